Context: an optimization exercise on an open-source flow, tuned for a short achievable clock period and few clock cycles. The choices shown serve that exercise and are no tape-out recipe.
Where RTL was checked, it was by simulation tests only, not by an equivalence proof against the original.
The runs stand in the order in which they began. Some may have run side by side, so a run need not build on the results above it, and the first need not be the original design.
The series may have gaps, and a smaller design here may also do less where the tests do not look.
Only the layout flow was run in run 1; the RTL was not checked for function there.

$ cat flow/config.mk
export PLATFORM = sky130hd
export DESIGN_NAME = mt_engine
export DESIGN_NICKNAME = mt_engine
export VERILOG_FILES = /design/flow/design.v
export SDC_FILE = /design/flow/constraint.sdc
export NUM_CORES = 8
export LEC_CHECK = 0
export CAP_MARGIN = 20
export CORE_MARGIN = 2
export CORE_UTILIZATION = 45
export SLEW_MARGIN = 20
$ cat flow/constraint.sdc
create_clock -name core_clock -period 12.0 [get_ports {clk}]
set_input_delay 2.4000 -clock core_clock [delete_from_list [all_inputs] [get_ports {clk}]]
set_output_delay 2.4000 -clock core_clock [all_outputs]
set_load 0.01 [all_outputs]
$ cat flow/design.v
module mt_engine (
    input  wire        clk,
    input  wire        rst,
    input  wire        wr_en,
    input  wire [12:0] wr_addr,
    input  wire [31:0] wr_data,
    input  wire [12:0] rd_addr,
    output reg  [31:0] rd_data,
    output wire        busy
);
    localparam KEYMAX = 4;
    localparam XWORDS = 2;
    localparam N      = 624;
    localparam M      = 397;
    localparam [31:0] INIT_SEED = 32'd19650218;
    localparam [31:0] INIT_MULT = 32'd1812433253;
    localparam [31:0] MIX1_MULT = 32'd1664525;
    localparam [31:0] MIX2_MULT = 32'd1566083941;
    localparam [31:0] MATRIX_A  = 32'h9908B0DF;
    localparam [3:0] OP_SEED = 4'd1, OP_RANDOM = 4'd2, OP_GETBITS = 4'd3,
                     OP_RANDBELOW = 4'd4, OP_RANDINT = 4'd5;
    localparam [3:0] ERR_OK = 4'd0, ERR_INVALID = 4'd1, ERR_NOT_SEEDED = 4'd2,
                     ERR_RANGE = 4'd3, ERR_ILLEGAL = 4'd4;
    localparam [2:0] S_IDLE = 3'd0, S_INIT = 3'd1, S_MIX1 = 3'd2, S_MIX2 = 3'd3,
                     S_ALIGN = 3'd4, S_GEN = 3'd5;
    reg        busy_r;
    reg        seeded;
    reg        ovr;
    reg [3:0]  err;
    reg [31:0] arg_k;
    reg [31:0] key_len;
    reg [31:0] key [0:KEYMAX-1];
    reg [63:0] opa;
    reg [63:0] opb;
    reg [63:0] out;
    assign busy = busy_r;
    wire [31:0] status = {24'd0, err, 1'b0, ovr, seeded, busy_r};
    wire [31:0] info   = {5'd0, 11'd2, 5'd0, 11'd4};    
    reg [2:0]  state;
    reg [3:0]  cur_op;
    reg [6:0]  cur_k;
    reg [63:0] cur_d;
    reg [63:0] cur_base;
    reg        wcnt;           
    reg [31:0] acc0;           
    reg [32*N-1:0] ring;
    reg [9:0]  pos;            
    reg [10:0] cnt;            
    reg [1:0]  kj;             
    reg [31:0] prev;           
    reg        first;
    function [31:0] temper;
        input [31:0] y;
        reg   [31:0] t;
        begin
            t = y ^ (y >> 11);
            t = t ^ ((t << 7) & 32'h9D2C5680);
            t = t ^ ((t << 15) & 32'hEFC60000);
            temper = t ^ (t >> 18);
        end
    endfunction
    function [6:0] bitlen64;
        input [63:0] v;
        integer i;
        begin
            bitlen64 = 7'd0;
            for (i = 0; i < 64; i = i + 1)
                if (v[i]) bitlen64 = i + 1;
        end
    endfunction
    function [63:0] f64;
        input [52:0] m;
        reg   [5:0]  p;
        reg   [52:0] mn;
        integer i;
        begin
            p = 6'd0;
            for (i = 0; i < 53; i = i + 1)
                if (m[i]) p = i;
            mn = m << (6'd52 - p);
            if (m == 53'd0)
                f64 = 64'd0;
            else
                f64 = {1'b0, 11'd970 + {5'd0, p}, mn[51:0]};
        end
    endfunction
    wire [31:0] s0 = ring[31:0];
    wire [31:0] s1 = ring[63:32];
    wire [31:0] sm = ring[32*M +: 32];
    wire [31:0] ty = {s0[31], s1[30:0]};
    wire [31:0] twisted = sm ^ (ty >> 1) ^ (ty[0] ? MATRIX_A : 32'd0);
    wire [31:0] word = temper(twisted);
    reg  [31:0] mul_c;
    always @* begin
        case (state)
            S_INIT:  mul_c = INIT_MULT;
            S_MIX1:  mul_c = MIX1_MULT;
            default: mul_c = MIX2_MULT;
        endcase
    end
    wire [31:0] mul_in = prev ^ (prev >> 30);
    wire [31:0] prod   = mul_in * mul_c;
    wire [31:0] key_j  = key[kj];
    wire [31:0] init_v = (cnt == 11'd0) ? INIT_SEED : prod + {21'd0, cnt};
    wire [31:0] mix1_v = (s0 ^ prod) + key_j + {30'd0, kj};
    wire [31:0] mix2_v = (s0 ^ prod) - {22'd0, pos};
    wire [9:0]  pos_nx = (pos == N - 1) ? 10'd0 : pos + 10'd1;
    wire        kj_wrap = ({30'd0, kj} + 32'd1 == key_len);
    wire [1:0]  nwords = (cur_op == OP_RANDOM) ? 2'd2 :
                         (cur_k == 7'd0) ? 2'd0 :
                         (cur_k <= 7'd32) ? 2'd1 : 2'd2;
    wire        last_word = (nwords == 2'd1) || wcnt;
    wire [4:0]  kmod  = cur_k[4:0];
    wire [5:0]  shamt = (kmod == 5'd0) ? 6'd0 : 6'd32 - {1'b0, kmod};
    wire [31:0] wshift = word >> shamt;
    wire [63:0] cand  = (nwords == 2'd1) ? {32'd0, wshift} : {wshift, acc0};
    wire [52:0] fm    = {acc0[31:5], word[31:6]};
    wire        accept = (cand <= cur_d);
    wire wr_cmd    = wr_en && (wr_addr == 13'h000);
    wire wr_status = wr_en && (wr_addr == 13'h001);
    wire wr_argk   = wr_en && (wr_addr == 13'h002);
    wire wr_keylen = wr_en && (wr_addr == 13'h003);
    wire wr_key    = wr_en && (wr_addr[12:2] == 11'h100);        
    wire wr_opa    = wr_en && (wr_addr[12:1] == 12'h400);        
    wire wr_opb    = wr_en && (wr_addr[12:1] == 12'h600);        
    wire droppable = wr_cmd | wr_argk | wr_keylen | wr_key | wr_opa | wr_opb;
    wire        legal_op  = (wr_data[31:4] == 28'd0) &&
                            (wr_data[3:0] >= OP_SEED) && (wr_data[3:0] <= OP_RANDINT);
    wire [3:0]  op        = wr_data[3:0];
    wire signed [31:0] k_s = arg_k;
    wire signed [63:0] a_s = opa;
    wire signed [63:0] b_s = opb;
    wire [63:0] d_below   = opa - 64'd1;
    wire [63:0] d_range   = opb - opa;
    reg  [3:0]  acc_err;
    always @* begin
        acc_err = ERR_OK;
        if (!legal_op)
            acc_err = ERR_ILLEGAL;
        else if (op == OP_SEED) begin
            if (key_len == 32'd0 || key_len > KEYMAX) acc_err = ERR_RANGE;
        end else if (!seeded)
            acc_err = ERR_NOT_SEEDED;
        else if (op == OP_GETBITS) begin
            if (k_s < 0)        acc_err = ERR_INVALID;
            else if (k_s > 64)  acc_err = ERR_RANGE;
        end else if (op == OP_RANDBELOW) begin
            if (a_s <= 0)       acc_err = ERR_INVALID;
        end else if (op == OP_RANDINT) begin
            if (a_s > b_s)      acc_err = ERR_INVALID;
        end
    end
    integer i;
    always @(posedge clk) begin
        if (rst) begin
            busy_r  <= 1'b0;
            seeded  <= 1'b0;
            ovr     <= 1'b0;
            err     <= ERR_OK;
            arg_k   <= 32'd0;
            key_len <= 32'd0;
            for (i = 0; i < KEYMAX; i = i + 1)
                key[i] <= 32'd0;
            opa     <= 64'd0;
            opb     <= 64'd0;
            out     <= 64'd0;
            state   <= S_IDLE;
            cur_op  <= 4'd0;
        end else begin
            if (wr_status && wr_data[2])
                ovr <= 1'b0;
            if (busy_r) begin
                if (droppable)
                    ovr <= 1'b1;
            end else begin
                if (wr_argk)   arg_k   <= wr_data;
                if (wr_keylen) key_len <= wr_data;
                if (wr_key)    key[wr_addr[1:0]] <= wr_data;
                if (wr_opa && !wr_addr[0]) opa[31:0]  <= wr_data;
                if (wr_opa &&  wr_addr[0]) opa[63:32] <= wr_data;
                if (wr_opb && !wr_addr[0]) opb[31:0]  <= wr_data;
                if (wr_opb &&  wr_addr[0]) opb[63:32] <= wr_data;
                if (wr_cmd) begin
                    err <= acc_err;
                    if (acc_err == ERR_OK) begin
                        busy_r <= 1'b1;
                        cur_op <= op;
                        wcnt   <= 1'b0;
                        case (op)
                            OP_SEED: begin
                                state <= S_INIT;
                                cnt   <= 11'd0;
                            end
                            OP_GETBITS: begin
                                state    <= S_GEN;
                                cur_k    <= arg_k[6:0];
                                cur_base <= 64'd0;
                            end
                            OP_RANDBELOW: begin
                                state    <= S_GEN;
                                cur_d    <= d_below;
                                cur_k    <= bitlen64(d_below);
                                cur_base <= 64'd0;
                            end
                            OP_RANDINT: begin
                                state    <= S_GEN;
                                cur_d    <= d_range;
                                cur_k    <= bitlen64(d_range);
                                cur_base <= opa;
                            end
                            default: begin
                                state <= S_GEN;
                                cur_k <= 7'd64;
                            end
                        endcase
                    end
                end
            end
            case (state)
                S_INIT: begin
                    ring <= {init_v, ring[32*N-1:32]};
                    prev <= init_v;
                    cnt  <= cnt + 11'd1;
                    if (cnt == N - 1) begin
                        state <= S_MIX1;
                        cnt   <= 11'd0;
                        pos   <= 10'd0;
                        kj    <= 2'd0;
                        first <= 1'b1;
                    end
                end
                S_MIX1: begin
                    pos   <= pos_nx;
                    first <= 1'b0;
                    if (pos == 10'd0) begin
                        ring <= {(first ? s0 : prev), ring[32*N-1:32]};
                        prev <= first ? s0 : prev;
                    end else begin
                        ring <= {mix1_v, ring[32*N-1:32]};
                        prev <= mix1_v;
                        kj   <= kj_wrap ? 2'd0 : kj + 2'd1;
                        cnt  <= cnt + 11'd1;
                        if (cnt == N - 1) begin
                            state <= S_MIX2;
                            cnt   <= 11'd0;
                        end
                    end
                end
                S_MIX2: begin
                    pos <= pos_nx;
                    if (pos == 10'd0) begin
                        ring <= {prev, ring[32*N-1:32]};
                    end else begin
                        ring <= {mix2_v, ring[32*N-1:32]};
                        prev <= mix2_v;
                        cnt  <= cnt + 11'd1;
                        if (cnt == N - 2)
                            state <= S_ALIGN;
                    end
                end
                S_ALIGN: begin
                    if (pos == 10'd0) begin
                        ring[31:0] <= 32'h80000000;
                        seeded <= 1'b1;
                        busy_r <= 1'b0;
                        state  <= S_IDLE;
                    end else begin
                        ring <= {s0, ring[32*N-1:32]};
                        pos  <= pos_nx;
                    end
                end
                S_GEN: begin
                    if (nwords == 2'd0) begin
                        out    <= cur_base;      
                        busy_r <= 1'b0;
                        state  <= S_IDLE;
                    end else begin
                        ring <= {twisted, ring[32*N-1:32]};
                        if (!last_word) begin
                            acc0 <= word;
                            wcnt <= 1'b1;
                        end else begin
                            wcnt <= 1'b0;
                            if (cur_op == OP_RANDOM) begin
                                out    <= f64(fm);
                                busy_r <= 1'b0;
                                state  <= S_IDLE;
                            end else if (cur_op == OP_GETBITS) begin
                                out    <= cand;
                                busy_r <= 1'b0;
                                state  <= S_IDLE;
                            end else if (accept) begin
                                out    <= cur_base + cand;
                                busy_r <= 1'b0;
                                state  <= S_IDLE;
                            end
                        end
                    end
                end
                default: ;
            endcase
        end
    end
    always @* begin
        rd_data = 32'd0;
        case (rd_addr)
            13'h001: rd_data = status;
            13'h002: rd_data = arg_k;
            13'h003: rd_data = key_len;
            13'h004: rd_data = info;
            13'h400: rd_data = key[0];
            13'h401: rd_data = key[1];
            13'h402: rd_data = key[2];
            13'h403: rd_data = key[3];
            13'h800: rd_data = opa[31:0];
            13'h801: rd_data = opa[63:32];
            13'hC00: rd_data = opb[31:0];
            13'hC01: rd_data = opb[63:32];
            13'h1000: rd_data = out[31:0];
            13'h1001: rd_data = out[63:32];
            default: rd_data = 32'd0;
        endcase
    end
endmodule
$ cat flow/run.sh
#!/bin/bash
# synth_recipe.tcl (not shown) runs the flow's synth.tcl, then flattens the netlist and writes it again
# the make line also repeats each setting of config.mk as NAME=value (left out here)
make -C /OpenROAD-flow-scripts/flow DESIGN_CONFIG=/design/flow/config.mk WORK_HOME=/design/flow/orfs CLKGATE_MAP_FILE= SYNTH_SCRIPT=/design/flow/synth_recipe.tcl finish
==> flow_metrics.env, run 1 <==
export IMPL_cp_slowest_stage_delay_ps=570
export IMPL_chipWidth_um=1220
export IMPL_dp_hpwl_um=798000
export IMPL_synth_top_area_cell="edfxtp_1"
export IMPL_clock_skew_ps=203
export IMPL_ys_flop_type="edfxtp_1"
export IMPL_drv_slew=0
export IMPL_insertion_delay_ps=1420
export IMPL_num_vias=262000
export IMPL_layout_min_cycle_time_ps=10860
export IMPL_slowest_stage="fa_1"
export IMPL_syn_inst=28200
export IMPL_cap_violations=0
export IMPL_drt_iter0_markers=26400
export IMPL_seq_area_frac_synth=0.923
export IMPL_rows=447
export IMPL_synthTopCellsByArea="edfxtp_1, ha_1, fa_1"
export IMPL_synthDominantCellAreaShare=0.915
export IMPL_path_clk_slew_ps=70
export IMPL_grt_pass1_wl_um=1850000
export IMPL_async_flop_share=0
export IMPL_synth_seq_cells=20600
export IMPL_wl_per_cell_um=24.9
export IMPL_yosysWarnings=1
export IMPL_die_area_um2=1490000
export IMPL_die_h_um=1220
export IMPL_synth_edf_count=20300
export IMPL_critPathBufInv=13
export IMPL_antenna_found_initial=125
export IMPL_clockRootBuffer="clkbuf_16"
export IMPL_path_class="flip-flop to flip-flop"
export IMPL_post_cts_resized=0
export IMPL_finalHoldViolCount=0
export IMPL_cp_required_ps=13030
export IMPL_numCtsBuffers=1986
export IMPL_worstSetupEndpointType="flip-flop"
export IMPL_rsz0062_at_grt="no"
export IMPL_area_growth_pct=14.3
export IMPL_antenna_left=0
export IMPL_core_um2=1480000
export IMPL_cts_buffer_depth=6
export IMPL_drive_gt1_frac=0.124
export IMPL_period_share=0.905
export IMPL_top_level_ports=94
export IMPL_cts_tree="built"
export IMPL_worst_pin_slew_ps=1340
export IMPL_synthesis_area_um2=667000
export IMPL_synth_most_common_cell="edfxtp_1"
export IMPL_cp_common_cell="fa_1"
export IMPL_gp_routability_congestion=0.902
export IMPL_synth_cell_types=116
export IMPL_first_pass_iters=6
export IMPL_grt_pass1_vias=257000
export IMPL_post_cts_buffers=0
export IMPL_post_route_drc_count=0
export IMPL_hp_class="flip-flop to flip-flop"
export IMPL_wl_um=1300000
export IMPL_synth_common_cells="edfxtp_1, nand2_1, inv_1, nor2_1, a21oi_1"
export IMPL_setup_tns_ps=0
export IMPL_fillers=114000
export IMPL_status="timing/DRC/antenna clean"
export IMPL_critPathMaxFanout=12
export IMPL_placement_io_buffers=93
export IMPL_num_nets_final=31700
export IMPL_htreeDepth=7
export IMPL_cts_hold_buffers=0
export IMPL_syn_avg_cell_area_um2=23.7
export IMPL_worstPathArrival_ps=11890
export IMPL_viasPerCell=5.02
export IMPL_slew_headroom=0.0981
export IMPL_overflow=0
export IMPL_cp_start_kind="flip-flop"
export IMPL_cts_sinks=20600
export IMPL_fmax_mhz=92.0
export IMPL_grt_max_degree=228
export IMPL_start_util=0.451
export IMPL_crit_family="adder cells"
export IMPL_setup_violations=0
export IMPL_grtUsageTotal=0.169
## metal layers
metal / GRT usage / share of wire
met2: 0.244 / 0.43
met5: 0 / 0.00013
met1: 0.262 / 0.48
met3: 0.0281 / 0.047
met4: 0.0588 / 0.037
## final cells by class
class	count	area [um2]	share of cell area
inverters	847	3180	0.00417
diodes	97	243	0.000318
well taps	19800	24700	0.0324
clock buffers	2368	51500	0.0675
clock inverters	1207	10900	0.0143
repair buffers	1070	9640	0.0126
multi-input cells	6260	46900	0.0615
flip-flops and latches	20600	616000	0.807
## kinds of logic (layout without fill, tap and decap cells)
logic type | count (synthesis) | count (layout) | share of synthesized area
buf+inv | 1312 | 5492 | 0.00753
simple gates | 2647 | 2647 | 0.0182
flops | 20600 | 20600 | 0.923
xor+xnor | 468 | 468 | 0.00702
mux | 222 | 222 | 0.00461
other cells | 0 | 97 | 0
compound gates | 2058 | 2058 | 0.0202
fa+ha+maj | 865 | 865 | 0.0195
## sequential cells by signal (all words and copies together), names as in the netlist, 11 cells and up, named ones only
name	flops
cnt	11
cur_base	64
opb	64
opa	64
acc0	32
arg_k	32
out	64
cur_d	64
ring	19968
prev	32
key_len	32
key	128
## worst register-to-register path: cells and delay by family, from the launching register on
family | cells | cell delay [ps]
DFF | 1 | 310
adders and majority gates | 11 | 4710
xor gates and xnor gates | 2 | 330
buffers and inverters | 13 | 1560
AOI/OAI and AO/OA | 8 | 1950
and+or+nand+nor | 10 | 1800
## path summary, 6_finish.rpt
| kind | start | end | slack, ps | depth (start not counted) |
|---|---|---|---|---|
| setup / recovery | state[2] | ring[19966] | 1140 | 44 |
| hold / removal | ring[13193] | ring[13161] | 300 | 0 |
| setup reg to reg | state[2] | ring[19966] | 1140 | 44 |
| hold reg to reg | ring[13193] | ring[13161] | 300 | 0 |
## cells in the final DEF, fill, tap and decap left out, types with 72 or more instances in the layout
| cell type | instances |
|---|---|
| buf_12 | 99 |
| xor2_1 | 106 |
| o211ai_1 | 126 |
| bufinv_16 | 183 |
| mux2i_1 | 124 |
| edfxtp_1 | 20300 |
| nand2_1 | 956 |
| ha_1 | 572 |
| nand4_1 | 90 |
| clkinvlp_4 | 72 |
| buf_4 | 864 |
| nor2b_1 | 90 |
| clkbuf_1 | 363 |
| nor2_1 | 747 |
| o21ai_0 | 343 |
| dfxtp_1 | 268 |
| a21oi_1 | 619 |
| fa_1 | 293 |
| a221oi_1 | 96 |
| nor3_1 | 137 |
| clkinv_2 | 356 |
| diode_2 | 97 |
| inv_1 | 829 |
| clkbuf_16 | 1998 |
| clkinv_1 | 505 |
| clkdlybuf4s50_1 | 88 |
| nand3_1 | 130 |
| xnor2_1 | 312 |
| a22oi_1 | 81 |
| a211oi_1 | 72 |
| nor4_1 | 85 |
| a21o_1 | 135 |
## through the flow
stage / cell area, um2 / setup WS, ps / std cells / hold slack, ps / util
final: 763000 / 1140 / 52200 / 303 / 0.515
after global routing: 763000 / 604 / 52200 / 287 / 0.515
after CTS: 762000 / 1110 / 52100 / 277 / 0.515
after detailed placement: 700000 / 1130 / 48500 / 405 / 0.473
after global placement: 700000 / 950 / 48500 / 400 / 0.473
after floorplan: 667000 / -461880 / 28200 / 400 / -
Power of run 1 is not shown: the default activity estimate is doubtful for this run.
--- run 2: outline of the changes from run 1 ---
flow/design.v: 324 -> 7520 lines; modules unchanged: 0
  mt_engine: edited, 324 -> 346 lines
  mt_bound: new, 27 lines
  mt_sample: new, 57 lines
  mt_step_c1: new, 2677 lines, not shown
  mt_step_c2: new, 2698 lines, shown in part
  mt_mul_c1: new, 847 lines, not shown
  mt_mul_c2: new, 868 lines, not shown
==> module mt_engine as of run 2 <==
module mt_engine (
    input  wire        clk,
    input  wire        rst,
    input  wire        wr_en,
    input  wire [12:0] wr_addr,
    input  wire [31:0] wr_data,
    input  wire [12:0] rd_addr,
    output reg  [31:0] rd_data,
    output wire        busy
);
    localparam KEYMAX = 4;
    localparam N      = 624;
    localparam [31:0] MIX1_MULT = 32'd1664525;
    localparam [31:0] MIX2_MULT = 32'd1566083941;
    localparam [31:0] MATRIX_A  = 32'h9908B0DF;
    localparam [31:0] NEGC1     = 32'h0008a204;
    localparam [31:0] NEGC2     = 32'h22a804a0;
    localparam [31:0] U1        = 32'hff8909b1;
    localparam [32*N-1:0] MTI = {32'had2949e2, 32'h6174ebf6, 32'hb94b6eea, 32'h94b3b13b, 32'haf30ee21, 32'h417f5c7f, 32'h92dbdaf3, 32'hae1032c0, 32'h58509579, 32'h9bc79ea8, 32'hfc8e8819, 32'h82e8eda6, 32'h553d2b1b, 32'h97a6565a, 32'h6a0dc099, 32'h7335fdd9, 32'hf4309286, 32'ha348e099, 32'h240c1f1f, 32'h5df93e9b, 32'hb90626d1, 32'hf7a8863d, 32'h9059a7a5, 32'hf971615f, 32'hc850f5f8, 32'h65803b8c, 32'h7c035bff, 32'hb3722d60, 32'hefc2541f, 32'hab42d3de, 32'h32d9389c, 32'h14099def, 32'h8aaec2b1, 32'hee08e9b9, 32'h1ee8088f, 32'h365baa1a, 32'h61fd72b7, 32'h50beddfd, 32'hc0450b34, 32'h07424c0f, 32'hf9a4e9b8, 32'h95a70b1f, 32'h52034464, 32'h2d3aa733, 32'hb2b7b9c1, 32'heb8820a5, 32'hffce7024, 32'h2d7e49a7, 32'h7affe6da, 32'h2529d5ff, 32'h24e7a92d, 32'hae9a1432, 32'h7264a5bf, 32'h237b9f34, 32'hbcced670, 32'h7433db6a, 32'h359c7a4a, 32'h75d0a016, 32'h41c33861, 32'h3cd410bc, 32'hcb4e2feb, 32'h77657759, 32'h0b4e619b, 32'hfb43a021, 32'h8d7abf9f, 32'hac7aa8b2, 32'h885ae636, 32'ha8af97d7, 32'h8d0039cd, 32'h3c58affa, 32'hee2a0193, 32'h62c6c023, 32'h0e8463df, 32'h8f799b5a, 32'hdec03b27, 32'h98c945d8, 32'hf6ebd3a7, 32'h380a3534, 32'hadd0bea8, 32'hb7abc579, 32'hf746ace6, 32'h940236b9, 32'h7325e5fe, 32'ha84a86cf, 32'hd33c0034, 32'h2b0fb0a5, 32'hcd5ad12c, 32'h455bab16, 32'h2815f426, 32'hc7a79060, 32'h45ac9583, 32'ha841c5d4, 32'hd7e058c3, 32'h2c5ce8f0, 32'heb8d4c85, 32'h31c2b364, 32'h8aef80c6, 32'hd95c73e8, 32'h68f979d3, 32'ha56aff4c, 32'hd32dd443, 32'h9fde81da, 32'h27246b90, 32'h0ecc6e7b, 32'h9e6bacf5, 32'h215ec756, 32'ha1820312, 32'h9db8f28b, 32'h5789e97a, 32'h957b0da9, 32'h91bf7619, 32'h3dd06e38, 32'h041a13d8, 32'hd57e1966, 32'h0123f748, 32'h115cf0ef, 32'h83333d75, 32'hf93d52f1, 32'h379ef92b, 32'h89384048, 32'h0d9a8810, 32'h094f98a5, 32'h4282a882, 32'hb1bf6a0b, 32'ha192d1c9, 32'h0e3d7e1e, 32'hbfe3debe, 32'h0d438349, 32'hd7e292e6, 32'ha3fb3929, 32'h147c041f, 32'h80d5ef48, 32'ha5e4102e, 32'h09e39287, 32'h9e8b12db, 32'h8a9f3708, 32'hff599ea3, 32'hf8a5bc0f, 32'h7a9cc374, 32'hb6cde9e1, 32'hc70246ba, 32'he76acf88, 32'h2f9c8fae, 32'haf66e04b, 32'h776a338e, 32'h5956a782, 32'hb09686d6, 32'h6f0b1e04, 32'h6e8efd09, 32'h7687f297, 32'hd798007a, 32'hd43fea8e, 32'hdf61157d, 32'h36785dae, 32'h066b1af8, 32'h49d333e6, 32'h87e551a8, 32'hc9257db2, 32'hbbe5be62, 32'h14d1c9bd, 32'h5b209fe8, 32'h5767d0a4, 32'hc16e111d, 32'h9d048512, 32'hd7dee4cd, 32'h2fd7a7da, 32'he559b4d3, 32'h86e63b40, 32'h6f027819, 32'h6d2560eb, 32'ha69402c3, 32'hf9136c25, 32'hddaccb4e, 32'h4fbf502e, 32'h0b4a63fc, 32'h0eb1531f, 32'h60f72572, 32'h8c3bb335, 32'h1a2e0fab, 32'haca2ee54, 32'hc8eabcbb, 32'hd1719f03, 32'h29fc7815, 32'he7cc652f, 32'h5fc9d9aa, 32'h54127276, 32'h2e3a01c0, 32'h231f84af, 32'h6ed044de, 32'h33aa194f, 32'h33928dd9, 32'h5439ad09, 32'h53b274e4, 32'h1e2d8d91, 32'h3afe0fa7, 32'hafd8f370, 32'h1320f074, 32'h9e622b97, 32'h8e9a59eb, 32'hde489419, 32'h2cd6da1d, 32'h01852a3e, 32'h2b3e48b8, 32'h3b35c317, 32'hc9c4ddf4, 32'hfeb24e7e, 32'h5078b9ad, 32'hea0c5d1f, 32'h42ca7512, 32'h4d14a7f6, 32'h1836d378, 32'hf22cda3c, 32'hac683c22, 32'h6d2c6b7a, 32'h19d91460, 32'h40587eba, 32'hefae4779, 32'he594c139, 32'h8dcf1865, 32'hca14b693, 32'h67189092, 32'hdebc6290, 32'h12444c26, 32'h8af64173, 32'h4672b3a6, 32'hc6e953c8, 32'h532502b3, 32'h6ba47d2f, 32'ha0822465, 32'hc485d6d1, 32'hd9274f38, 32'ha4db9381, 32'hcef1a706, 32'h8d6af711, 32'hd9b80c2c, 32'he7380918, 32'hd7053a07, 32'hde5b1037, 32'h79b7c310, 32'hd54ce9e0, 32'h5aeef0e1, 32'hf8dcecb9, 32'h7295a81e, 32'h6640728c, 32'hdd7823d3, 32'h70929f79, 32'h3734c593, 32'h05347f12, 32'h2bd67a92, 32'h36c7107f, 32'h6a3de6d4, 32'h05d22973, 32'hb8428791, 32'ha1f21ac4, 32'h96adc7e8, 32'h2f4100ab, 32'h05322c1f, 32'hc2342cf3, 32'h391107a1, 32'ha2b9a426, 32'haf174930, 32'h51e40ee0, 32'hfaa4bb3d, 32'hf36d1f47, 32'h672d37f2, 32'he9edb92c, 32'had6a3f4c, 32'hd9b7db58, 32'h45a1cce5, 32'h3c14a65a, 32'h4d863d99, 32'h1c83a3d8, 32'hcf882d1b, 32'h2bf89f0c, 32'h79c22317, 32'h45355c33, 32'hfe2b2d88, 32'hd6504f2a, 32'h4c992191, 32'h098eb7d8, 32'h5903b481, 32'h8d5848e0, 32'hd48b75c1, 32'hf93691ff, 32'h3bf918cf, 32'hdfecffcf, 32'hc07edb3a, 32'h93ef4837, 32'h7cdcb05a, 32'h3de407af, 32'h987f374f, 32'h859afed8, 32'he063f49f, 32'hf6989ac7, 32'h1d0fda39, 32'h60b75e31, 32'hb57f0f37, 32'h7a90ef31, 32'h6412cd0e, 32'h5bdd4494, 32'h585da911, 32'hdcd772b5, 32'hf39ccdf4, 32'hc944a834, 32'h831515e6, 32'hb8d54b19, 32'hd1a5f23c, 32'h5def1c92, 32'heb49a39d, 32'hf0fb23b9, 32'h21f53013, 32'h0881f2d2, 32'hadd0de90, 32'h0212bee5, 32'h491a4382, 32'he02cbaca, 32'h4ca604df, 32'h3a25903c, 32'hafb2e740, 32'h5f7b7462, 32'he0190c49, 32'h99e6ba10, 32'hc11db839, 32'h27ccf01c, 32'h4e39bc31, 32'h9967a18c, 32'ha2c049b8, 32'h196e64e3, 32'h68c5f69e, 32'h030d03ab, 32'h48e492a0, 32'h36f7715f, 32'h3e60491f, 32'h1a1ca64c, 32'h2df752e2, 32'h33664f2d, 32'hba6dbb8b, 32'h4d8e5ffd, 32'h9fd5e4f1, 32'h0e5c0144, 32'h9600110a, 32'h6c4648c2, 32'h5a808289, 32'hb9ef1cb2, 32'hfe4bc091, 32'h84ad86f0, 32'h447efdd3, 32'h46009ce7, 32'hd453d8d4, 32'h9bcb5d2f, 32'h27fcb859, 32'ha9fe09aa, 32'h8326a990, 32'h9dee3eef, 32'hbc98d8cf, 32'h9764dd98, 32'h2ad7e79c, 32'h96edabbf, 32'h7e242f10, 32'hf7f318f8, 32'hfaf93133, 32'hc5cf82bf, 32'hc0aebbc6, 32'h57fe042c, 32'h997b580a, 32'h288f8dfb, 32'hc8138606, 32'hf9ea2322, 32'hdd318879, 32'h1083aef2, 32'he46b10e7, 32'h60bac6a3, 32'ha8e1a819, 32'hde3327c5, 32'h9d95046d, 32'h538c7865, 32'hcc5d596a, 32'h6b2028f6, 32'h70b10801, 32'h1186001c, 32'hb661a40a, 32'ha025f0c9, 32'h991a9e89, 32'h086119b8, 32'hb97b8d2a, 32'hfea0351c, 32'he25d3795, 32'h61c44589, 32'hc337b6da, 32'hcff7f6c0, 32'hb24eac1c, 32'h964064b5, 32'h1e28fe49, 32'h2f94e2ba, 32'h51ae2745, 32'h7f5656e1, 32'h70191cb8, 32'h2d3359b1, 32'ha28c5021, 32'h335dbe40, 32'h6a99a1e1, 32'h985a8dd8, 32'h77bb0673, 32'h9a3c60dc, 32'hdbb4e003, 32'h3c570408, 32'hd8b35a95, 32'hba5b350e, 32'h02c03afe, 32'hdb744298, 32'h9fd0ff98, 32'h8805f905, 32'he75b2cde, 32'h2c3f40af, 32'hed34b11a, 32'had8b8f17, 32'h6517143a, 32'h85f0c48d, 32'h252ad853, 32'he850c40d, 32'h183ba2ad, 32'hf7c4ed39, 32'hb7582b41, 32'hc006151b, 32'he0e82754, 32'he2f6ea0a, 32'hf6a351f7, 32'hbb129248, 32'h1c89f534, 32'hcfad941e, 32'h5ab5be2d, 32'h35b7a6fc, 32'h376fc78c, 32'h18d62549, 32'h15db0f2f, 32'hca6e2689, 32'ha6a4984b, 32'hc75c8853, 32'h75aa3c24, 32'he898cc8c, 32'h3d58c944, 32'hffebe40a, 32'hdb79cac7, 32'h17d409aa, 32'h4392d0bf, 32'hb828951e, 32'h731d31fd, 32'hecb3fd5f, 32'h97421681, 32'h43fc4a6b, 32'hf6a1e57a, 32'h202ceb49, 32'h78c664d8, 32'he667272a, 32'h192b6480, 32'h3a6d028b, 32'hcd034da4, 32'h063e47b9, 32'h7a35c316, 32'ha8d44a1f, 32'h2c08c95f, 32'h353b780c, 32'ha136d820, 32'h9de14111, 32'h27d8f01d, 32'ha6acf8a4, 32'h38f89a8e, 32'h718a0b9c, 32'hc546af03, 32'h6d0c4249, 32'h77577782, 32'h14aa2135, 32'hfd1662da, 32'hb4515685, 32'h47e116c2, 32'h5dc4f128, 32'hbd846f06, 32'h73c486f6, 32'h8bbf3896, 32'h4b855a20, 32'hcc0f2253, 32'hae336076, 32'hc693d5cb, 32'h7120cb67, 32'h424bdf3e, 32'hc2cf5234, 32'h144ac562, 32'h3bba5065, 32'h8c9a811b, 32'hf672bf07, 32'h90539cef, 32'h94fe9920, 32'h86d4fa6e, 32'h430be90e, 32'h66f8039d, 32'hef4752ef, 32'h9cdd9941, 32'had2b0a98, 32'hb2104d10, 32'hd9621a94, 32'h61111c39, 32'h47b7cfe7, 32'haed1d16b, 32'hd8bef709, 32'haa4f7bbf, 32'h693b7da9, 32'hd215ceb4, 32'h623050d2, 32'h9f513804, 32'h8f1528bf, 32'h6f00a8c8, 32'h647b2d0a, 32'h5c6efd93, 32'h51b3c855, 32'hc2079d58, 32'h711b500e, 32'h27e1e7fa, 32'h603f17e2, 32'hf8d8fe1b, 32'h3e2d04ca, 32'h5ccbddbb, 32'h13d73cc4, 32'h5963b407, 32'h20b47bfa, 32'h17739ede, 32'h885ffa5d, 32'hcec2efdc, 32'hf5a5775c, 32'h0211a94c, 32'h87d36ceb, 32'he823b80a, 32'h3ee3b4a9, 32'h2ff244c9, 32'hf86e22d5, 32'h750a2e5e, 32'heb701822, 32'hdacf2101, 32'h7bb5e863, 32'h01524d89, 32'h1204df24, 32'hb8fade92, 32'hb9b820d1, 32'ha96d5611, 32'h106d82c0, 32'he85889b3, 32'hd8447f97, 32'hf2c6b216, 32'h61763294, 32'hc83768ab, 32'h08c770e0, 32'hfa05efdd, 32'h8cb10206, 32'h1dccbde6, 32'hb3c43cb1, 32'h922b398d, 32'h90cb63aa, 32'hda9c526d, 32'hd2d3fbe1, 32'hf6d9a2b0, 32'h7e29a942, 32'hb0adf5d8, 32'h94561227, 32'ha2922037, 32'hc2e49d71, 32'hbb896f93, 32'h7c706879, 32'he7c3e2d0, 32'haabafa49, 32'hd85cf93e, 32'h2fa187fb, 32'h2cc14ee1, 32'hb3447f3e, 32'h39df1742, 32'h04cc5163, 32'hac4f11df, 32'hb8918714, 32'h73486f15, 32'h539a37ef, 32'hfcc23d2e, 32'hab6c796f, 32'h02792187, 32'hd261342f, 32'h7c7da620, 32'hdc832a28, 32'ha8d8e202, 32'h0f2daa3f, 32'h26f5eca5, 32'h48f5b281, 32'h6c237198, 32'h2369ced1, 32'hbbac8081, 32'h7da2a8e1, 32'hd2da5a2e, 32'h7147d862, 32'h4e9914f5, 32'h20d9dff8, 32'hccd250af, 32'hb6364f06, 32'h48359a7d, 32'he9e4bc97, 32'h9a6bc211, 32'h8b8e9770, 32'h8f137150, 32'hfaccb61c, 32'ha5ed816a, 32'habd39209, 32'h9a18a629, 32'h54cab839, 32'hc55ce976, 32'he5cae0d8, 32'hcff6b601, 32'hac6578e6, 32'h4f5174d3, 32'h3bd2b928, 32'he7d7d1c5, 32'ha8e24d0e, 32'h6c2dcb8f, 32'h2b03a8e8, 32'h826fe838, 32'h2ae75db7, 32'h54846536, 32'h342096b7, 32'h82d2ab13, 32'h012bd6aa};
    localparam [3:0] OP_SEED = 4'd1, OP_RANDOM = 4'd2, OP_GETBITS = 4'd3,
                     OP_RANDBELOW = 4'd4, OP_RANDINT = 4'd5;
    localparam [3:0] ERR_OK = 4'd0, ERR_INVALID = 4'd1, ERR_NOT_SEEDED = 4'd2,
                     ERR_RANGE = 4'd3, ERR_ILLEGAL = 4'd4;
    reg        busy_r;
    reg        seeded;
    reg        ovr;
    reg [3:0]  err;
    reg [31:0] arg_k;
    reg [31:0] key_len;
    reg [31:0] key [0:KEYMAX-1];
    reg [63:0] opa;
    reg [63:0] opb;
    reg [63:0] out;
    assign busy = busy_r;
    wire [31:0] status = {24'd0, err, 1'b0, ovr, seeded, busy_r};
    wire [31:0] info   = {5'd0, 11'd2, 5'd0, 11'd4};    
    reg [63:0] bb_d, bi_d;
    reg [4:0]  bb_sh, bi_sh;
    reg        bb_single, bi_single;
    reg        bb_zero, bi_zero;
    function [31:0] temper;
        input [31:0] y;
        reg   [31:0] t;
        begin
            t = y ^ (y >> 11);
            t = t ^ ((t << 7) & 32'h9D2C5680);
            t = t ^ ((t << 15) & 32'hEFC60000);
            temper = t ^ (t >> 18);
        end
    endfunction
    function [63:0] f64;
        input [52:0] m;
        reg   [63:0] v;
        reg   [7:0]  any;
        reg   [2:0]  pos [0:7];
        reg   [2:0]  grp;
        reg   [5:0]  p;
        reg   [52:0] mn;
        integer g, b;
        begin
            v = {11'd0, m};
            for (g = 0; g < 8; g = g + 1) begin
                any[g] = |v[8*g +: 8];
                pos[g] = 3'd0;
                for (b = 0; b < 8; b = b + 1)
                    if (v[8*g + b]) pos[g] = b;
            end
            grp = 3'd0;
            for (g = 0; g < 8; g = g + 1)
                if (any[g]) grp = g;
            p = {grp, pos[grp]};
            mn = m << (6'd52 - p);
            if (any == 8'd0)
                f64 = 64'd0;
            else
                f64 = {1'b0, 11'd970 + {5'd0, p}, mn[51:0]};
        end
    endfunction
    wire wr_cmd    = wr_en && (wr_addr == 13'h000);
    wire wr_status = wr_en && (wr_addr == 13'h001);
    wire wr_argk   = wr_en && (wr_addr == 13'h002);
    wire wr_keylen = wr_en && (wr_addr == 13'h003);
    wire wr_key    = wr_en && (wr_addr[12:2] == 11'h100);        
    wire wr_opa    = wr_en && (wr_addr[12:1] == 12'h400);        
    wire wr_opb    = wr_en && (wr_addr[12:1] == 12'h600);        
    wire droppable = wr_cmd | wr_argk | wr_keylen | wr_key | wr_opa | wr_opb;
    wire        legal_op  = (wr_data[31:4] == 28'd0) &&
                            (wr_data[3:0] >= OP_SEED) && (wr_data[3:0] <= OP_RANDINT);
    wire [3:0]  op        = wr_data[3:0];
    wire        opw       = !busy_r;
    wire [63:0] opa_n = {(opw && wr_opa &&  wr_addr[0]) ? wr_data : opa[63:32],
                         (opw && wr_opa && !wr_addr[0]) ? wr_data : opa[31:0]};
    wire [63:0] opb_n = {(opw && wr_opb &&  wr_addr[0]) ? wr_data : opb[63:32],
                         (opw && wr_opb && !wr_addr[0]) ? wr_data : opb[31:0]};
    wire [63:0] opa_v  = rst ? 64'd0 : opa_n;
    wire [63:0] opb_v  = rst ? 64'd0 : opb_n;
    wire [63:0] dbel_n = opa_v - 64'd1;
    wire [63:0] drng_n = opb_v - opa_v;
    wire [4:0]  bb_sh_n, bi_sh_n;
    wire        bb_single_n, bi_single_n, bb_zero_n, bi_zero_n;
    mt_bound bnd_b (.d(dbel_n), .sh(bb_sh_n), .single(bb_single_n), .zero(bb_zero_n));
    mt_bound bnd_i (.d(drng_n), .sh(bi_sh_n), .single(bi_single_n), .zero(bi_zero_n));
    wire signed [31:0] k_s = arg_k;
    wire signed [63:0] a_s = opa;
    wire signed [63:0] b_s = opb;
    wire bad_keylen = (key_len == 32'd0) || (key_len > KEYMAX);
    wire k_neg      = k_s < 0;
    wire k_big      = k_s > 64;
    wire n_bad      = a_s <= 0;
    wire ab_bad     = a_s > b_s;
    reg  [3:0]  acc_err;
    always @* begin
        acc_err = ERR_OK;
        if (!legal_op)
            acc_err = ERR_ILLEGAL;
        else if (op == OP_SEED) begin
            if (bad_keylen) acc_err = ERR_RANGE;
        end else if (!seeded)
            acc_err = ERR_NOT_SEEDED;
        else if (op == OP_GETBITS) begin
            if (k_neg)          acc_err = ERR_INVALID;
            else if (k_big)     acc_err = ERR_RANGE;
        end else if (op == OP_RANDBELOW) begin
            if (n_bad)          acc_err = ERR_INVALID;
        end else if (op == OP_RANDINT) begin
            if (ab_bad)         acc_err = ERR_INVALID;
        end
    end
    wire accept     = !busy_r && wr_cmd && (acc_err == ERR_OK);
    wire acc_seed   = accept && (op == OP_SEED);
    wire acc_prod   = accept && (op != OP_SEED);
    reg         seeding;       
    reg         sfirst;        
    reg         gen_on;        
    reg  [31:0] R [0:N-1];
    reg  [3:0]  vcnt;          
    reg  [31:0] W [0:7];       
    wire gen_adv  = gen_on && (vcnt < 4'd8);
    wire seed_adv = seeding;
    wire ring_adv = gen_adv || seed_adv;
    wire [31:0] ty      = {R[0][31], R[622][30:0]};
    wire [31:0] twisted = R[395] ^ (ty >> 1) ^ (ty[0] ? MATRIX_A : 32'd0);
    wire [31:0] tword   = temper(twisted);
    reg  [31:0] su;            
    reg  [31:0] skp;           
    reg  [31:0] sk;            
    reg  [31:0] se;            
    reg  [10:0] sn;            
    reg  [1:0]  sj;            
    reg  [9:0]  ss;            
    wire [31:0] snew = su + skp;
    integer ri;
    always @(posedge clk) begin
        if (sfirst)
            R[0] <= 32'h80000000;
        if (ring_adv) begin
            for (ri = 1; ri <= 620; ri = ri + 1)
                R[ri] <= R[ri+1];
            R[623] <= R[1];
            if (seeding) begin
                R[621] <= R[622];
                R[622] <= snew;
            end else begin
                R[621] <= twisted;
                R[622] <= R[623];
                R[0]   <= R[622];
            end
        end
    end
    wire [31:0] mti_sn = MTI >> {sn[9:0], 5'd0};
    wire [31:0] sold = (sn <= 11'd623) ? mti_sn : R[1];
    wire [31:0] un1, un2;
    mt_step_c1 step1 (.u(su), .k(skp), .e0(se), .old(sold), .un(un1));
    mt_step_c2 step2 (.u(su), .k(skp), .e0(se), .old(sold), .un(un2));
    wire [31:0] em1, em2;
    mt_mul_c1 mul1 (.x(sk), .kk(NEGC1), .y(em1));
    mt_mul_c2 mul2 (.x(sk), .kk(NEGC2), .y(em2));
    wire [31:0] e2i;
    mt_mul_c1 mul0 (.x(key[0]), .kk(NEGC1), .y(e2i));
    wire [1:0]  kl1   = key_len[1:0] - 2'd1;           
    wire [1:0]  sj_nx = (sj == kl1) ? 2'd0 : sj + 2'd1;
    wire [9:0]  ss_nx = (ss == 10'd623) ? 10'd1 : ss + 10'd1;
    wire [31:0] kmix1 = key[sj] + {30'd0, sj};
    wire [31:0] k_nx  = (sn < 11'd624) ? kmix1 : (32'd0 - {22'd0, ss});
    reg        pbusy;          
    reg [2:0]  cur_op;
    wire [2:0] eop = pbusy ? cur_op : op[2:0];
    reg         wstab;
    reg  [63:0] r_res;
    reg  [63:0] g_res;
    wire [6:0]  gk     = arg_k[6:0];
    wire [4:0]  g_sh   = 5'd0 - gk[4:0];
    wire [1:0]  g_nw   = (gk == 7'd0) ? 2'd0 : (gk <= 7'd32) ? 2'd1 : 2'd2;
    wire [31:0] g_w0s  = W[0] >> g_sh;
    wire [31:0] g_w1s  = W[1] >> g_sh;
    wire [63:0] g_res_n = (gk == 7'd0) ? 64'd0 :
                          (gk <= 7'd32) ? {32'd0, g_w0s} : {g_w1s, W[0]};
    wire        r_done = wstab;
    wire        g_done = wstab || (gk == 7'd0);
    wire        b_done, i_done;
    wire [3:0]  b_used, i_used;
    wire [63:0] b_res,  i_res;
    mt_sample samp_b (.d(bb_d), .sh(bb_sh), .single(bb_single), .zero(bb_zero),
                      .base(64'd0), .vcnt(vcnt),
                      .w0(W[0]), .w1(W[1]), .w2(W[2]), .w3(W[3]),
                      .w4(W[4]), .w5(W[5]), .w6(W[6]), .w7(W[7]),
                      .done(b_done), .used(b_used), .res(b_res));
    mt_sample samp_i (.d(bi_d), .sh(bi_sh), .single(bi_single), .zero(bi_zero),
                      .base(opa), .vcnt(vcnt),
                      .w0(W[0]), .w1(W[1]), .w2(W[2]), .w3(W[3]),
                      .w4(W[4]), .w5(W[5]), .w6(W[6]), .w7(W[7]),
                      .done(i_done), .used(i_used), .res(i_res));
    reg         e_done;
    reg  [3:0]  e_used;
    reg  [63:0] e_res;
    always @* begin
        case (eop)
            3'd2: begin
                e_done = r_done; e_used = r_done ? 4'd2 : 4'd0; e_res = r_res;
            end
            3'd3: begin
                e_done = g_done; e_used = g_done ? {2'd0, g_nw} : 4'd0; e_res = g_res;
            end
            3'd4: begin
                e_done = b_done; e_used = b_used; e_res = b_res;
            end
            default: begin
                e_done = i_done; e_used = i_used; e_res = i_res;
            end
        endcase
    end
    wire        p_act  = pbusy || acc_prod;
    wire [3:0]  used   = p_act ? e_used : 4'd0;
    integer wi;
    always @(posedge clk) begin
        for (wi = 0; wi < 8; wi = wi + 1)
            W[wi] <= (wi + used < vcnt) ? W[(wi + used) & 7] : tword;
    end
    integer i;
    always @(posedge clk) begin
        bb_d <= dbel_n;           bi_d <= drng_n;
        bb_sh <= bb_sh_n;         bi_sh <= bi_sh_n;
        bb_single <= bb_single_n; bi_single <= bi_single_n;
        bb_zero <= bb_zero_n;     bi_zero <= bi_zero_n;
        r_res <= f64({W[0][31:5], W[1][31:6]});
        g_res <= g_res_n;
        wstab <= !rst && !acc_seed && (used == 4'd0) && (vcnt >= 4'd2) && !(wr_argk && !busy_r);
        su  <= (sn <= 11'd624) ? un1 : un2;
        skp <= sk;
        sk  <= k_nx;
        se  <= (sn < 11'd624) ? em1 : em2;
        sn  <= sn + 11'd1;
        sj  <= sj_nx;
        ss  <= ss_nx;
        sfirst <= 1'b0;
        if (rst) begin
            busy_r  <= 1'b0;
            seeded  <= 1'b0;
            ovr     <= 1'b0;
            err     <= ERR_OK;
            arg_k   <= 32'd0;
            key_len <= 32'd0;
            for (i = 0; i < KEYMAX; i = i + 1)
                key[i] <= 32'd0;
            opa     <= 64'd0;
            opb     <= 64'd0;
            out     <= 64'd0;
            seeding <= 1'b0;
            sfirst  <= 1'b0;
            gen_on  <= 1'b0;
            pbusy   <= 1'b0;
            vcnt    <= 4'd0;
        end else begin
            if (wr_status && wr_data[2])
                ovr <= 1'b0;
            if (busy_r) begin
                if (droppable)
                    ovr <= 1'b1;
            end else begin
                if (wr_argk)   arg_k   <= wr_data;
                if (wr_keylen) key_len <= wr_data;
                if (wr_key)    key[wr_addr[1:0]] <= wr_data;
                opa <= opa_n;
                opb <= opb_n;
                if (wr_cmd)
                    err <= acc_err;
            end
            vcnt <= vcnt - used + {3'd0, gen_adv};
            if (acc_seed) begin
                busy_r  <= 1'b1;
                seeding <= 1'b1;
                sfirst  <= 1'b1;
                gen_on  <= 1'b0;
                vcnt    <= 4'd0;
                su  <= U1;
                skp <= key[0];
                sk  <= kmix1_2;
                se  <= e2i;
                sn  <= 11'd2;
                sj  <= sj_3;
                ss  <= 10'd3;
            end
            if (seeding && sn == 11'd1248) begin
                seeding <= 1'b0;
                gen_on  <= 1'b1;
                seeded  <= 1'b1;
                busy_r  <= 1'b0;
            end
            if (p_act) begin
                if (e_done) begin
                    out    <= e_res;
                    busy_r <= 1'b0;
                    pbusy  <= 1'b0;
                end else begin
                    busy_r <= 1'b1;
                    pbusy  <= 1'b1;
                end
                if (acc_prod)
                    cur_op <= op[2:0];
            end
        end
    end
    wire [1:0]  sj_2    = (kl1 == 2'd0) ? 2'd0 : 2'd1;
    wire [31:0] kmix1_2 = key[sj_2] + {30'd0, sj_2};
    wire [1:0]  sj_3    = (sj_2 == kl1) ? 2'd0 : sj_2 + 2'd1;
    always @* begin
        rd_data = 32'd0;
        case (rd_addr)
            13'h001: rd_data = status;
            13'h002: rd_data = arg_k;
            13'h003: rd_data = key_len;
            13'h004: rd_data = info;
            13'h400: rd_data = key[0];
            13'h401: rd_data = key[1];
            13'h402: rd_data = key[2];
            13'h403: rd_data = key[3];
            13'h800: rd_data = opa[31:0];
            13'h801: rd_data = opa[63:32];
            13'hC00: rd_data = opb[31:0];
            13'hC01: rd_data = opb[63:32];
            13'h1000: rd_data = out[31:0];
            13'h1001: rd_data = out[63:32];
            default: rd_data = 32'd0;
        endcase
    end
endmodule
==> module mt_bound as of run 2 <==
module mt_bound (
    input  wire [63:0] d,
    output wire [4:0]  sh,
    output wire        single,
    output wire        zero
);
    reg [7:0]  any;
    reg [2:0]  pos [0:7];
    reg [2:0]  grp;
    reg [5:0]  top;
    integer g, b;
    always @* begin
        for (g = 0; g < 8; g = g + 1) begin
            any[g] = |d[8*g +: 8];
            pos[g] = 3'd0;
            for (b = 0; b < 8; b = b + 1)
                if (d[8*g + b]) pos[g] = b;
        end
        grp = 3'd0;
        for (g = 0; g < 8; g = g + 1)
            if (any[g]) grp = g;
        top = {grp, pos[grp]};
    end
    assign sh     = ~top[4:0];
    assign zero   = ~|any;
    assign single = zero | ~top[5];
endmodule
==> module mt_sample as of run 2 <==
module mt_sample (
    input  wire [63:0] d,
    input  wire [4:0]  sh,
    input  wire        single,
    input  wire        zero,
    input  wire [63:0] base,
    input  wire [3:0]  vcnt,
    input  wire [31:0] w0, w1, w2, w3, w4, w5, w6, w7,
    output reg         done,
    output reg  [3:0]  used,
    output reg  [63:0] res
);
    wire [255:0] w = {w7, w6, w5, w4, w3, w2, w1, w0};
    reg [31:0] s    [0:7];
    reg        ok1  [0:7];
    reg [63:0] sum1 [0:7];
    reg        ok2  [0:3];
    reg [63:0] sum2 [0:3];
    integer i;
    always @* begin
        for (i = 0; i < 8; i = i + 1) begin
            s[i]    = w[32*i +: 32] >> sh;
            ok1[i]  = (i < vcnt) && (s[i] <= d[31:0]);
            sum1[i] = base + {32'd0, s[i]};
        end
        for (i = 0; i < 4; i = i + 1) begin
            ok2[i]  = (2*i + 1 < vcnt) &&
                      ((s[2*i+1] < d[63:32]) ||
                       ((s[2*i+1] == d[63:32]) && (w[64*i +: 32] <= d[31:0])));
            sum2[i] = base + {s[2*i+1], w[64*i +: 32]};
        end
    end
    always @* begin
        done = 1'b0;
        used = 4'd0;
        res  = base;
        if (zero) begin
            done = 1'b1;
        end else if (single) begin
            used = vcnt;
            for (i = 7; i >= 0; i = i - 1)
                if (ok1[i]) begin
                    done = 1'b1;
                    used = i + 1;
                    res  = sum1[i];
                end
        end else begin
            used = {vcnt[3:1], 1'b0};
            for (i = 3; i >= 0; i = i - 1)
                if (ok2[i]) begin
                    done = 1'b1;
                    used = 2 * i + 2;
                    res  = sum2[i];
                end
        end
    end
endmodule
==> module mt_step_c2 as of run 2, first 59 of 2698 lines <==
module mt_step_c2 (
    input  wire [31:0] u,
    input  wire [31:0] k,
    input  wire [31:0] e0,
    input  wire [31:0] old,
    output wire [31:0] un
);
    wire n1 = u[0] ^ k[0];
    wire n2 = u[1] ^ k[1];
    wire n3 = u[2] ^ k[2];
    wire n4 = u[3] ^ k[3];
    wire n5 = u[4] ^ k[4];
    wire n6 = u[5] ^ k[5];
    wire n7 = u[6] ^ k[6];
    wire n8 = u[7] ^ k[7];
    wire n9 = u[8] ^ k[8];
    wire n10 = u[9] ^ k[9];
    wire n11 = u[10] ^ k[10];
    wire n12 = u[11] ^ k[11];
    wire n13 = u[12] ^ k[12];
    wire n14 = u[13] ^ k[13];
    wire n15 = u[14] ^ k[14];
    wire n16 = u[15] ^ k[15];
    wire n17 = u[16] ^ k[16];
    wire n18 = u[17] ^ k[17];
    wire n19 = u[18] ^ k[18];
    wire n20 = u[19] ^ k[19];
    wire n21 = u[20] ^ k[20];
    wire n22 = u[21] ^ k[21];
    wire n23 = u[22] ^ k[22];
    wire n24 = u[23] ^ k[23];
    wire n25 = u[24] ^ k[24];
    wire n26 = u[25] ^ k[25];
    wire n27 = u[26] ^ k[26];
    wire n28 = u[27] ^ k[27];
    wire n29 = u[28] ^ k[28];
    wire n30 = u[29] ^ k[29];
    wire n31 = u[30] ^ k[30];
    wire n32 = u[31] ^ k[31];
    wire n33 = n1 ? 1'b0 : u[0];
    wire n34 = n2 ? 1'b0 : u[1];
    wire n35 = n3 ? 1'b0 : u[2];
    wire n36 = n4 ? 1'b0 : u[3];
    wire n37 = n5 ? 1'b0 : u[4];
    wire n38 = n6 ? 1'b0 : u[5];
    wire n39 = n7 ? 1'b0 : u[6];
    wire n40 = n8 ? 1'b0 : u[7];
    wire n41 = n9 ? 1'b0 : u[8];
    wire n42 = n10 ? 1'b0 : u[9];
    wire n43 = n11 ? 1'b0 : u[10];
    wire n44 = n12 ? 1'b0 : u[11];
    wire n45 = n13 ? 1'b0 : u[12];
    wire n46 = n14 ? 1'b0 : u[13];
    wire n47 = n15 ? 1'b0 : u[14];
    wire n48 = n16 ? 1'b0 : u[15];
    wire n49 = n17 ? 1'b0 : u[16];
    wire n50 = n18 ? 1'b0 : u[17];
    wire n51 = n19 ? 1'b0 : u[18];
    wire n52 = n20 ? 1'b0 : u[19];
removed: flow/run.sh
==> flow/flow/run.sh (new file) <==
#!/bin/bash
set -euo pipefail
bash standard.sh SETUP_SLACK_MARGIN=6.0 TNS_END_PERCENT=100 finish > flow_make.log 2>&1
==> flow/standard.sh (new file) <==
#!/bin/bash
# synth_recipe.tcl (not shown) runs the flow's synth.tcl, then flattens the netlist and writes it again
# the make line also repeats each setting of config.mk as NAME=value (left out here)
make -C /OpenROAD-flow-scripts/flow DESIGN_CONFIG=/design/flow/config.mk WORK_HOME=/design/flow/orfs CLKGATE_MAP_FILE= SYNTH_SCRIPT=/design/flow/synth_recipe.tcl "${@:-finish}"
--- a/flow/config.mk
+++ b/flow/config.mk
@@ -5,7 +5,8 @@
 export SDC_FILE = /design/flow/constraint.sdc
 export NUM_CORES = 8
 export LEC_CHECK = 0
+export ABC_CLOCK_PERIOD_IN_PS = 5000
 export CAP_MARGIN = 20
 export CORE_MARGIN = 2
-export CORE_UTILIZATION = 45
+export CORE_UTILIZATION = 55
 export SLEW_MARGIN = 20
==> flow_metrics.env, run 2 <==
export IMPL_gp_routability_congestion=1.16
export IMPL_synthDominantCellAreaShare=0.743
export IMPL_rows=448
export IMPL_flow_stopped_at="detailed placement (3_5_place_dp)"
export IMPL_synth_common_cells="edfxtp_1, nand2_1, nor2_1, a21oi_1, ha_1"
export IMPL_synth_most_common_cell="edfxtp_1"
export IMPL_synth_cell_types=121
export IMPL_synthesis_area_um2=821000
export IMPL_chipWidth_um=1230
export IMPL_async_flop_share=0
export IMPL_error="[ERROR DPL-0033] detailed placement checks failed during check placement."
export IMPL_seq_area_frac_synth=0.760
export IMPL_synth_seq_cells=21000
export IMPL_start_util=0.552
export IMPL_die_h_um=1230
export IMPL_syn_inst=50700
export IMPL_synth_edf_count=20300
export IMPL_yosysWarnings=15
export IMPL_top_level_ports=94
export IMPL_syn_avg_cell_area_um2=16.2
export IMPL_status="aborted with a tool error"
export IMPL_synth_top_area_cell="edfxtp_1"
export IMPL_synthTopCellsByArea="edfxtp_1, ha_1, xnor2_1"
export IMPL_dp_hpwl_um=2950000
export IMPL_ys_flop_type="edfxtp_1"
export IMPL_placement_io_buffers=93
==> run 2: kinds of logic after synthesis <==
group                      after synthesis  share of synthesized area
AOI/OAI and AO/OA                     9880                     0.0777
xor gates and xnor gates              2434                     0.0276
adders and majority gates             2685                     0.0398
buffers and inverters                 3478                     0.0161
DFF                                  21000                      0.760
muxes                                 1797                     0.0269
other                                    1                 0.00000457
and+or+nand+nor                       9393                     0.0520
==> run 2: worst max path at each step <==
stage / start / to / slack [ps] / cells after the start
global placement: wr_addr[5] / bi_sh[2] / -570 / 36
floorplan: seeding / R[100][0] / -68290 / 5
==> run 2: per-stage QoR <==
step	hold slack, ps	worst slack (ps)
after global placement	400	-570
after floorplan	400	-68290
Testbench counts for the RTL of run 2, summed over its fixed seeds: cycles 47,384.
==> inputs of run 3 (changes only) <==
--- a/flow/config.mk
+++ b/flow/config.mk
@@ -8,5 +8,5 @@
 export ABC_CLOCK_PERIOD_IN_PS = 5000
 export CAP_MARGIN = 20
 export CORE_MARGIN = 2
-export CORE_UTILIZATION = 55
+export CORE_UTILIZATION = 45
 export SLEW_MARGIN = 20
==> flow_metrics.env, run 3 <==
export IMPL_status="aborted with a tool error"
export IMPL_top_level_ports=94
export IMPL_chipWidth_um=1350
export IMPL_synth_cell_types=121
export IMPL_seq_area_frac_synth=0.760
export IMPL_start_util=0.451
export IMPL_synth_most_common_cell="edfxtp_1"
export IMPL_async_flop_share=0
export IMPL_error="[ERROR DPL-0033] detailed placement checks failed during check placement."
export IMPL_yosysWarnings=15
export IMPL_synthDominantCellAreaShare=0.743
export IMPL_die_h_um=1350
export IMPL_synthTopCellsByArea="edfxtp_1, ha_1, xnor2_1"
export IMPL_syn_inst=50700
export IMPL_synth_seq_cells=21000
export IMPL_synth_common_cells="edfxtp_1, nand2_1, nor2_1, a21oi_1, ha_1"
export IMPL_ys_flop_type="edfxtp_1"
export IMPL_flow_stopped_at="detailed placement (3_5_place_dp)"
export IMPL_placement_io_buffers=93
export IMPL_synth_top_area_cell="edfxtp_1"
export IMPL_synth_edf_count=20300
export IMPL_gp_routability_congestion=1.14
export IMPL_synthesis_area_um2=821000
export IMPL_syn_avg_cell_area_um2=16.2
export IMPL_dp_hpwl_um=2420000
export IMPL_rows=496
==> run 3: cell counts after synthesis <==
No cell type changed its count.
==> run 3: worst max-delay path by stage <==
stage / endpoint / cells past startpoint / startpoint / slack, ps
2_1_floorplan: R[100][0] / 5 / seeding / -68290
3_3_place_gp: bi_sh[0] / 34 / wr_addr[2] / -350
==> run 3: metrics by stage <==
step           cells  instance area (um2)  hold WS, ps  setup slack, ps
2_1_floorplan  50700               821000          400           -68290
3_3_place_gp   75900               876000          400             -349
==> run 3: cells by family after synthesis <==
kind of cell	after synthesis	share of synthesized area
AND/OR/NAND/NOR	9393	0.0520
XOR/XNOR	2434	0.0276
buffers and inverters	3478	0.0161
other	1	0.00000457
multiplexers	1797	0.0269
flip-flops	21000	0.760
AO/OA/AOI/OAI	9880	0.0777
adder cells (fa/ha/maj)	2685	0.0398
==> run 4: too many edits to list; what changed since run 3 <==
flow/design.v: 7520 -> 4519 lines; modules unchanged: 2
  mt_engine: edited, 346 -> 321 lines
  mt_bound: edited, 27 -> 30 lines
  mt_shr32: new, 3 lines
  mt_le: new, 25 lines
  mt_add64: new, 33 lines
  mt_sample: edited, 57 -> 74 lines
  mt_f64: new, 27 lines
  mt_wnext: new, 20 lines
  mt_rdmux: new, 31 lines
  mt_add32: new, 27 lines
  mt_step_c1: edited, 2677 -> 61 lines
  mt_step_c2: edited, 2698 -> 61 lines
  mt_tree_c1: new, 627 lines, not shown
  mt_tree_c2: new, 648 lines, not shown
  mt_mul_ci: new, 816 lines, shown in part
==> module mt_engine as of run 4 <==
module mt_engine (
    input  wire        clk,
    input  wire        rst,
    input  wire        wr_en,
    input  wire [12:0] wr_addr,
    input  wire [31:0] wr_data,
    input  wire [12:0] rd_addr,
    output wire [31:0] rd_data,
    output wire        busy
);
    localparam KEYMAX = 4;
    localparam N      = 624;
    localparam [31:0] MIX1_MULT = 32'd1664525;
    localparam [31:0] MIX2_MULT = 32'd1566083941;
    localparam [31:0] MATRIX_A  = 32'h9908B0DF;
    localparam [31:0] NEGC1     = 32'h0008a204;
    localparam [31:0] NEGC2     = 32'h22a804a0;
    localparam [31:0] U1        = 32'hff8909b1;
    localparam [31:0] MTI2      = 32'h342096b7;
    localparam [3:0] OP_SEED = 4'd1, OP_RANDOM = 4'd2, OP_GETBITS = 4'd3,
                     OP_RANDBELOW = 4'd4, OP_RANDINT = 4'd5;
    localparam [3:0] ERR_OK = 4'd0, ERR_INVALID = 4'd1, ERR_NOT_SEEDED = 4'd2,
                     ERR_RANGE = 4'd3, ERR_ILLEGAL = 4'd4;
    reg        busy_r;
    reg        seeded;
    reg        ovr;
    reg [3:0]  err;
    reg [31:0] arg_k;
    reg [31:0] key_len;
    reg [31:0] key [0:KEYMAX-1];
    reg [63:0] opa;
    reg [63:0] opb;
    reg [63:0] out;
    assign busy = busy_r;
    wire [31:0] status = {24'd0, err, 1'b0, ovr, seeded, busy_r};
    reg [63:0] bb_d, bi_d;
    reg [4:0]  bb_sh, bi_sh;
    reg        bb_single, bi_single;
    reg        bb_zero, bi_zero;
    function [31:0] temper;
        input [31:0] y;
        reg   [31:0] t;
        begin
            t = y ^ (y >> 11);
            t = t ^ ((t << 7) & 32'h9D2C5680);
            t = t ^ ((t << 15) & 32'hEFC60000);
            temper = t ^ (t >> 18);
        end
    endfunction
    wire wr_cmd    = wr_en && (wr_addr == 13'h000);
    wire wr_status = wr_en && (wr_addr == 13'h001);
    wire wr_argk   = wr_en && (wr_addr == 13'h002);
    wire wr_keylen = wr_en && (wr_addr == 13'h003);
    wire wr_key    = wr_en && (wr_addr[12:2] == 11'h100);        
    wire wr_opa    = wr_en && (wr_addr[12:1] == 12'h400);        
    wire wr_opb    = wr_en && (wr_addr[12:1] == 12'h600);        
    wire droppable = wr_cmd | wr_argk | wr_keylen | wr_key | wr_opa | wr_opb;
    wire        legal_op  = (wr_data[31:4] == 28'd0) &&
                            (wr_data[3:0] >= OP_SEED) && (wr_data[3:0] <= OP_RANDINT);
    wire [3:0]  op        = wr_data[3:0];
    wire        opw       = !busy_r;
    wire [63:0] opa_n = {(opw && wr_opa &&  wr_addr[0]) ? wr_data : opa[63:32],
                         (opw && wr_opa && !wr_addr[0]) ? wr_data : opa[31:0]};
    wire [63:0] opb_n = {(opw && wr_opb &&  wr_addr[0]) ? wr_data : opb[63:32],
                         (opw && wr_opb && !wr_addr[0]) ? wr_data : opb[31:0]};
    wire [63:0] opa_v  = rst ? 64'd0 : opa_n;
    wire [63:0] opb_v  = rst ? 64'd0 : opb_n;
    wire [63:0] dbel_n, drng_n;
    wire [4:0]  bb_sh_n, bi_sh_n;
    wire        bb_single_n, bi_single_n, bb_zero_n, bi_zero_n;
    mt_bound bnd_b (.x(opa_v), .y(64'd1), .d(dbel_n), .sh(bb_sh_n), .single(bb_single_n),
                    .zero(bb_zero_n));
    mt_bound bnd_i (.x(opb_v), .y(opa_v), .d(drng_n), .sh(bi_sh_n), .single(bi_single_n),
                    .zero(bi_zero_n));
    wire signed [31:0] k_s = arg_k;
    wire signed [63:0] a_s = opa;
    wire signed [63:0] b_s = opb;
    wire bad_keylen = (key_len == 32'd0) || (key_len > KEYMAX);
    wire k_neg      = k_s < 0;
    wire k_big      = k_s > 64;
    wire n_bad      = a_s <= 0;
    wire ab_bad     = a_s > b_s;
    reg  [3:0]  acc_err;
    always @* begin
        acc_err = ERR_OK;
        if (!legal_op)
            acc_err = ERR_ILLEGAL;
        else if (op == OP_SEED) begin
            if (bad_keylen) acc_err = ERR_RANGE;
        end else if (!seeded)
            acc_err = ERR_NOT_SEEDED;
        else if (op == OP_GETBITS) begin
            if (k_neg)          acc_err = ERR_INVALID;
            else if (k_big)     acc_err = ERR_RANGE;
        end else if (op == OP_RANDBELOW) begin
            if (n_bad)          acc_err = ERR_INVALID;
        end else if (op == OP_RANDINT) begin
            if (ab_bad)         acc_err = ERR_INVALID;
        end
    end
    wire accept     = !busy_r && wr_cmd && (acc_err == ERR_OK);
    wire acc_seed   = accept && (op == OP_SEED);
    wire acc_prod   = accept && (op != OP_SEED);
    reg         seeding;       
    reg         sfirst;        
    reg         gen_on;        
    reg  [31:0] R [0:N-1];
    reg  [3:0]  vcnt;          
    reg  [31:0] W [0:7];       
    wire [255:0] Wv = {W[7], W[6], W[5], W[4], W[3], W[2], W[1], W[0]};
    wire gen_adv  = gen_on && (vcnt < 4'd8);
    wire seed_adv = seeding;
    wire ring_adv = gen_adv || seed_adv;
    wire [31:0] ty      = {R[0][31], R[622][30:0]};
    wire [31:0] twisted = R[395] ^ (ty >> 1) ^ (ty[0] ? MATRIX_A : 32'd0);
    wire [31:0] tword   = temper(twisted);
    reg  [31:0] su;            
    reg  [31:0] skp;           
    reg  [31:0] sk;            
    reg  [31:0] se;            
    reg  [10:0] sn;            
    reg  [1:0]  sj;            
    reg  [9:0]  ss;            
    wire [31:0] snew;
    mt_add32 addn (.a(su), .b(skp), .y(snew));
    integer ri;
    always @(posedge clk) begin
        if (sfirst)
            R[0] <= 32'h80000000;
        if (ring_adv) begin
            for (ri = 1; ri <= 620; ri = ri + 1)
                R[ri] <= R[ri+1];
            R[623] <= R[1];
            if (seeding) begin
                R[621] <= R[622];
                R[622] <= snew;
            end else begin
                R[621] <= twisted;
                R[622] <= R[623];
                R[0]   <= R[622];
            end
        end
    end
    reg  [31:0] mti_sn;
    wire [31:0] mti_nx;
    mt_mul_ci muli (.x(mti_sn ^ {30'd0, mti_sn[31:30]}), .kk({21'd0, sn} + 32'd1), .y(mti_nx));
    wire [31:0] sold = (sn <= 11'd623) ? mti_sn : R[1];
    wire [127:0] uq1, uq2;
    mt_step_c1 step1 (.u(su), .k(skp), .e0(se), .old(sold), .y(uq1));
    mt_step_c2 step2 (.u(su), .k(skp), .e0(se), .old(sold), .y(uq2));
    wire [255:0] uq = {uq2, uq1};
    wire [31:0]  su_n = uq[32*{(sn > 11'd624), snew[31:30]} +: 32];
    wire [31:0] em1, em2;
    mt_mul_c1 mul1 (.x(sk), .kk(NEGC1), .y(em1));
    mt_mul_c2 mul2 (.x(sk), .kk(NEGC2), .y(em2));
    wire [31:0] e2i;
    mt_mul_c1 mul0 (.x(key[0]), .kk(NEGC1), .y(e2i));
    wire [1:0]  kl1   = key_len[1:0] - 2'd1;           
    wire [1:0]  sj_nx = (sj == kl1) ? 2'd0 : sj + 2'd1;
    wire [9:0]  ss_nx = (ss == 10'd623) ? 10'd1 : ss + 10'd1;
    wire [31:0] kmix1 = key[sj] + {30'd0, sj};
    wire [31:0] k_nx  = (sn < 11'd624) ? kmix1 : (32'd0 - {22'd0, ss});
    reg        pbusy;          
    reg [2:0]  cur_op;
    wire [2:0] eop = pbusy ? cur_op : op[2:0];
    reg         wstab;
    reg  [63:0] r_res;
    reg  [63:0] g_res;
    wire [6:0]  gk     = arg_k[6:0];
    wire [4:0]  g_sh   = 5'd0 - gk[4:0];
    wire [1:0]  g_nw   = (gk == 7'd0) ? 2'd0 : (gk <= 7'd32) ? 2'd1 : 2'd2;
    wire [31:0] g_w0s  = W[0] >> g_sh;
    wire [31:0] g_w1s  = W[1] >> g_sh;
    wire [63:0] g_res_n = (gk == 7'd0) ? 64'd0 :
                          (gk <= 7'd32) ? {32'd0, g_w0s} : {g_w1s, W[0]};
    wire        r_done = wstab;
    wire [63:0] r_res_n;
    mt_f64 f64 (.m({W[0][31:5], W[1][31:6]}), .y(r_res_n));
    wire        g_done = wstab || (gk == 7'd0);
    wire        b_done, i_done;
    wire [8:0]  b_uh, i_uh;
    wire [63:0] b_res,  i_res;
    mt_sample #(.ADD(0)) samp_b (.d(bb_d), .sh(bb_sh), .single(bb_single), .zero(bb_zero),
                      .base(64'd0), .vcnt(vcnt),
                      .w(Wv),
                      .done(b_done), .uh(b_uh), .res(b_res));
    mt_sample #(.ADD(1)) samp_i (.d(bi_d), .sh(bi_sh), .single(bi_single), .zero(bi_zero),
                      .base(opa), .vcnt(vcnt),
                      .w(Wv),
                      .done(i_done), .uh(i_uh), .res(i_res));
    wire [8:0]  r_uh = r_done ? 9'd4 : 9'd1;
    wire [8:0]  g_uh = g_done ? (9'd1 << g_nw) : 9'd1;
    reg         e_done;
    reg  [8:0]  e_uh;
    reg  [63:0] e_res;
    always @* begin
        case (eop)
            3'd2: begin
                e_done = r_done; e_uh = r_uh; e_res = r_res;
            end
            3'd3: begin
                e_done = g_done; e_uh = g_uh; e_res = g_res;
            end
            3'd4: begin
                e_done = b_done; e_uh = b_uh; e_res = b_res;
            end
            default: begin
                e_done = i_done; e_uh = i_uh; e_res = i_res;
            end
        endcase
    end
    wire        p_act  = pbusy || acc_prod;
    wire [8:0]  uh     = p_act ? e_uh : 9'd1;
    reg  [3:0]  vcnt_n;
    integer vk;
    always @* begin
        vcnt_n = 4'd0;
        for (vk = 0; vk <= 8; vk = vk + 1)
            if (uh[vk])
                vcnt_n = vcnt_n | (vcnt - vk + {3'd0, gen_adv});
    end
    wire [255:0] Wn;
    mt_wnext wnext (.w(Wv), .uh(uh), .vcnt(vcnt), .nw(tword), .wn(Wn));
    integer wi;
    always @(posedge clk) begin
        for (wi = 0; wi < 8; wi = wi + 1)
            W[wi] <= Wn[32*wi +: 32];
    end
    integer i;
    always @(posedge clk) begin
        bb_d <= dbel_n;           bi_d <= drng_n;
        bb_sh <= bb_sh_n;         bi_sh <= bi_sh_n;
        bb_single <= bb_single_n; bi_single <= bi_single_n;
        bb_zero <= bb_zero_n;     bi_zero <= bi_zero_n;
        r_res <= r_res_n;
        g_res <= g_res_n;
        wstab <= !rst && !acc_seed && uh[0] && (vcnt >= 4'd2) && !(wr_argk && !busy_r);
        su  <= su_n;
        skp <= sk;
        sk  <= k_nx;
        se  <= (sn < 11'd624) ? em1 : em2;
        sn  <= sn + 11'd1;
        mti_sn <= mti_nx;
        sj  <= sj_nx;
        ss  <= ss_nx;
        sfirst <= 1'b0;
        if (rst) begin
            busy_r  <= 1'b0;
            seeded  <= 1'b0;
            ovr     <= 1'b0;
            err     <= ERR_OK;
            arg_k   <= 32'd0;
            key_len <= 32'd0;
            for (i = 0; i < KEYMAX; i = i + 1)
                key[i] <= 32'd0;
            opa     <= 64'd0;
            opb     <= 64'd0;
            out     <= 64'd0;
            seeding <= 1'b0;
            sfirst  <= 1'b0;
            gen_on  <= 1'b0;
            pbusy   <= 1'b0;
            vcnt    <= 4'd0;
        end else begin
            if (wr_status && wr_data[2])
                ovr <= 1'b0;
            if (busy_r) begin
                if (droppable)
                    ovr <= 1'b1;
            end else begin
                if (wr_argk)   arg_k   <= wr_data;
                if (wr_keylen) key_len <= wr_data;
                if (wr_key)    key[wr_addr[1:0]] <= wr_data;
                opa <= opa_n;
                opb <= opb_n;
                if (wr_cmd)
                    err <= acc_err;
            end
            vcnt <= vcnt_n;
            if (acc_seed) begin
                busy_r  <= 1'b1;
                seeding <= 1'b1;
                sfirst  <= 1'b1;
                gen_on  <= 1'b0;
                vcnt    <= 4'd0;
                su  <= U1;
                skp <= key[0];
                sk  <= kmix1_2;
                se  <= e2i;
                sn  <= 11'd2;
                mti_sn <= MTI2;
                sj  <= sj_3;
                ss  <= 10'd3;
            end
            if (seeding && sn == 11'd1248) begin
                seeding <= 1'b0;
                gen_on  <= 1'b1;
                seeded  <= 1'b1;
                busy_r  <= 1'b0;
            end
            if (p_act) begin
                if (e_done) begin
                    out    <= e_res;
                    busy_r <= 1'b0;
                    pbusy  <= 1'b0;
                end else begin
                    busy_r <= 1'b1;
                    pbusy  <= 1'b1;
                end
                if (acc_prod)
                    cur_op <= op[2:0];
            end
        end
    end
    wire [1:0]  sj_2    = (kl1 == 2'd0) ? 2'd0 : 2'd1;
    wire [31:0] kmix1_2 = key[sj_2] + {30'd0, sj_2};
    wire [1:0]  sj_3    = (sj_2 == kl1) ? 2'd0 : sj_2 + 2'd1;
    mt_rdmux rdmux (.a(rd_addr), .status(status), .arg_k(arg_k), .key_len(key_len),
                    .key({key[3], key[2], key[1], key[0]}), .opa(opa), .opb(opb), .out(out),
                    .y(rd_data));
endmodule
==> module mt_bound, changes in run 4 <==
@@ -1,9 +1,12 @@
 module mt_bound (
-    input  wire [63:0] d,
+    input  wire [63:0] x,
+    input  wire [63:0] y,
+    output wire [63:0] d,
     output wire [4:0]  sh,
     output wire        single,
     output wire        zero
 );
+    mt_add64 sub (.a(x), .b(~y), .ci(1'b1), .y(d));
     reg [7:0]  any;
     reg [2:0]  pos [0:7];
     reg [2:0]  grp;
==> module mt_shr32 as of run 4 <==
module mt_shr32 (input wire [31:0] a, input wire [4:0] sh, output wire [31:0] y);
    assign y = a >> sh;
endmodule
==> module mt_le as of run 4 <==
module mt_le #(parameter W = 32, parameter L = 5) (
    input  wire [W-1:0] a,
    input  wire [W-1:0] b,
    output wire         y
);
    wire [W*(L+1)-1:0] g, e;
    genvar i, l;
    generate
        for (i = 0; i < W; i = i + 1) begin : lv0
            assign g[i] = b[i] ? 1'b0 : a[i];
            assign e[i] = ~(a[i] ^ b[i]);
        end
        for (l = 0; l < L; l = l + 1) begin : lv
            for (i = 0; i < (W >> (l + 1)); i = i + 1) begin : nd
                assign g[(l+1)*W + i] = e[l*W + 2*i + 1] ? g[l*W + 2*i] : g[l*W + 2*i + 1];
                assign e[(l+1)*W + i] = e[l*W + 2*i + 1] & e[l*W + 2*i];
            end
            for (i = (W >> (l + 1)); i < W; i = i + 1) begin : pad
                assign g[(l+1)*W + i] = 1'b0;
                assign e[(l+1)*W + i] = 1'b0;
            end
        end
    endgenerate
    assign y = ~g[L*W];
endmodule
==> module mt_add64 as of run 4 <==
module mt_add64 (
    input  wire [63:0] a,
    input  wire [63:0] b,
    input  wire        ci,
    output wire [63:0] y
);
    wire [63:0] p = a ^ b;
    wire [64*7-1:0] G, P;
    genvar k, l;
    generate
        for (k = 0; k < 64; k = k + 1) begin : lv0
            if (k == 0) begin : b0
                assign G[0] = p[0] ? ci : a[0];
                assign P[0] = 1'b0;
            end else begin : bk
                assign G[k] = p[k] ? 1'b0 : a[k];
                assign P[k] = p[k];
            end
        end
        for (l = 0; l < 6; l = l + 1) begin : lv
            for (k = 0; k < 64; k = k + 1) begin : nd
                if (k >= (1 << l)) begin : cmb
                    assign G[(l+1)*64 + k] = P[l*64 + k] ? G[l*64 + k - (1 << l)] : G[l*64 + k];
                    assign P[(l+1)*64 + k] = P[l*64 + k] & P[l*64 + k - (1 << l)];
                end else begin : cpy
                    assign G[(l+1)*64 + k] = G[l*64 + k];
                    assign P[(l+1)*64 + k] = P[l*64 + k];
                end
            end
        end
    endgenerate
    assign y = p ^ {G[6*64 +: 63], ci};
endmodule
==> module mt_sample as of run 4 <==
module mt_sample #(parameter ADD = 1) (
    input  wire [63:0] d,
    input  wire [4:0]  sh,
    input  wire        single,
    input  wire        zero,
    input  wire [63:0] base,
    input  wire [3:0]  vcnt,
    input  wire [255:0] w,
    output reg         done,
    output reg  [8:0]  uh,           
    output wire [63:0] res
);
    wire [31:0] s    [0:7];
    wire [7:0]  le1;
    wire [3:0]  le2;
    genvar gi;
    generate
        for (gi = 0; gi < 8; gi = gi + 1) begin : c1
            mt_shr32 shr (.a(w[32*gi +: 32]), .sh(sh), .y(s[gi]));
            mt_le #(32, 5) le (.a(s[gi]), .b(d[31:0]), .y(le1[gi]));
        end
        for (gi = 0; gi < 4; gi = gi + 1) begin : c2
            mt_le #(64, 6) le (.a({s[2*gi+1], w[64*gi +: 32]}), .b(d), .y(le2[gi]));
        end
    endgenerate
    reg [7:0] ok1;
    reg [3:0] ok2;
    integer i;
    always @* begin
        for (i = 0; i < 8; i = i + 1)
            ok1[i] = (i < vcnt) && le1[i];
        for (i = 0; i < 4; i = i + 1)
            ok2[i] = (2*i + 1 < vcnt) && le2[i];
    end
    reg [8:0] vall, vall2;
    always @* begin
        vall = 9'd0;
        vall[vcnt] = 1'b1;
        vall2 = 9'd0;
        vall2[{vcnt[3:1], 1'b0}] = 1'b1;
    end
    reg [63:0] r;
    always @* begin
        done = 1'b0;
        uh   = 9'd1;
        r    = 64'd0;
        if (zero) begin
            done = 1'b1;
        end else if (single) begin
            uh = vall;
            for (i = 7; i >= 0; i = i - 1)
                if (ok1[i]) begin
                    done = 1'b1;
                    uh   = 9'd2 << i;
                    r    = {32'd0, s[i]};
                end
        end else begin
            uh = vall2;
            for (i = 3; i >= 0; i = i - 1)
                if (ok2[i]) begin
                    done = 1'b1;
                    uh   = 9'd4 << (2 * i);
                    r    = {s[2*i+1], w[64*i +: 32]};
                end
        end
    end
    generate
        if (ADD) begin : ad
            mt_add64 add (.a(base), .b(r), .ci(1'b0), .y(res));
        end else begin : nad
            assign res = r;
        end
    endgenerate
endmodule
==> module mt_f64 as of run 4 <==
module mt_f64 (input wire [52:0] m, output reg [63:0] y);
    reg   [63:0] v;
    reg   [7:0]  any;
    reg   [2:0]  pos [0:7];
    reg   [2:0]  grp;
    reg   [5:0]  p;
    reg   [52:0] mn;
    integer g, b;
    always @* begin
        v = {11'd0, m};
        for (g = 0; g < 8; g = g + 1) begin
            any[g] = |v[8*g +: 8];
            pos[g] = 3'd0;
            for (b = 0; b < 8; b = b + 1)
                if (v[8*g + b]) pos[g] = b;
        end
        grp = 3'd0;
        for (g = 0; g < 8; g = g + 1)
            if (any[g]) grp = g;
        p = {grp, pos[grp]};
        mn = m << (6'd52 - p);
        if (any == 8'd0)
            y = 64'd0;
        else
            y = {1'b0, 11'd970 + {5'd0, p}, mn[51:0]};
    end
endmodule
==> module mt_wnext as of run 4 <==
module mt_wnext (
    input  wire [255:0] w,
    input  wire [8:0]   uh,
    input  wire [3:0]   vcnt,
    input  wire [31:0]  nw,
    output reg  [255:0] wn
);
    reg [31:0] src;
    integer j, k;
    always @* begin
        for (j = 0; j < 8; j = j + 1) begin
            wn[32*j +: 32] = 32'd0;
            for (k = 0; k <= 8; k = k + 1) begin
                src = (j + k < vcnt) ? w[32*((j + k) & 7) +: 32] : nw;
                if (uh[k])
                    wn[32*j +: 32] = wn[32*j +: 32] | src;
            end
        end
    end
endmodule
==> module mt_rdmux as of run 4 <==
module mt_rdmux (
    input  wire [12:0] a,
    input  wire [31:0] status,
    input  wire [31:0] arg_k,
    input  wire [31:0] key_len,
    input  wire [127:0] key,
    input  wire [63:0] opa,
    input  wire [63:0] opb,
    input  wire [63:0] out,
    output reg  [31:0] y
);
    always @* begin
        case (a)
            13'h001: y = status;
            13'h002: y = arg_k;
            13'h003: y = key_len;
            13'h004: y = {5'd0, 11'd2, 5'd0, 11'd4};    
            13'h400: y = key[31:0];
            13'h401: y = key[63:32];
            13'h402: y = key[95:64];
            13'h403: y = key[127:96];
            13'h800: y = opa[31:0];
            13'h801: y = opa[63:32];
            13'hC00: y = opb[31:0];
            13'hC01: y = opb[63:32];
            13'h1000: y = out[31:0];
            13'h1001: y = out[63:32];
            default: y = 32'd0;
        endcase
    end
endmodule
==> module mt_add32 as of run 4 <==
module mt_add32 (
    input  wire [31:0] a,
    input  wire [31:0] b,
    output wire [31:0] y
);
    wire [31:0] p = a ^ b;
    wire [32*6-1:0] G, P;
    genvar k, l;
    generate
        for (k = 0; k < 32; k = k + 1) begin : lv0
            assign G[k] = p[k] ? 1'b0 : a[k];
            assign P[k] = p[k];
        end
        for (l = 0; l < 5; l = l + 1) begin : lv
            for (k = 0; k < 32; k = k + 1) begin : nd
                if (k >= (1 << l)) begin : cmb
                    assign G[(l+1)*32 + k] = P[l*32 + k] ? G[l*32 + k - (1 << l)] : G[l*32 + k];
                    assign P[(l+1)*32 + k] = P[l*32 + k] & P[l*32 + k - (1 << l)];
                end else begin : cpy
                    assign G[(l+1)*32 + k] = G[l*32 + k];
                    assign P[(l+1)*32 + k] = P[l*32 + k];
                end
            end
        end
    endgenerate
    assign y = p ^ {G[5*32 +: 31], 1'b0};
endmodule
==> module mt_step_c1 as of run 4 <==
module mt_step_c1 (
    input  wire [31:0]  u,
    input  wire [31:0]  k,
    input  wire [31:0]  e0,
    input  wire [31:0]  old,
    output wire [127:0] y
);
    wire [1:0] a = u[1:0] + k[1:0];
    reg  [31:0] r0;
    always @* begin
        case (a)
            2'd0: r0 = 32'h00000000;
            2'd1: r0 = 32'h00000000;
            2'd2: r0 = 32'h00000000;
            2'd3: r0 = 32'h00000000;
        endcase
    end
    wire [31:0] s0, c0, q0;
    mt_tree_c1 tr0 (.u(u), .e0(e0), .r(r0), .s(s0), .c(c0));
    mt_add32 ad0 (.a(s0), .b(c0), .y(q0));
    assign y[32*0 +: 32] = old ^ q0;
    reg  [31:0] r1;
    always @* begin
        case (a)
            2'd0: r1 = 32'h0019660d;
            2'd1: r1 = 32'hffe699f3;
            2'd2: r1 = 32'h0019660d;
            2'd3: r1 = 32'hffe699f3;
        endcase
    end
    wire [31:0] s1, c1, q1;
    mt_tree_c1 tr1 (.u(u), .e0(e0), .r(r1), .s(s1), .c(c1));
    mt_add32 ad1 (.a(s1), .b(c1), .y(q1));
    assign y[32*1 +: 32] = old ^ q1;
    reg  [31:0] r2;
    always @* begin
        case (a)
            2'd0: r2 = 32'h0032cc1a;
            2'd1: r2 = 32'h0032cc1a;
            2'd2: r2 = 32'hffcd33e6;
            2'd3: r2 = 32'hffcd33e6;
        endcase
    end
    wire [31:0] s2, c2, q2;
    mt_tree_c1 tr2 (.u(u), .e0(e0), .r(r2), .s(s2), .c(c2));
    mt_add32 ad2 (.a(s2), .b(c2), .y(q2));
    assign y[32*2 +: 32] = old ^ q2;
    reg  [31:0] r3;
    always @* begin
        case (a)
            2'd0: r3 = 32'h004c3227;
            2'd1: r3 = 32'h0019660d;
            2'd2: r3 = 32'hffe699f3;
            2'd3: r3 = 32'hffb3cdd9;
        endcase
    end
    wire [31:0] s3, c3, q3;
    mt_tree_c1 tr3 (.u(u), .e0(e0), .r(r3), .s(s3), .c(c3));
    mt_add32 ad3 (.a(s3), .b(c3), .y(q3));
    assign y[32*3 +: 32] = old ^ q3;
endmodule
==> module mt_step_c2 as of run 4 <==
module mt_step_c2 (
    input  wire [31:0]  u,
    input  wire [31:0]  k,
    input  wire [31:0]  e0,
    input  wire [31:0]  old,
    output wire [127:0] y
);
    wire [1:0] a = u[1:0] + k[1:0];
    reg  [31:0] r0;
    always @* begin
        case (a)
            2'd0: r0 = 32'h00000000;
            2'd1: r0 = 32'h00000000;
            2'd2: r0 = 32'h00000000;
            2'd3: r0 = 32'h00000000;
        endcase
    end
    wire [31:0] s0, c0, q0;
    mt_tree_c2 tr0 (.u(u), .e0(e0), .r(r0), .s(s0), .c(c0));
    mt_add32 ad0 (.a(s0), .b(c0), .y(q0));
    assign y[32*0 +: 32] = old ^ q0;
    reg  [31:0] r1;
    always @* begin
        case (a)
            2'd0: r1 = 32'h5d588b65;
            2'd1: r1 = 32'ha2a7749b;
            2'd2: r1 = 32'h5d588b65;
            2'd3: r1 = 32'ha2a7749b;
        endcase
    end
    wire [31:0] s1, c1, q1;
    mt_tree_c2 tr1 (.u(u), .e0(e0), .r(r1), .s(s1), .c(c1));
    mt_add32 ad1 (.a(s1), .b(c1), .y(q1));
    assign y[32*1 +: 32] = old ^ q1;
    reg  [31:0] r2;
    always @* begin
        case (a)
            2'd0: r2 = 32'hbab116ca;
            2'd1: r2 = 32'hbab116ca;
            2'd2: r2 = 32'h454ee936;
            2'd3: r2 = 32'h454ee936;
        endcase
    end
    wire [31:0] s2, c2, q2;
    mt_tree_c2 tr2 (.u(u), .e0(e0), .r(r2), .s(s2), .c(c2));
    mt_add32 ad2 (.a(s2), .b(c2), .y(q2));
    assign y[32*2 +: 32] = old ^ q2;
    reg  [31:0] r3;
    always @* begin
        case (a)
            2'd0: r3 = 32'h1809a22f;
            2'd1: r3 = 32'h5d588b65;
            2'd2: r3 = 32'ha2a7749b;
            2'd3: r3 = 32'he7f65dd1;
        endcase
    end
    wire [31:0] s3, c3, q3;
    mt_tree_c2 tr3 (.u(u), .e0(e0), .r(r3), .s(s3), .c(c3));
    mt_add32 ad3 (.a(s3), .b(c3), .y(q3));
    assign y[32*3 +: 32] = old ^ q3;
endmodule
==> module mt_mul_ci as of run 4, first 57 of 816 lines <==
module mt_mul_ci (input wire [31:0] x, input wire [31:0] kk, output wire [31:0] y);
    wire m1 = x[2] ^ x[0];
    wire m2 = m1 ^ kk[2];
    wire m3 = m1 ? kk[2] : x[2];
    wire m4 = x[3] ^ x[1];
    wire m5 = m4 ^ kk[3];
    wire m6 = m4 ? kk[3] : x[3];
    wire m7 = x[4] ^ x[2];
    wire m8 = m7 ^ kk[4];
    wire m9 = m7 ? kk[4] : x[4];
    wire m10 = x[5] ^ x[3];
    wire m11 = m10 ^ ~x[0];
    wire m12 = m10 ? ~x[0] : x[5];
    wire m13 = x[6] ^ x[4];
    wire m14 = m13 ^ ~x[1];
    wire m15 = m13 ? ~x[1] : x[6];
    wire m16 = x[7] ^ x[5];
    wire m17 = m16 ^ ~x[2];
    wire m18 = m16 ? ~x[2] : x[7];
    wire m19 = ~x[0] ^ kk[7];
    wire m20 = m19 ^ 1'b1;
    wire m21 = m19 ? 1'b1 : ~x[0];
    wire m22 = x[8] ^ x[6];
    wire m23 = m22 ^ ~x[3];
    wire m24 = m22 ? ~x[3] : x[8];
    wire m25 = x[9] ^ x[7];
    wire m26 = m25 ^ ~x[4];
    wire m27 = m25 ? ~x[4] : x[9];
    wire m28 = ~x[2] ^ x[0];
    wire m29 = m28 ^ kk[9];
    wire m30 = m28 ? kk[9] : ~x[2];
    wire m31 = x[10] ^ x[8];
    wire m32 = m31 ^ ~x[5];
    wire m33 = m31 ? ~x[5] : x[10];
    wire m34 = ~x[3] ^ x[1];
    wire m35 = m34 ^ kk[10];
    wire m36 = m34 ? kk[10] : ~x[3];
    wire m37 = x[11] ^ x[9];
    wire m38 = m37 ^ ~x[6];
    wire m39 = m37 ? ~x[6] : x[11];
    wire m40 = ~x[4] ^ x[2];
    wire m41 = m40 ^ x[0];
    wire m42 = m40 ? x[0] : ~x[4];
    wire m43 = x[12] ^ x[10];
    wire m44 = m43 ^ ~x[7];
    wire m45 = m43 ? ~x[7] : x[12];
    wire m46 = ~x[5] ^ x[3];
    wire m47 = m46 ^ x[1];
    wire m48 = m46 ? x[1] : ~x[5];
    wire m49 = x[13] ^ x[11];
    wire m50 = m49 ^ ~x[8];
    wire m51 = m49 ? ~x[8] : x[13];
    wire m52 = ~x[6] ^ x[4];
    wire m53 = m52 ^ x[2];
    wire m54 = m52 ? x[2] : ~x[6];
    wire m55 = x[14] ^ x[12];
    wire m56 = m55 ^ ~x[9];
==> flow/flow/run.sh (replaced) <==
#!/bin/bash
# Layout flow: the standard ORFS flow (standard.sh: unchanged synthesis,
# floorplan, placement, CTS and routing), with
#  - a second antenna repair with a ratio margin after global routing
#    (flow/antenna_grt.tcl), to save detailed-routing rounds.
# The clock, the SDC and everything that is signed off are the design's.
# make's output goes to flow_make.log; each ORFS step keeps its own log
# under orfs/logs.
set -euo pipefail
here="$(pwd)"
bash standard.sh SETUP_SLACK_MARGIN=6.0 TNS_END_PERCENT=100 \
    POST_GLOBAL_ROUTE_TCL="$here/flow/antenna_grt.tcl" finish > flow_make.log 2>&1
==> flow/flow/antenna_grt.tcl (new file) <==
# Hook run by ORFS at the end of global routing (POST_GLOBAL_ROUTE_TCL):
# a second antenna repair on the global routes with a ratio margin, so that
# the detailed routes come out with fewer antenna violations and the
# detailed router has fewer repair-and-reroute rounds to make.
puts "Antenna repair with a 30% ratio margin..."
repair_antennas -iterations 5 -ratio_margin 30
check_placement -verbose
check_antennas
--- a/flow/config.mk
+++ b/flow/config.mk
@@ -5,8 +5,8 @@
 export SDC_FILE = /design/flow/constraint.sdc
 export NUM_CORES = 8
 export LEC_CHECK = 0
-export ABC_CLOCK_PERIOD_IN_PS = 5000
 export CAP_MARGIN = 20
 export CORE_MARGIN = 2
-export CORE_UTILIZATION = 45
+export CORE_UTILIZATION = 60
 export SLEW_MARGIN = 20
+export SYNTH_HIERARCHICAL = 1
==> flow_metrics.env, run 4 <==
export IMPL_status="aborted with a tool error"
export IMPL_flow_stopped_at="detailed placement (3_5_place_dp)"
export IMPL_error="[ERROR DPL-0033] detailed placement checks failed during check placement."
export IMPL_yosysWarnings=21
export IMPL_async_flop_share=0
export IMPL_synth_simple_area_share=0.0528
export IMPL_synth_most_common_cell="edfxtp_1"
export IMPL_syn_inst=53800
export IMPL_synth_xor_area_share=0.0564
export IMPL_synthTopCellsByArea="edfxtp_1, xnor2_1, ha_1"
export IMPL_start_util=0.602
export IMPL_synthDominantCellAreaShare=0.701
export IMPL_synthesis_area_um2=860000
export IMPL_dp_hpwl_um=2620000
export IMPL_top_level_ports=94
export IMPL_synth_common_cells="edfxtp_1, xnor2_1, nand2_1, nor2_1, inv_1"
export IMPL_synth_compound_area_frac=0.0645
export IMPL_chipWidth_um=1200
export IMPL_ys_flop_type="edfxtp_1"
export IMPL_synth_edf_count=20100
export IMPL_synthMuxAreaShare=0.0312
export IMPL_synth_top_area_cell="edfxtp_1"
export IMPL_synth_seq_cells=21000
export IMPL_placement_io_buffers=93
export IMPL_seq_area_frac_synth=0.724
export IMPL_rows=439
export IMPL_die_h_um=1200
export IMPL_syn_avg_cell_area_um2=16.0
export IMPL_synth_adder_area_share=0.0440
export IMPL_gp_routability_congestion=1.06
export IMPL_synth_comb_area_leader="compound AO/OA/AOI/OAI gates"
export IMPL_synth_cell_types=168
run 4: cell count changes after synthesis, moves of 300 or more:
cell      before   now
mux2_2       388   891
inv_1       1008  2199
xor2_1       590  1145
o21ai_0     2110  1125
buf_2         84   682
ha_1        2246  1686
xnor2_1     1746  3442
buf_1        366    66
a21o_1       828   246
buf_4         19   780
a21oi_1     2751  1733
clkbuf_1    1953  1126
nor2_1      2832  2504
maj3_1       416  1287
run 4: per-module statistics from Yosys, one instance, submodules excluded, excerpt:
module,copies in the design,flip-flops and latches,area (um2),cells
mt_step_c1,1,0,1260,139
mt_step_c2,1,0,1220,137
mt_tree_c2,4,0,6670,814
mt_add64,3,0,4980,748
mt_f64,1,0,5200,804
mt_add32,9,0,2060,295
mt_rdmux,1,0,3740,514
mt_shr32,16,0,1840,264
mt_mul_ci,1,0,7450,931
mt_wnext,1,0,17600,2388
mt_tree_c1,4,0,6240,737
mt_mul_c2,1,0,8380,1040
mt_bound,2,0,1020,190
run 4: cells by family after synthesis:
group,after synthesis
XOR/XNOR,4982
AO/OA/AOI/OAI,7832
AND/OR/NAND/NOR,9489
multiplexers,2218
flip-flops,21000
adder cells (fa/ha/maj),3237
buffers and inverters,5025
other,18
run 4: per-stage QoR:
step / area, um2 / hold slack, ps
2_1_floorplan: 862000 / 400
3_3_place_gp: 899000 / 400
run 4: worst min-delay path by stage:
stage,to,startpoint,cells past startpoint
floorplan,R[100][0],R[101][0],0
global placement,R[316][12],R[317][12],0
Testbench counts for the RTL of run 4, summed over its fixed seeds: cycles 47,384.
==> inputs of run 5 (changes only) <==
==> flow/design.v (replaced) <==
module mt_engine (
    input  wire        clk,
    input  wire        rst,
    input  wire        wr_en,
    input  wire [12:0] wr_addr,
    input  wire [31:0] wr_data,
    input  wire [12:0] rd_addr,
    output reg  [31:0] rd_data,
    output wire        busy
);
    localparam KEYMAX = 4;
    localparam XWORDS = 2;
    localparam N      = 624;
    localparam M      = 397;
    localparam [31:0] INIT_SEED = 32'd19650218;
    localparam [31:0] INIT_MULT = 32'd1812433253;
    localparam [31:0] MIX1_MULT = 32'd1664525;
    localparam [31:0] MIX2_MULT = 32'd1566083941;
    localparam [31:0] MATRIX_A  = 32'h9908B0DF;
    localparam [3:0] OP_SEED = 4'd1, OP_RANDOM = 4'd2, OP_GETBITS = 4'd3,
                     OP_RANDBELOW = 4'd4, OP_RANDINT = 4'd5;
    localparam [3:0] ERR_OK = 4'd0, ERR_INVALID = 4'd1, ERR_NOT_SEEDED = 4'd2,
                     ERR_RANGE = 4'd3, ERR_ILLEGAL = 4'd4;
    localparam [2:0] S_IDLE = 3'd0, S_INIT = 3'd1, S_MIX1 = 3'd2, S_MIX2 = 3'd3,
                     S_ALIGN = 3'd4, S_GEN = 3'd5;
    reg        busy_r;
    reg        seeded;
    reg        ovr;
    reg [3:0]  err;
    reg [31:0] arg_k;
    reg [31:0] key_len;
    reg [31:0] key [0:KEYMAX-1];
    reg [63:0] opa;
    reg [63:0] opb;
    reg [63:0] out;
    assign busy = busy_r;
    wire [31:0] status = {24'd0, err, 1'b0, ovr, seeded, busy_r};
    wire [31:0] info   = {5'd0, 11'd2, 5'd0, 11'd4};    
    reg [2:0]  state;
    reg [3:0]  cur_op;
    reg [6:0]  cur_k;
    reg [63:0] cur_d;
    reg [63:0] cur_base;
    reg        wcnt;           
    reg [31:0] acc0;           
    reg [32*N-1:0] ring;
    reg [9:0]  pos;            
    reg [10:0] cnt;            
    reg [1:0]  kj;             
    reg [31:0] prev;           
    reg        first;
    reg        fp;             
    reg [31:0] mi;             
    function [31:0] temper;
        input [31:0] y;
        reg   [31:0] t;
        begin
            t = y ^ (y >> 11);
            t = t ^ ((t << 7) & 32'h9D2C5680);
            t = t ^ ((t << 15) & 32'hEFC60000);
            temper = t ^ (t >> 18);
        end
    endfunction
    function [6:0] bitlen64;
        input [63:0] v;
        integer i;
        begin
            bitlen64 = 7'd0;
            for (i = 0; i < 64; i = i + 1)
                if (v[i]) bitlen64 = i + 1;
        end
    endfunction
    function [63:0] f64;
        input [52:0] m;
        reg   [5:0]  p;
        reg   [52:0] mn;
        integer i;
        begin
            p = 6'd0;
            for (i = 0; i < 53; i = i + 1)
                if (m[i]) p = i;
            mn = m << (6'd52 - p);
            if (m == 53'd0)
                f64 = 64'd0;
            else
                f64 = {1'b0, 11'd970 + {5'd0, p}, mn[51:0]};
        end
    endfunction
    wire [31:0] s0 = ring[31:0];
    wire [31:0] s1 = ring[63:32];
    wire [31:0] sm = ring[32*M +: 32];
    wire [31:0] g0 = ring[32*622 +: 32];
    wire [31:0] g1 = ring[32*623 +: 32];
    wire [31:0] gm = ring[32*395 +: 32];
    wire [31:0] ty = {g0[31], g1[30:0]};
    wire [31:0] twisted = gm ^ (ty >> 1) ^ (ty[0] ? MATRIX_A : 32'd0);
    wire [31:0] word = temper(twisted);
    reg  [31:0] mul_c;
    always @* begin
        case (state)
            S_INIT:  mul_c = INIT_MULT;
            S_MIX1:  mul_c = MIX1_MULT;
            default: mul_c = MIX2_MULT;
        endcase
    end
    wire [31:0] mul_in = prev ^ (prev >> 30);
    wire [31:0] prod   = mul_in * mul_c;
    wire [31:0] key_j  = key[kj];
    wire [31:0] init_v = (cnt == 11'd0) ? INIT_SEED : prod + {21'd0, cnt};
    wire [31:0] old1   = fp ? mi : s0;
    wire [31:0] mi_g   = mi ^ (mi >> 30);
    wire [31:0] mi_n   = mi_g * INIT_MULT + {22'd0, pos} + 32'd1;
    wire [31:0] mix1_v = (old1 ^ prod) + key_j + {30'd0, kj};
    wire [31:0] mix2_v = (s0 ^ prod) - {22'd0, pos};
    wire [9:0]  pos_nx = (pos == N - 1) ? 10'd0 : pos + 10'd1;
    wire        kj_wrap = ({30'd0, kj} + 32'd1 == key_len);
    wire [1:0]  nwords = (cur_op == OP_RANDOM) ? 2'd2 :
                         (cur_k == 7'd0) ? 2'd0 :
                         (cur_k <= 7'd32) ? 2'd1 : 2'd2;
    wire        last_word = (nwords == 2'd1) || wcnt;
    wire [4:0]  kmod  = cur_k[4:0];
    wire [5:0]  shamt = (kmod == 5'd0) ? 6'd0 : 6'd32 - {1'b0, kmod};
    wire [31:0] wshift = word >> shamt;
    wire [63:0] cand  = (nwords == 2'd1) ? {32'd0, wshift} : {wshift, acc0};
    wire [52:0] fm    = {acc0[31:5], word[31:6]};
    wire        accept = (cand <= cur_d);
    wire wr_cmd    = wr_en && (wr_addr == 13'h000);
    wire wr_status = wr_en && (wr_addr == 13'h001);
    wire wr_argk   = wr_en && (wr_addr == 13'h002);
    wire wr_keylen = wr_en && (wr_addr == 13'h003);
    wire wr_key    = wr_en && (wr_addr[12:2] == 11'h100);        
    wire wr_opa    = wr_en && (wr_addr[12:1] == 12'h400);        
    wire wr_opb    = wr_en && (wr_addr[12:1] == 12'h600);        
    wire droppable = wr_cmd | wr_argk | wr_keylen | wr_key | wr_opa | wr_opb;
    wire        legal_op  = (wr_data[31:4] == 28'd0) &&
                            (wr_data[3:0] >= OP_SEED) && (wr_data[3:0] <= OP_RANDINT);
    wire [3:0]  op        = wr_data[3:0];
    wire signed [31:0] k_s = arg_k;
    wire signed [63:0] a_s = opa;
    wire signed [63:0] b_s = opb;
    wire [63:0] d_below   = opa - 64'd1;
    wire [63:0] d_range   = opb - opa;
    reg  [3:0]  acc_err;
    always @* begin
        acc_err = ERR_OK;
        if (!legal_op)
            acc_err = ERR_ILLEGAL;
        else if (op == OP_SEED) begin
            if (key_len == 32'd0 || key_len > KEYMAX) acc_err = ERR_RANGE;
        end else if (!seeded)
            acc_err = ERR_NOT_SEEDED;
        else if (op == OP_GETBITS) begin
            if (k_s < 0)        acc_err = ERR_INVALID;
            else if (k_s > 64)  acc_err = ERR_RANGE;
        end else if (op == OP_RANDBELOW) begin
            if (a_s <= 0)       acc_err = ERR_INVALID;
        end else if (op == OP_RANDINT) begin
            if (a_s > b_s)      acc_err = ERR_INVALID;
        end
    end
    integer i;
    always @(posedge clk) begin
        if (rst) begin
            busy_r  <= 1'b0;
            seeded  <= 1'b0;
            ovr     <= 1'b0;
            err     <= ERR_OK;
            arg_k   <= 32'd0;
            key_len <= 32'd0;
            for (i = 0; i < KEYMAX; i = i + 1)
                key[i] <= 32'd0;
            opa     <= 64'd0;
            opb     <= 64'd0;
            out     <= 64'd0;
            state   <= S_IDLE;
            cur_op  <= 4'd0;
        end else begin
            if (wr_status && wr_data[2])
                ovr <= 1'b0;
            if (busy_r) begin
                if (droppable)
                    ovr <= 1'b1;
            end else begin
                if (wr_argk)   arg_k   <= wr_data;
                if (wr_keylen) key_len <= wr_data;
                if (wr_key)    key[wr_addr[1:0]] <= wr_data;
                if (wr_opa && !wr_addr[0]) opa[31:0]  <= wr_data;
                if (wr_opa &&  wr_addr[0]) opa[63:32] <= wr_data;
                if (wr_opb && !wr_addr[0]) opb[31:0]  <= wr_data;
                if (wr_opb &&  wr_addr[0]) opb[63:32] <= wr_data;
                if (wr_cmd) begin
                    err <= acc_err;
                    if (acc_err == ERR_OK) begin
                        busy_r <= 1'b1;
                        cur_op <= op;
                        wcnt   <= 1'b0;
                        case (op)
                            OP_SEED: begin
                                state <= S_MIX1;
                                cnt   <= 11'd0;
                                pos   <= 10'd0;
                                kj    <= 2'd0;
                                first <= 1'b1;
                                fp    <= 1'b1;
                                mi    <= INIT_SEED;
                            end
                            OP_GETBITS: begin
                                state    <= S_GEN;
                                cur_k    <= arg_k[6:0];
                                cur_base <= 64'd0;
                            end
                            OP_RANDBELOW: begin
                                state    <= S_GEN;
                                cur_d    <= d_below;
                                cur_k    <= bitlen64(d_below);
                                cur_base <= 64'd0;
                            end
                            OP_RANDINT: begin
                                state    <= S_GEN;
                                cur_d    <= d_range;
                                cur_k    <= bitlen64(d_range);
                                cur_base <= opa;
                            end
                            default: begin
                                state <= S_GEN;
                                cur_k <= 7'd64;
                            end
                        endcase
                    end
                end
            end
            case (state)
                S_INIT: begin
                    ring <= {init_v, ring[32*N-1:32]};
                    prev <= init_v;
                    cnt  <= cnt + 11'd1;
                    if (cnt == N - 1) begin
                        state <= S_MIX1;
                        cnt   <= 11'd0;
                        pos   <= 10'd0;
                        kj    <= 2'd0;
                        first <= 1'b1;
                    end
                end
                S_MIX1: begin
                    pos   <= pos_nx;
                    first <= 1'b0;
                    mi    <= mi_n;
                    if (pos == 10'd623)
                        fp <= 1'b0;
                    if (pos == 10'd0) begin
                        ring <= {(first ? old1 : prev), ring[32*N-1:32]};
                        prev <= first ? old1 : prev;
                    end else begin
                        ring <= {mix1_v, ring[32*N-1:32]};
                        prev <= mix1_v;
                        kj   <= kj_wrap ? 2'd0 : kj + 2'd1;
                        cnt  <= cnt + 11'd1;
                        if (cnt == N - 1) begin
                            state <= S_MIX2;
                            cnt   <= 11'd0;
                        end
                    end
                end
                S_MIX2: begin
                    pos <= pos_nx;
                    if (pos == 10'd0) begin
                        ring <= {prev, ring[32*N-1:32]};
                    end else begin
                        ring <= {mix2_v, ring[32*N-1:32]};
                        prev <= mix2_v;
                        cnt  <= cnt + 11'd1;
                        if (cnt == N - 2) begin
                            ring <= {mix2_v, 32'h80000000, ring[32*623-1:32]};
                            seeded <= 1'b1;
                            busy_r <= 1'b0;
                            state  <= S_IDLE;
                        end
                    end
                end
                S_ALIGN: begin
                    if (pos == 10'd0) begin
                        ring[31:0] <= 32'h80000000;
                        seeded <= 1'b1;
                        busy_r <= 1'b0;
                        state  <= S_IDLE;
                    end else begin
                        ring <= {s0, ring[32*N-1:32]};
                        pos  <= pos_nx;
                    end
                end
                S_GEN: begin
                    if (nwords == 2'd0) begin
                        out    <= cur_base;      
                        busy_r <= 1'b0;
                        state  <= S_IDLE;
                    end else begin
                        ring <= {ring[31:0], ring[32*623 +: 32], twisted,
                                 ring[32*622-1:32]};
                        if (!last_word) begin
                            acc0 <= word;
                            wcnt <= 1'b1;
                        end else begin
                            wcnt <= 1'b0;
                            if (cur_op == OP_RANDOM) begin
                                out    <= f64(fm);
                                busy_r <= 1'b0;
                                state  <= S_IDLE;
                            end else if (cur_op == OP_GETBITS) begin
                                out    <= cand;
                                busy_r <= 1'b0;
                                state  <= S_IDLE;
                            end else if (accept) begin
                                out    <= cur_base + cand;
                                busy_r <= 1'b0;
                                state  <= S_IDLE;
                            end
                        end
                    end
                end
                default: ;
            endcase
        end
    end
    always @* begin
        rd_data = 32'd0;
        case (rd_addr)
            13'h001: rd_data = status;
            13'h002: rd_data = arg_k;
            13'h003: rd_data = key_len;
            13'h004: rd_data = info;
            13'h400: rd_data = key[0];
            13'h401: rd_data = key[1];
            13'h402: rd_data = key[2];
            13'h403: rd_data = key[3];
            13'h800: rd_data = opa[31:0];
            13'h801: rd_data = opa[63:32];
            13'hC00: rd_data = opb[31:0];
            13'hC01: rd_data = opb[63:32];
            13'h1000: rd_data = out[31:0];
            13'h1001: rd_data = out[63:32];
            default: rd_data = 32'd0;
        endcase
    end
endmodule
==> flow/run.sh (new file) <==
#!/bin/bash
# synth_recipe.tcl (not shown) runs the flow's synth.tcl, then flattens the netlist and writes it again
# the make line also repeats each setting of config.mk as NAME=value (left out here)
make -C /OpenROAD-flow-scripts/flow DESIGN_CONFIG=/design/flow/config.mk WORK_HOME=/design/flow/orfs CLKGATE_MAP_FILE= SYNTH_SCRIPT=/design/flow/synth_recipe.tcl finish
--- a/flow/config.mk
+++ b/flow/config.mk
@@ -7,6 +7,5 @@
 export LEC_CHECK = 0
 export CAP_MARGIN = 20
 export CORE_MARGIN = 2
-export CORE_UTILIZATION = 60
+export CORE_UTILIZATION = 45
 export SLEW_MARGIN = 20
-export SYNTH_HIERARCHICAL = 1
removed: flow/flow/run.sh
removed: flow/flow/antenna_grt.tcl
removed: flow/standard.sh
==> flow_metrics.env, run 5 <==
export IMPL_status="timing/DRC/antenna clean"
export IMPL_synth_cell_types=100
export IMPL_slew_headroom=0.152
export IMPL_synth_edf_count=20400
export IMPL_viasPerCell=5.03
export IMPL_path_clk_slew_ps=60
export IMPL_globalRouteMet2Util=0.247
export IMPL_clock_skew_ps=129
export IMPL_synth_top_area_cell="edfxtp_1"
export IMPL_worst_pin_slew_ps=1260
export IMPL_fmax_mhz=91.4
export IMPL_grt_pass1_vias=265000
export IMPL_use_met1=0.264
export IMPL_ys_flop_type="edfxtp_1"
export IMPL_synthTopCellsByArea="edfxtp_1, ha_1, fa_1"
export IMPL_slowest_stage="o31ai_1"
export IMPL_grt_busiest_layer="met1"
export IMPL_dp_hpwl_um=821000
export IMPL_final_common_cell="edfxtp_1"
export IMPL_synthDominantCellAreaShare=0.903
export IMPL_finalHoldViolCount=0
export IMPL_wl_um=1330000
export IMPL_die_h_um=1230
export IMPL_first_pass_iters=6
export IMPL_cp_slowest_stage_delay_ps=900
export IMPL_placement_io_buffers=93
export IMPL_setup_violations=0
export IMPL_grt_max_degree=214
export IMPL_clockRootBuffer="clkbuf_16"
export IMPL_gp_routability_congestion=0.890
export IMPL_layout_min_cycle_time_ps=10940
export IMPL_cp_common_cell="buf_4"
export IMPL_post_cts_resized=0
export IMPL_synth_most_common_cell="edfxtp_1"
export IMPL_grtUsageTotal=0.171
export IMPL_cts_buffer_depth=6
export IMPL_path_class="flip-flop to flip-flop"
export IMPL_worstSetupEndpointType="flip-flop"
export IMPL_fin_area_um2=771000
export IMPL_wl_per_cell_um=24.9
export IMPL_synth_common_cells="edfxtp_1, inv_1, nand2_1, ha_1, nor2_1"
export IMPL_synth_seq_cells=20600
export IMPL_core_um2=1500000
export IMPL_drive_gt1_frac=0.116
export IMPL_cp_required_ps=12990
export IMPL_num_vias=269000
export IMPL_cp_start_kind="flip-flop"
export IMPL_largest_reg_flops=20000
export IMPL_cts_hold_buffers=0
export IMPL_final_cell_mix="edfxtp_1, clkbuf_16, inv_1"
export IMPL_num_nets_final=33200
export IMPL_synthesis_area_um2=677000
export IMPL_setup_tns_ps=0
export IMPL_syn_avg_cell_area_um2=23.1
export IMPL_post_route_drc_count=0
export IMPL_grt_use_met3=0.0274
export IMPL_antenna_found_initial=147
export IMPL_syn_inst=29300
export IMPL_start_util=0.451
export IMPL_cts_sinks=20600
export IMPL_async_flop_share=0
export IMPL_cts_tree="built"
export IMPL_insertion_delay_ps=1380
export IMPL_drt_iter0_markers=28000
export IMPL_regMostFlops="ring"
export IMPL_htreeDepth=7
export IMPL_hp_class="flip-flop to flip-flop"
export IMPL_rows=450
export IMPL_numCtsBuffers=1987
export IMPL_grt_pass1_wl_um=1890000
export IMPL_drv_slew=0
export IMPL_period_share=0.912
export IMPL_top_level_ports=94
export IMPL_worstPathArrival_ps=11930
export IMPL_yosysWarnings=1
export IMPL_antenna_left=0
export IMPL_place_area_um2=710000
export IMPL_top_regs="ring (19968), key (128)"
export IMPL_critPathMaxFanout=22
export IMPL_cap_violations=0
export IMPL_chipWidth_um=1230
export IMPL_area_growth_pct=14.0
export IMPL_die_area_um2=1510000
export IMPL_post_cts_buffers=0
export IMPL_overflow=0
export IMPL_seq_area_frac_synth=0.911
export IMPL_rsz0062_at_grt="no"
-- run 5: cell count changes after synthesis, sizes merged, moves of 827 or more --
cell   before   now
maj3     1453     0
mux2i     982   155
inv      2252  1145
xnor2    3553   384
a21oi    1749   656
nor2     2517   744
mux2      996    17
nand2    3034  1087
xor2     1196   154
ha       1686   810
buf      1628    68
-- run 5: routing by layer --
layer | vias to the layer above | part of all wire | wire, um
met5 | - | 0.000083 | 111
met4 | 16 | 0.037 | 48800
met3 | 2149 | 0.047 | 63200
met2 | 6291 | 0.43 | 578000
met1 | 141000 | 0.48 | 642000
li1 | 120000 | - | -
-- run 5: cells by family (layout without fill, tap and decap cells) --
kind of cell | after synthesis | after routing | synth area share
AO/OA/AOI/OAI | 2197 | 2197 | 0.0209
buffers and inverters | 1634 | 5780 | 0.00920
multiplexers | 211 | 211 | 0.00387
other | 0 | 102 | 0
XOR/XNOR | 558 | 558 | 0.00780
adder cells (fa/ha/maj) | 1258 | 1258 | 0.0282
AND/OR/NAND/NOR | 2794 | 2794 | 0.0186
flip-flops | 20600 | 20600 | 0.911
-- run 5: worst max-delay path: cells and delay by family (launching register included) --
kind | cells | cell delay (ps)
AND/OR/NAND/NOR | 7 | 830
buffers and inverters | 14 | 1750
XOR/XNOR | 2 | 300
adder cells (fa/ha/maj) | 11 | 4470
AO/OA/AOI/OAI | 11 | 2910
flip-flops | 1 | 330
-- run 5: layout make-up --
cell class / count / area, um2
inverter: 1148 / 4310
clock inverter: 1135 / 9310
antenna: 102 / 255
timing repair buffer: 1075 / 9810
clock buffer: 2422 / 51800
fill: 116000 / 729000
multi-input combinational: 7018 / 54300
sequential: 20600 / 617000
tap: 19900 / 24900
-- run 5: worst paths after layout --
path,slack [ps],endpoint,depth (start not counted),startpoint
setup / recovery,1060,ring[19967],45,state[1]
hold / removal,320,ring[11965],0,ring[11997]
setup reg to reg,1060,ring[19967],45,state[1]
hold reg to reg,320,ring[11965],0,ring[11997]
-- run 5: metrics by stage --
stage / cells / util / hold slack, ps / setup WS (ps)
6_report: 53400 / 0.514 / 319 / 1060
4_1_cts: 53300 / 0.514 / 306 / 904
3_5_place_dp: 49700 / 0.473 / 405 / 1040
3_3_place_gp: 49700 / 0.473 / 400 / 599
5_1_grt: 53400 / 0.514 / 302 / 361
2_1_floorplan: 29300 / - / 400 / -129040
Testbench counts for the RTL of run 5, summed over its fixed seeds: cycles 54,315.
Power of run 5 is not shown: the default activity estimate is doubtful for this run.
==> inputs of run 6 (changes only) <==
--- a/flow/design.v
+++ b/flow/design.v
@@ -95,16 +95,10 @@
     wire [31:0] ty = {g0[31], g1[30:0]};
     wire [31:0] twisted = gm ^ (ty >> 1) ^ (ty[0] ? MATRIX_A : 32'd0);
     wire [31:0] word = temper(twisted);
-    reg  [31:0] mul_c;
-    always @* begin
-        case (state)
-            S_INIT:  mul_c = INIT_MULT;
-            S_MIX1:  mul_c = MIX1_MULT;
-            default: mul_c = MIX2_MULT;
-        endcase
-    end
     wire [31:0] mul_in = prev ^ (prev >> 30);
-    wire [31:0] prod   = mul_in * mul_c;
+    wire [31:0] prod1  = mul_in * MIX1_MULT;
+    wire [31:0] prod2  = mul_in * MIX2_MULT;
+    wire [31:0] prod   = (state == S_MIX1) ? prod1 : prod2;
     wire [31:0] key_j  = key[kj];
     wire [31:0] init_v = (cnt == 11'd0) ? INIT_SEED : prod + {21'd0, cnt};
     wire [31:0] old1   = fp ? mi : s0;
==> flow_metrics.env, run 6 <==
export IMPL_status="timing/DRC/antenna clean"
export IMPL_drive_gt1_frac=0.115
export IMPL_overflow=0
export IMPL_grtUsageTotal=0.181
export IMPL_regMostFlops="ring"
export IMPL_yosysWarnings=1
export IMPL_worstPathArrival_ps=11810
export IMPL_gp_routability_congestion=0.884
export IMPL_grt_pass1_wl_um=1990000
export IMPL_num_vias=271000
export IMPL_placement_io_buffers=93
export IMPL_reg2regPathDepth=43
export IMPL_synthTopCellsByArea="edfxtp_1, ha_1, fa_1"
export IMPL_cap_violations=0
export IMPL_place_ws_ps=822
export IMPL_rsz0062_at_grt="no"
export IMPL_syn_inst=29600
export IMPL_cts_hold_buffers=0
export IMPL_reg2reg_to="ring[19966]"
export IMPL_async_flop_share=0
export IMPL_grt_pass1_vias=269000
export IMPL_start_util=0.451
export IMPL_worst_pin_slew_ps=1260
export IMPL_synth_top_area_cell="edfxtp_1"
export IMPL_drt_iter0_markers=27500
export IMPL_wl_per_cell_um=26.1
export IMPL_path_class="flip-flop to flip-flop"
export IMPL_r2r_slack_ps=1210
export IMPL_synthesis_area_um2=680000
export IMPL_clockRootBuffer="clkbuf_16"
export IMPL_numCtsBuffers=1980
export IMPL_syn_avg_cell_area_um2=23.0
export IMPL_viasPerCell=5.03
export IMPL_worstSetupEndpointType="flip-flop"
export IMPL_chipWidth_um=1230
export IMPL_wl_um=1410000
export IMPL_cp_slowest_stage_delay_ps=700
export IMPL_rows=451
export IMPL_synth_most_common_cell="edfxtp_1"
export IMPL_ys_flop_type="edfxtp_1"
export IMPL_drv_slew=0
export IMPL_fmax_mhz=92.6
export IMPL_fillers=117000
export IMPL_post_cts_buffers=0
export IMPL_clock_skew_ps=168
export IMPL_post_cts_resized=0
export IMPL_largest_reg_flops=20000
export IMPL_grt_max_degree=220
export IMPL_antenna_left=0
export IMPL_antenna_found_initial=125
export IMPL_synth_seq_cells=20600
export IMPL_slew_headroom=0.157
export IMPL_fin_ws_ps=1210
export IMPL_cts_sinks=20600
export IMPL_die_h_um=1230
export IMPL_num_nets_final=33500
export IMPL_crit_family="adder cells"
export IMPL_synthDominantCellAreaShare=0.898
export IMPL_worstHoldStart="ring[13999]"
export IMPL_slowest_stage="a2111oi_0"
export IMPL_period_share=0.900
export IMPL_hold_path_end="ring[13967]"
export IMPL_cp_start_kind="flip-flop"
export IMPL_hp_class="flip-flop to flip-flop"
export IMPL_top_regs="ring (19968), key (128)"
export IMPL_cts_tree="built"
export IMPL_seq_area_frac_synth=0.906
export IMPL_cp_common_cell="buf_4"
export IMPL_area_growth_pct=14.0
export IMPL_synth_edf_count=20400
export IMPL_post_route_drc_count=0
export IMPL_top_level_ports=94
export IMPL_synth_cell_types=106
export IMPL_die_area_um2=1520000
export IMPL_insertion_delay_ps=1390
export IMPL_r2r_start="prev[30]"
export IMPL_dp_hpwl_um=886000
export IMPL_path_clk_slew_ps=70
export IMPL_finalHoldViolCount=0
export IMPL_crit_path_start="prev[30]"
export IMPL_final_common_cell="edfxtp_1"
export IMPL_setup_tns_ps=0
export IMPL_core_um2=1510000
export IMPL_synth_common_cells="edfxtp_1, inv_1, nand2_1, ha_1, nor2_1"
export IMPL_cp_required_ps=13020
export IMPL_critPathMaxFanout=3
export IMPL_critPathBufInv=13
export IMPL_final_cell_mix="edfxtp_1, clkbuf_16, inv_1"
export IMPL_hold_depth=0
export IMPL_layout_min_cycle_time_ps=10790
export IMPL_cts_buffer_depth=6
export IMPL_setup_violations=0
export IMPL_htreeDepth=7
export IMPL_first_pass_iters=6
run 6: cell types whose count changed after synthesis, moves of 23 or more:
cell	before	now
ha_1	810	873
nor2b_1	65	88
a211oi_1	65	95
and2_1	107	70
a21oi_1	656	632
or3_1	71	102
run 6: metal layers:
| layer | track usage | part of all wire |
|---|---|---|
| met2 | 0.276 | 0.45 |
| met4 | 0.0650 | 0.039 |
| met5 | 0 | 0.000081 |
| met3 | 0.0235 | 0.038 |
| met1 | 0.271 | 0.47 |
run 6: layout make-up:
cell class / count / area (um2) / share of cell area
sequential: 20600 / 617000 / 0.795
multi-input combinational: 7377 / 58000 / 0.0748
clock buffer: 2381 / 51600 / 0.0665
tap: 20200 / 25200 / 0.0325
clock inverter: 1194 / 10700 / 0.0138
timing repair buffer: 931 / 8590 / 0.0111
inverter: 1158 / 4350 / 0.00561
antenna: 90 / 225 / 0.000290
run 6: through the flow:
step / instances / area, um2 / utilization / hold slack, ps
2_1_floorplan: 29600 / 680000 / - / 400
3_3_place_gp: 50200 / 712000 / 0.472 / 400
3_5_place_dp: 50200 / 713000 / 0.473 / 405
4_1_cts: 53800 / 775000 / 0.514 / 258
5_1_grt: 53900 / 775000 / 0.514 / 263
6_report: 53900 / 775000 / 0.514 / 281
run 6: worst max path at each step:
stage	cells past startpoint	to	slack [ps]
finish	43	ring[19966]	1210
global placement	43	ring[19966]	320
detailed placement	43	ring[19966]	820
CTS	43	ring[19966]	730
global route	43	ring[19966]	440
floorplan	4	ring[10000]	-462970
run 6: kinds of logic (layout without fill, tap and decap cells):
family	Yosys count	count (layout)	synth area share
flops	20600	20600	0.906
buf+inv	1638	5664	0.00921
xor+xnor	551	551	0.00775
compound gates	2343	2343	0.0226
other cells	0	90	0
mux	244	244	0.00476
simple gates	2909	2909	0.0197
fa+ha+maj	1330	1330	0.0295
Testbench counts for the RTL of run 6, summed over its fixed seeds: cycles 54,315.
Power of run 6 is not shown: the default activity estimate is doubtful for this run.

==> static timing again, ports no longer ideal <==
Ports are ideal in the flow. The routed layouts listed here were re-timed in OpenROAD.
Step 1 assumes that a clkbuf_16 drives the clock port and a buf_2 every other input.
Step 2 moves the port delays by t, midway between the first and last clock arrival at a register: inputs arrive t later, outputs are due t later. That takes back most of the time a late clock gives input paths.
Three values: ideal, step 1, step 2; two values: the first two.
| run | t (ns) | setup slack, ns | hold WS [ns] | worst register clock-pin slew, ns | cell pins on the clock port's net |
|---|---|---|---|---|---|
| run 1 | 1.486 | 1.136 / 1.136 / 1.136 | 0.303 / 0.303 / 0.303 | 0.08 / 0.08 | 1 |
| run 5 | 1.481 | 1.061 / 1.061 / 1.061 | 0.319 / 0.319 / 0.319 | 0.08 / 0.08 | 1 |
| run 6 | 1.487 | 1.206 / 1.206 / 1.206 | 0.281 / 0.281 / 0.281 | 0.08 / 0.08 | 1 |
After both steps setup and hold are still met in every run listed.
